What follows belongs to an exercise in optimizing a design on an open flow for small area, a short achievable clock period and few clock cycles; a production flow would make more cautious choices.
RTL that was checked went through simulation tests only; none was proved equivalent to the original.
Runs are listed by start time; runs that overlapped did not see each other's results, and the first one shown may already differ from the original design.
Some runs may be left out. An edit can pass the tests and still lose a function that they never use.
The RTL of runs 2, 4 and 5 was laid out without a check of its function.

[flow/design.v]
module wge #(
    parameter NUM_LEDS      = 16,
    parameter MAX_POINTS    = 8,
    parameter MAX_GRADIENTS = 2
) (
    input  wire        clk,
    input  wire        rst,           
    input  wire [63:0] cmd,
    input  wire        cmd_valid,
    output wire        cmd_ready,
    output reg  [31:0] rsp,
    output wire        rsp_valid,
    input  wire        rsp_ready
);
    localparam LIW = (NUM_LEDS > 1) ? $clog2(NUM_LEDS) : 1;         
    localparam KW  = $clog2(NUM_LEDS + 1);                           
    localparam PIW = (MAX_POINTS > 1) ? $clog2(MAX_POINTS) : 1;      
    localparam NW  = $clog2(MAX_POINTS + 1);                         
    localparam SIW = (MAX_GRADIENTS > 1) ? $clog2(MAX_GRADIENTS) : 1;
    localparam UW  = $clog2(MAX_GRADIENTS + 1);
    localparam NPT = MAX_GRADIENTS * MAX_POINTS;
    localparam PTW = $clog2(NPT) > 0 ? $clog2(NPT) : 1;
    localparam [7:0] ST_OK = 8'h00, ST_CAP = 8'h01, ST_DUR = 8'h02, ST_IDX = 8'h03,
                     ST_NRDY = 8'h04, ST_CFG = 8'h05, ST_ILL = 8'h06, ST_STALE = 8'h07;
    localparam [2:0] S_IDLE = 3'd0, S_DELTA = 3'd1, S_PREP = 3'd2, S_PLACE = 3'd3,
                     S_STEP = 3'd4, S_RSP = 3'd5;
    reg [2:0] st;
    reg [7:0]     led_r   [0:NUM_LEDS-1];
    reg [7:0]     led_g   [0:NUM_LEDS-1];
    reg [7:0]     led_b   [0:NUM_LEDS-1];
    reg [PIW-1:0] led_idx [0:NUM_LEDS-1];
    reg [7:0]     led_sc  [0:NUM_LEDS-1];
    reg [7:0]        pt_r [0:NPT-1];
    reg [7:0]        pt_g [0:NPT-1];
    reg [7:0]        pt_b [0:NPT-1];
    reg [7:0]        pt_d [0:NPT-1];
    reg signed [8:0] dl_r [0:NPT-1];
    reg signed [8:0] dl_g [0:NPT-1];
    reg signed [8:0] dl_b [0:NPT-1];
    reg [NW-1:0] slot_n   [0:MAX_GRADIENTS-1];
    reg [NW-1:0] slot_cnt [0:MAX_GRADIENTS-1];
    reg [KW-1:0] slot_w   [0:MAX_GRADIENTS-1];
    reg [UW-1:0]  used;
    reg           act_valid;
    reg [SIW-1:0] act;
    reg [1:0]     fault;    
    reg [SIW-1:0] cur;        
    reg [PIW-1:0] di;         
    reg [KW-1:0]  k;          
    reg [KW-1:0]  j;          
    reg [KW-1:0]  plen;       
    reg [KW-1:0]  ptot;       
    assign cmd_ready = (st == S_IDLE);
    assign rsp_valid = (st == S_RSP);
    integer i;
    wire [7:0]  op   = cmd[63:56];
    wire [7:0]  fs   = cmd[55:48];
    wire [15:0] x16  = cmd[47:32];
    wire [7:0]  c3   = cmd[31:24];
    wire [7:0]  c2   = cmd[23:16];
    wire [7:0]  c1   = cmd[15:8];
    wire [7:0]  c0   = cmd[7:0];
    wire [1:0]  ch   = cmd[25:24];
    reg legal;
    always @(*) begin
        case (op)
            8'h00, 8'h04, 8'h07: legal = (cmd[55:0] == 56'd0);
            8'h01: legal = (fs == 8'd0) && (cmd[31:8] == 24'd0);
            8'h02: legal = (x16 == 16'd0);
            8'h03: legal = (cmd[47:0] == 48'd0);
            8'h05: legal = (fs == 8'd0) && (cmd[31:26] == 6'd0) && (cmd[23:0] == 24'd0) && (ch != 2'd3);
            8'h06: legal = (fs == 8'd0) && (cmd[31:0] == 32'd0);
            default: legal = 1'b0;
        endcase
    end
    wire [SIW-1:0] s_idx    = fs[SIW-1:0];
    wire           s_ok     = ({8'd0, fs} < {{(16-UW){1'b0}}, used});
    wire           s_ready  = (slot_cnt[s_idx] == slot_n[s_idx]);
    wire [PTW-1:0] app_addr = s_idx * MAX_POINTS + slot_cnt[s_idx];
    wire           k_ok     = (x16 < NUM_LEDS);
    wire [LIW-1:0] rk       = x16[LIW-1:0];
    wire [7:0]     act_byte = act_valid ? {{(8-SIW){1'b0}}, act} : 8'hFF;
    reg stale;
    always @(*) begin
        stale = 1'b0;
        for (i = 0; i < NUM_LEDS; i = i + 1)
            if ({1'b0, led_idx[i]} >= slot_n[act]) stale = 1'b1;
    end
    function signed [14:0] fdiv_p;
        input signed [14:0] num;
        input [5:0] den;
        reg [14:0] dvd;
        reg [14:0] q;
        begin
            dvd    = num[14] ? (15'd0 - num) + {9'd0, den} - 15'd1 : num;
            q      = dvd / den;
            fdiv_p = num[14] ? 15'd0 - q : q;
        end
    endfunction
    function signed [10:0] fdiv_d;
        input signed [10:0] num;
        input [8:0] den;
        reg [10:0] dvd;
        reg [10:0] q;
        begin
            dvd    = num[10] ? (11'd0 - num) + {2'd0, den} - 11'd1 : num;
            q      = dvd / den;
            fdiv_d = num[10] ? 11'd0 - q : q;
        end
    endfunction
    function [7:0] clamp8;
        input signed [9:0] v;
        begin
            if (v < 0)        clamp8 = 8'd0;
            else if (v > 255) clamp8 = 8'd255;
            else              clamp8 = v[7:0];
        end
    endfunction
    wire [PIW-1:0] d_nxt  = ({1'b0, di} + 1'b1 == slot_n[cur]) ? {PIW{1'b0}} : di + 1'b1;
    wire [PTW-1:0] d_a    = cur * MAX_POINTS + di;
    wire [PTW-1:0] d_b    = cur * MAX_POINTS + d_nxt;
    wire [7:0]     d_dur  = pt_d[d_a];
    wire signed [10:0] d_nr = 11'sd2 * ($signed({3'd0, pt_r[d_b]}) - $signed({3'd0, pt_r[d_a]})) + $signed({3'd0, d_dur});
    wire signed [10:0] d_ng = 11'sd2 * ($signed({3'd0, pt_g[d_b]}) - $signed({3'd0, pt_g[d_a]})) + $signed({3'd0, d_dur});
    wire signed [10:0] d_nb = 11'sd2 * ($signed({3'd0, pt_b[d_b]}) - $signed({3'd0, pt_b[d_a]})) + $signed({3'd0, d_dur});
    wire [8:0]         d_den = {d_dur, 1'b0};
    wire signed [10:0] d_qr = fdiv_d(d_nr, d_den);
    wire signed [10:0] d_qg = fdiv_d(d_ng, d_den);
    wire signed [10:0] d_qb = fdiv_d(d_nb, d_den);
    wire [KW-1:0] g_w     = slot_w[cur];
    localparam [KW-1:0] NLED = NUM_LEDS;
    wire [KW-1:0] g_waves = NLED / g_w;
    wire [KW-1:0] g_len   = NLED / g_waves;
    wire [KW-1:0] g_tot   = g_waves * g_len;
    wire [NW-1:0]  p_n    = slot_n[cur];
    wire [KW+NW-1:0] p_m  = j * p_n;
    wire [KW+NW-1:0] p_q  = p_m / plen;
    wire [KW-1:0]  p_rem  = p_m % plen;
    wire [PIW-1:0] p_idx  = p_q[PIW-1:0];
    wire [PIW-1:0] p_nxt  = ({1'b0, p_idx} + 1'b1 == p_n) ? {PIW{1'b0}} : p_idx + 1'b1;
    wire [PTW-1:0] p_a    = cur * MAX_POINTS + p_idx;
    wire [PTW-1:0] p_b    = cur * MAX_POINTS + p_nxt;
    wire [5:0]     p_den2 = {plen, 1'b0};
    wire signed [14:0] p_nr = 15'sd2 * $signed({10'd0, p_rem}) * ($signed({7'd0, pt_r[p_b]}) - $signed({7'd0, pt_r[p_a]})) + $signed({10'd0, plen});
    wire signed [14:0] p_ng = 15'sd2 * $signed({10'd0, p_rem}) * ($signed({7'd0, pt_g[p_b]}) - $signed({7'd0, pt_g[p_a]})) + $signed({10'd0, plen});
    wire signed [14:0] p_nb = 15'sd2 * $signed({10'd0, p_rem}) * ($signed({7'd0, pt_b[p_b]}) - $signed({7'd0, pt_b[p_a]})) + $signed({10'd0, plen});
    wire signed [14:0] p_or = fdiv_p(p_nr, p_den2);
    wire signed [14:0] p_og = fdiv_p(p_ng, p_den2);
    wire signed [14:0] p_ob = fdiv_p(p_nb, p_den2);
    wire [7:0]     p_cr   = pt_r[p_a] + p_or[7:0];
    wire [7:0]     p_cg   = pt_g[p_a] + p_og[7:0];
    wire [7:0]     p_cb   = pt_b[p_a] + p_ob[7:0];
    wire [12:0]    p_scn  = p_rem * pt_d[p_a];
    wire [12:0]    p_sc   = p_scn / plen;
    wire [LIW-1:0] sk     = k[LIW-1:0];
    wire [PIW-1:0] s_i    = led_idx[sk];
    wire [NW-1:0]  s_n    = slot_n[act];
    wire [PIW-1:0] s_ni   = ({1'b0, s_i} + 1'b1 == s_n) ? {PIW{1'b0}} : s_i + 1'b1;
    wire [PTW-1:0] s_a    = act * MAX_POINTS + s_i;
    wire [PTW-1:0] s_b    = act * MAX_POINTS + s_ni;
    wire           s_snap = ({1'b0, led_sc[sk]} >= {1'b0, pt_d[s_a]} - 9'd1);
    wire [7:0]     s_cr   = clamp8($signed({2'b00, led_r[sk]}) + dl_r[s_a]);
    wire [7:0]     s_cg   = clamp8($signed({2'b00, led_g[sk]}) + dl_g[s_a]);
    wire [7:0]     s_cb   = clamp8($signed({2'b00, led_b[sk]}) + dl_b[s_a]);
    always @(posedge clk) begin
        if (rst) begin
            st        <= S_IDLE;
            rsp       <= 32'd0;
            used      <= {UW{1'b0}};
            act_valid <= 1'b0;
            act       <= {SIW{1'b0}};
            fault     <= 2'b00;
            cur       <= {SIW{1'b0}};
            di        <= {PIW{1'b0}};
            k         <= {KW{1'b0}};
            j         <= {KW{1'b0}};
            plen      <= {KW{1'b0}};
            ptot      <= {KW{1'b0}};
            for (i = 0; i < NUM_LEDS; i = i + 1) begin
                led_r[i]   <= 8'd0;
                led_g[i]   <= 8'd0;
                led_b[i]   <= 8'd0;
                led_idx[i] <= {PIW{1'b0}};
                led_sc[i]  <= 8'd0;
            end
            for (i = 0; i < MAX_GRADIENTS; i = i + 1) begin
                slot_n[i]   <= {NW{1'b0}};
                slot_cnt[i] <= {NW{1'b0}};
                slot_w[i]   <= {KW{1'b0}};
            end
        end else begin
            case (st)
            S_IDLE: if (cmd_valid) begin
                st  <= S_RSP;
                rsp <= {ST_OK, 24'd0};
                if (!legal) begin
                    fault[1] <= 1'b1;
                    rsp      <= {ST_ILL, 24'd0};
                end else case (op)
                8'h01: begin  
                    if (c0 == 8'd0 || c0 > MAX_POINTS || x16 == 16'd0 || x16 > NUM_LEDS)
                        rsp <= {ST_CFG, 24'd0};
                    else if (used == MAX_GRADIENTS)
                        rsp <= {ST_CAP, 24'd0};
                    else begin
                        slot_n[used[SIW-1:0]]   <= c0[NW-1:0];
                        slot_w[used[SIW-1:0]]   <= x16[KW-1:0];
                        slot_cnt[used[SIW-1:0]] <= {NW{1'b0}};
                        used <= used + 1'b1;
                        rsp  <= {ST_OK, 16'd0, {{(8-UW){1'b0}}, used}};
                    end
                end
                8'h02: begin  
                    if (!s_ok)
                        rsp <= {ST_IDX, 24'd0};
                    else if (s_ready)
                        rsp <= {ST_CAP, 24'd0};
                    else if (c0 == 8'd0)
                        rsp <= {ST_DUR, 24'd0};
                    else begin
                        pt_r[app_addr] <= c3;
                        pt_g[app_addr] <= c2;
                        pt_b[app_addr] <= c1;
                        pt_d[app_addr] <= c0;
                        slot_cnt[s_idx] <= slot_cnt[s_idx] + 1'b1;
                        if (slot_cnt[s_idx] + 1'b1 == slot_n[s_idx]) begin
                            cur <= s_idx;
                            di  <= {PIW{1'b0}};
                            st  <= S_DELTA;
                        end
                    end
                end
                8'h03: begin  
                    if (!s_ok)
                        rsp <= {ST_IDX, 24'd0};
                    else if (!s_ready)
                        rsp <= {ST_NRDY, 24'd0};
                    else begin
                        cur <= s_idx;
                        st  <= S_PREP;
                    end
                end
                8'h04: begin  
                    if (!act_valid)
                        rsp <= {ST_NRDY, 24'd0};
                    else if (stale) begin
                        fault[0] <= 1'b1;
                        rsp      <= {ST_STALE, 24'd0};
                    end else begin
                        k  <= {KW{1'b0}};
                        st <= S_STEP;
                    end
                end
                8'h05: begin  
                    if (!k_ok)
                        rsp <= {ST_IDX, 24'd0};
                    else if (!act_valid)
                        rsp <= {ST_NRDY, 24'd0};
                    else
                        rsp <= {ST_OK, 16'd0, (ch == 2'd0) ? led_r[rk] : (ch == 2'd1) ? led_g[rk] : led_b[rk]};
                end
                8'h06: begin  
                    if (!k_ok)
                        rsp <= {ST_IDX, 24'd0};
                    else if (!act_valid)
                        rsp <= {ST_NRDY, 24'd0};
                    else
                        rsp <= {ST_OK, 8'd0, {{(8-PIW){1'b0}}, led_idx[rk]}, led_sc[rk]};
                end
                8'h07: begin  
                    rsp <= {ST_OK, {{(8-UW){1'b0}}, used}, act_byte, 6'd0, fault};
                end
                default: ;  
                endcase
            end
            S_DELTA: begin
                dl_r[d_a] <= d_qr[8:0];
                dl_g[d_a] <= d_qg[8:0];
                dl_b[d_a] <= d_qb[8:0];
                di <= di + 1'b1;
                if ({1'b0, di} + 1'b1 == slot_n[cur])
                    st <= S_PREP;
            end
            S_PREP: begin
                plen <= g_len;
                ptot <= g_tot;
                k    <= {KW{1'b0}};
                j    <= {KW{1'b0}};
                st   <= S_PLACE;
            end
            S_PLACE: begin
                led_r[k[LIW-1:0]]   <= p_cr;
                led_g[k[LIW-1:0]]   <= p_cg;
                led_b[k[LIW-1:0]]   <= p_cb;
                led_idx[k[LIW-1:0]] <= p_idx;
                led_sc[k[LIW-1:0]]  <= p_sc[7:0];
                k <= k + 1'b1;
                j <= (j + 1'b1 == plen) ? {KW{1'b0}} : j + 1'b1;
                if (k + 1'b1 == ptot) begin
                    act_valid <= 1'b1;
                    act       <= cur;
                    rsp       <= {ST_OK, 24'd0};
                    st        <= S_RSP;
                end
            end
            S_STEP: begin
                if (s_snap) begin
                    led_idx[sk] <= s_ni;
                    led_sc[sk]  <= 8'd0;
                    led_r[sk]   <= pt_r[s_b];
                    led_g[sk]   <= pt_g[s_b];
                    led_b[sk]   <= pt_b[s_b];
                end else begin
                    led_sc[sk]  <= led_sc[sk] + 1'b1;
                    led_r[sk]   <= s_cr;
                    led_g[sk]   <= s_cg;
                    led_b[sk]   <= s_cb;
                end
                k <= k + 1'b1;
                if (k + 1'b1 == NUM_LEDS) begin
                    rsp <= {ST_OK, 24'd0};
                    st  <= S_RSP;
                end
            end
            S_RSP: begin
                if (rsp_ready)
                    st <= S_IDLE;
            end
            default: st <= S_IDLE;
            endcase
        end
    end
endmodule
[flow/run.sh]
#!/bin/bash
# synth_recipe.tcl (not shown) runs the flow's synth.tcl, then flattens the netlist and writes it again
# the make line also repeats each setting of config.mk as NAME=value (left out here)
make -C /OpenROAD-flow-scripts/flow DESIGN_CONFIG=/design/flow/config.mk WORK_HOME=/design/flow/orfs CLKGATE_MAP_FILE= SYNTH_SCRIPT=/design/flow/synth_recipe.tcl finish
[flow/config.mk]
export PLATFORM = sky130hd
export DESIGN_NAME = wge
export DESIGN_NICKNAME = wge
export VERILOG_FILES = /design/flow/design.v
export SDC_FILE = /design/flow/constraint.sdc
export NUM_CORES = 4
export LEC_CHECK = 0
export CAP_MARGIN = 20
export CORE_MARGIN = 2
export CORE_UTILIZATION = 30
export PLACE_DENSITY = 0.35
export SLEW_MARGIN = 20
[flow/constraint.sdc]
create_clock -name core_clock -period 60.0 [get_ports {clk}]
set_input_delay 12.0000 -clock core_clock [delete_from_list [all_inputs] [get_ports {clk}]]
set_output_delay 12.0000 -clock core_clock [all_outputs]
set_load 0.01 [all_outputs]
==> reports/metrics.cfg, run 1 <==
[finish]
final_common_cell = nand2_1
areaGrowthSynthToFinish_pct = 12.36
multiInputGateArea_um2 = 72960
fin_nets = 13320
layout_common_cells = nand2_1 (1905), edfxtp_1 (1530), nor2_1 (1121)
nFillCells = 41390
regArea_um2 = 47100
drive_gt1_share_pct = 13.80

[synth]
ys.flop_type = edfxtp_1
seq_area_frac_synth_pct = 38.07
synth.top_cell.area_share_pct = 37.17
synth_area_um2 = 123600
yosysWarnings = 1
yosysTopAreaCell = edfxtp_1
ys_types = 139
avgSynthCellArea_um2 = 9.966
synth_edf_count = 1530
yosys_register_bits = 1586
synthTopCellsByArea = edfxtp_1 (37%), mux4_2 (10%), ha_1 (8.2%), nand2_1 (5.9%), nor2_1 (3.5%)
async_reset_ff_share_pct = 0
syn_inst = 12400

[clock_tree]
cts_sinks = 1586
numCtsBuffers = 200
clk_pin_slew_ns = 0.06
cts_hold_buf = 0
cts_max_level = 4
ctsRootBufferMaster = clkbuf_16
cts_tree = built
clkLatencyLatePin_ns = 0.93
clockBufferDepth = 4

[setup_path]
critical_path_required_ns = 60.63
crit_path_frequent_cell = o21a_1
crit_type = flop to flop
cp.arrival_ns = 56.22
crit_path_end_kind = flop
cpMaxStageDelayCell = or4_4
slowest_delay_ns = 0.68
cp-start-kind = flop
crit_fanout = 59

[routing]
wl_per_cell_um = 30.08
drt_iter0_markers = 9612
routed_via_density = 5.729
antenna_left = 0
totalWireLength_um = 539400
drc = 0
drt_pass1_iterations = 6
num_vias = 102700

[floorplanning]
dieArea_um2 = 417200
core-area_um2 = 409900
die_w_um = 645.9
rows = 235
initial_core_util_pct = 30.16
die_height_um = 645.9
pin_count = 102

[timing]
finalHoldViolCount = 0
tightest_slew_ns = 1.149
fin_crit_ns = 55.60
setup_violations = 0
rsz0062_at_grt = no
fin_crit_sh_pct = 92.66
fin_skew_ns = 0.06443
drv_slew = 0
fmax_mhz = 17.99
slew_headroom_pct = 23.41
fin_setup_tns_ns = 0

[global_routing]
track_usage_pct = 25.27
grt_pass1_vias = 102400
grt-ovfl-total = 0
grt_max_degree = 89
antenna_found_initial = 21
grt_first_pass_wirelength_um = 766100

[placement]
place.detailed.hpwl_um = 359100
numPortBuffers = 90
place_congestion = 0.8535

[min_path]
hold_class = flop to flop

[run_status]
status = complete, no violations

[job]
maxCapViolations = 0

==> flip-flops by register name, indices dropped and copies added (netlist names), 10 cells and up, named ones only <==
register	flops
pt_r	128
led_sc	128
dl_g	144
pt_b	128
led_idx	48
pt_d	128
led_g	128
rsp	17
led_b	128
dl_b	144
slot_w	10
dl_r	144
led_r	128
pt_g	128
==> path summary, 6_finish.rpt <==
| path | start | end | slack (ns) | cells past startpoint |
|---|---|---|---|---|
| max reg2reg | flop | led_g[5][7] | 4.40 | 248 |
| min | rsp[9] | rsp[9] | 0.45 | 2 |
| max | flop | led_g[5][7] | 4.40 | 248 |
| min reg2reg | rsp[9] | rsp[9] | 0.45 | 2 |
==> final cells by class <==
cell class / count / share of cell area [%]
tap: 5451 / 4.911
antenna: 8 / 0.01441
inverter: 480 / 1.316
multi-input combinational: 9602 / 52.53
sequential: 1586 / 33.91
clock inverter: 120 / 0.8801
timing repair buffer: 442 / 2.658
clock buffer: 245 / 3.776
==> through the flow <==
stage               cell area, um2  hold slack [ns]  setup slack (ns)  std cells  util, %
floorplan                   123700           0.4367             7.398      12410        -
global placement            131900           0.4474            0.9761      17540    32.17
detailed placement          131900           0.4526            0.8820      17540    32.18
CTS                         138400           0.4634            0.6809      17910    33.76
global route                138900           0.4853           0.02198      17930    33.88
finish                      138900           0.4548             4.405      17930    33.89
==> cells in the mapped netlist (21+ instances only) <==
cell      number
nand2_1     1931
edfxtp_1    1530
nor2_1      1140
ha_1         808
a21oi_1      641
clkbuf_1     578
mux4_2       575
inv_1        474
nor3_1       392
o21ai_0      363
nand3_1      320
o21a_1       290
xnor2_1      252
nor2b_1      211
a221oi_1     169
mux2i_1      167
nand2b_1     165
a31oi_1      151
and3_1       149
a311oi_1     143
and2_1       132
buf_1        132
fa_1         132
a21o_1       126
xor2_1       123
o31ai_1      116
a211oi_1     114
mux2_2       111
or3_1         94
dfxtp_1       56
o221ai_1      55
o21bai_1      54
or2_2         49
o22ai_1       48
o211ai_1      42
nand4_1       36
o21ai_1       36
nor4_1        34
a22oi_1       33
a21boi_0      31
nor3b_1       21
==> layer usage <==
metal | part of all wire (%) | GRT usage (%)
met3 | 5.6 | 3.124
met4 | 3.8 | 8.468
met2 | 46 | 40.94
met1 | 45 | 34.85
met5 | 0.0041 | 0
==> cell families (layout without fill, tap and decap cells) <==
logic type / Yosys count / count (layout) / synth area share [%]
AOI/OAI and AO/OA: 2614 / 2614 / 14.40
xor gates and xnor gates: 381 / 381 / 2.746
adders and majority gates: 941 / 941 / 10.32
buffers and inverters: 1227 / 1287 / 3.829
DFF: 1586 / 1586 / 38.07
muxes: 862 / 862 / 12.95
other: 1 / 19 / 0.003034
and+or+nand+nor: 4792 / 4793 / 17.67
==> critical path, delay by kind of cell (launching register included) <==
kind            cells  cell delay [ns]
fa+ha+maj          34            11.13
flops               1             0.53
mux                 5             1.53
buf+inv            14             2.01
simple gates       67            14.12
xor+xnor            4             0.71
compound gates    124            25.13
==> what timing repair did <==
item,CTS,global route
setup buffers,0,15
gates resized for setup,0,75
setup endpoints to repair,0,384
Testbench counts, summed over its fixed seeds: cycles 15,323.
Power of run 1 is not shown: default switching activity piles up to over one toggle a cycle in this logic, so the estimate is an artifact.
==> run 2, diff against run 1 <==
==> flow/design.v (replaced) <==
module wge #(
    parameter NUM_LEDS      = 16,
    parameter MAX_POINTS    = 8,
    parameter MAX_GRADIENTS = 2
) (
    input  wire        clk,
    input  wire        rst,           
    input  wire [63:0] cmd,
    input  wire        cmd_valid,
    output wire        cmd_ready,
    output reg  [31:0] rsp,
    output wire        rsp_valid,
    input  wire        rsp_ready
);
    localparam [2:0] ST_OK = 3'd0, ST_CAP = 3'd1, ST_DUR = 3'd2, ST_IDX = 3'd3,
                     ST_NRDY = 3'd4, ST_CFG = 3'd5, ST_ILL = 3'd6, ST_STALE = 3'd7;
    integer i;
    reg [7:0]  led_r   [0:15];
    reg [7:0]  led_g   [0:15];
    reg [7:0]  led_b   [0:15];
    reg [2:0]  led_idx [0:15];
    reg [7:0]  led_sc  [0:15];
    reg [15:0] done;              
    reg [7:0] pt_r [0:15];
    reg [7:0] pt_g [0:15];
    reg [7:0] pt_b [0:15];
    reg [7:0] pt_d [0:15];
    reg signed [8:0] dl_r [0:7];
    reg signed [8:0] dl_g [0:7];
    reg signed [8:0] dl_b [0:7];
    reg        dl_ok;
    reg        dl_slot;
    reg [3:0] slot_n   [0:1];
    reg [3:0] slot_cnt [0:1];
    reg [2:0] slot_lc  [0:1];     
    reg [1:0] used;
    reg       act_valid;
    reg       act;
    reg [1:0] fault;              
    reg       busy;               
    reg       rdy;                
    reg       rsp_v;
    assign cmd_ready = rdy;
    assign rsp_valid = rsp_v;
    reg        u_add;             
    reg        u_app;             
    reg        u_act;             
    reg        u_ill;             
    reg        u_stale;           
    reg        c_s;               
    reg [31:0] c_pt;              
    reg [2:0]  c_lc;              
    reg       stp;                
    reg       ia;                 
    reg       imode;              
    reg [2:0] seg;                
    reg [3:0] pj;                 
    reg [2:0] pp;                 
    reg [3:0] pr;                 
    reg [4:0] ac;                 
    wire [7:0]  op   = cmd[63:56];
    wire [7:0]  fs   = cmd[55:48];
    wire [15:0] x16  = cmd[47:32];
    wire [7:0]  c0   = cmd[7:0];
    wire [1:0]  ch   = cmd[25:24];
    wire z55_48 = (cmd[55:48] == 8'd0);
    wire z47_32 = (cmd[47:32] == 16'd0);
    wire z31_26 = (cmd[31:26] == 6'd0);
    wire z25_24 = (cmd[25:24] == 2'd0);
    wire z23_8  = (cmd[23:8]  == 16'd0);
    wire z7_0   = (cmd[7:0]   == 8'd0);
    wire z31_8  = z31_26 & z25_24 & z23_8;
    wire z31_0  = z31_8 & z7_0;
    wire op0 = (op == 8'h00), op1 = (op == 8'h01), op2 = (op == 8'h02), op3 = (op == 8'h03);
    wire op4 = (op == 8'h04), op5 = (op == 8'h05), op6 = (op == 8'h06), op7 = (op == 8'h07);
    wire legal = ((op0 | op4 | op7) & z55_48 & z47_32 & z31_0)
               | (op1 & z55_48 & z31_8)
               | (op2 & z47_32)
               | (op3 & z47_32 & z31_0)
               | (op5 & z55_48 & z31_26 & z23_8 & z7_0 & (ch != 2'd3))
               | (op6 & z55_48 & z31_0);
    wire       acc     = cmd_valid & ~busy;
    wire       s_idx   = fs[0];
    wire       s_lo    = (fs[7:2] == 6'd0) & ~fs[1];         
    wire       s_ok    = s_lo & (used[1] | (used[0] & ~fs[0]));
    wire [3:0] s_n     = slot_n[s_idx];
    wire [3:0] s_cnt   = slot_cnt[s_idx];
    wire       rdy0    = (slot_cnt[0] == slot_n[0]);
    wire       rdy1    = (slot_cnt[1] == slot_n[1]);
    wire       lst0    = (slot_cnt[0] + 4'd1 == slot_n[0]);
    wire       lst1    = (slot_cnt[1] + 4'd1 == slot_n[1]);
    wire       s_ready = s_idx ? rdy1 : rdy0;
    wire       s_last  = s_idx ? lst1 : lst0;
    wire       k_ok    = (x16[15:4] == 12'd0);
    wire [3:0] rk      = x16[3:0];
    wire [7:0] act_byte = act_valid ? {7'd0, act} : 8'hFF;
    wire       cfg_bad = z7_0 | (c0 > 8'd8) | z47_32 | (x16 > 16'd16);
    wire [3:0] a_n = slot_n[act];
    reg stale;
    always @(*) begin
        stale = 1'b0;
        for (i = 0; i < 16; i = i + 1)
            if ({1'b0, led_idx[i]} >= a_n) stale = 1'b1;
    end
    wire step_ok = act_valid & ~stale;
    wire step_go = cmd_valid & ~busy & step_ok & (cmd == 64'h0400_0000_0000_0000);
    function [2:0] wcode;
        input [15:0] w;
        begin
            case (w)
                16'd1:  wcode = 3'd0;
                16'd2:  wcode = 3'd1;
                16'd3:  wcode = 3'd2;
                16'd4:  wcode = 3'd3;
                16'd5:  wcode = 3'd4;
                16'd6, 16'd7, 16'd8: wcode = 3'd5;
                default: wcode = 3'd6;
            endcase
        end
    endfunction
    function [4:0] clen;
        input [2:0] lc;
        begin
            case (lc)
                3'd0: clen = 5'd1;
                3'd1: clen = 5'd2;
                3'd2: clen = 5'd3;
                3'd3: clen = 5'd4;
                3'd4: clen = 5'd5;
                3'd5: clen = 5'd8;
                default: clen = 5'd16;
            endcase
        end
    endfunction
    wire [2:0] lcode = slot_lc[act];
    wire [4:0] a_len = clen(lcode);
    wire [3:0] pj1 = pj + 4'd1;
    wire [6:0] pm1 = pj1 * a_n[3:0];
    reg  [2:0] pp1;
    reg  [3:0] pr1;
    always @(*) begin
        case (lcode)
            3'd0: begin pp1 = pm1[2:0];      pr1 = 4'd0;              end
            3'd1: begin pp1 = pm1[3:1];      pr1 = {3'd0, pm1[0]};    end
            3'd2: begin pp1 = pm1 / 3;       pr1 = pm1 % 3;           end
            3'd3: begin pp1 = pm1[4:2];      pr1 = {2'd0, pm1[1:0]};  end
            3'd4: begin pp1 = pm1 / 5;       pr1 = pm1 % 5;           end
            3'd5: begin pp1 = pm1[5:3];      pr1 = {1'b0, pm1[2:0]};  end
            default: begin pp1 = pm1[6:4];   pr1 = pm1[3:0];          end
        endcase
    end
    reg [7:0] occ;
    always @(*) begin
        occ = 8'd0;
        for (i = 0; i < 16; i = i + 1)
            if (!(stp && done[i])) occ[led_idx[i]] = 1'b1;
    end
    wire [7:0] xoh = occ & (~occ + 8'd1);           
    wire [7:0] rem = occ & ~xoh;
    wire       rem_le1 = ((rem & (rem - 8'd1)) == 8'd0);
    wire       rem_nz  = (rem != 8'd0);
    reg  [2:0] xs;
    always @(*) begin
        xs = 3'd0;
        for (i = 7; i >= 0; i = i - 1)
            if (xoh[i]) xs = i;
    end
    wire [2:0] li  = ia ? (imode ? pp : seg) : xs;
    wire [2:0] li1 = ({1'b0, li} + 4'd1 == a_n) ? 3'd0 : li + 3'd1;
    wire [3:0] lia = {act, li};
    wire [3:0] lib = {act, li1};
    wire [7:0] a_r = pt_r[lia], a_g = pt_g[lia], a_b = pt_b[lia], a_d = pt_d[lia];
    wire [7:0] b_r = pt_r[lib], b_g = pt_g[lib], b_b = pt_b[lib];
    function [8:0] absdiff;      
        input [7:0] a;
        input [7:0] b;
        reg   [8:0] df;
        begin
            df = {1'b0, b} - {1'b0, a};
            absdiff = {df[8], df[8] ? (8'd0 - df[7:0]) : df[7:0]};
        end
    endfunction
    reg        v1, m1;
    reg [2:0]  i1;               
    reg [3:0]  j1;
    reg [3:0]  r1;
    reg [7:0]  dn1;              
    reg [7:0]  d1;               
    reg [8:0]  x1_r, x1_g, x1_b;
    reg [7:0]  p1_r, p1_g, p1_b;
    function [16:0] stage1;      
        input [8:0] nx;
        input [3:0] r;
        input [7:0] dn;
        reg   [11:0] n;
        reg   [8:0]  rm;
        reg   [3:0]  q;
        integer t;
        begin
            n  = r * nx[7:0] + {4'd0, (dn - {7'd0, nx[8]}) >> 1};
            rm = {5'd0, n[11:8]};
            for (t = 7; t >= 4; t = t - 1) begin
                rm = {rm[7:0], n[t]};
                if (rm >= {1'b0, dn}) begin
                    rm = rm - {1'b0, dn};
                    q[t-4] = 1'b1;
                end else
                    q[t-4] = 1'b0;
            end
            stage1 = {nx[8], q, rm[7:0], n[3:0]};
        end
    endfunction
    function signed [8:0] stage2;
        input [16:0] s;
        input [7:0]  dn;
        reg   [8:0]  rm;
        reg   [7:0]  q;
        integer t;
        begin
            q[7:4] = s[15:12];
            rm = {1'b0, s[11:4]};
            for (t = 3; t >= 0; t = t - 1) begin
                rm = {rm[7:0], s[t]};
                if (rm >= {1'b0, dn}) begin
                    rm = rm - {1'b0, dn};
                    q[t] = 1'b1;
                end else
                    q[t] = 1'b0;
            end
            stage2 = s[16] ? -$signed({1'b0, q}) : $signed({1'b0, q});
        end
    endfunction
    wire [11:0] scp  = r1 * d1;
    wire [8:0]  scp3 = scp[8:0] / 3;
    wire [9:0]  scp5 = scp[9:0] / 5;
    reg  [7:0]  sc1;
    always @(*) begin
        case (lcode)
            3'd0: sc1 = 8'd0;
            3'd1: sc1 = scp[8:1];
            3'd2: sc1 = scp3[7:0];
            3'd3: sc1 = scp[9:2];
            3'd4: sc1 = scp5[7:0];
            3'd5: sc1 = scp[10:3];
            default: sc1 = scp[11:4];
        endcase
    end
    reg        v2, m2;
    reg [2:0]  i2;
    reg [3:0]  j2;
    reg [7:0]  sc2;
    reg [7:0]  dn2;
    reg [7:0]  p2_r, p2_g, p2_b;
    reg [16:0] s2_r, s2_g, s2_b;
    wire signed [8:0] q_r = stage2(s2_r, dn2);
    wire signed [8:0] q_g = stage2(s2_g, dn2);
    wire signed [8:0] q_b = stage2(s2_b, dn2);
    reg [15:0] pmask;
    reg [3:0]  kmod;
    reg        kin;
    always @(*) begin
        for (i = 0; i < 16; i = i + 1) begin
            case (lcode)
                3'd0: begin kmod = 4'd0;          kin = 1'b1;     end
                3'd1: begin kmod = i % 2;         kin = 1'b1;     end
                3'd2: begin kmod = i % 3;         kin = (i < 15); end
                3'd3: begin kmod = i % 4;         kin = 1'b1;     end
                3'd4: begin kmod = i % 5;         kin = (i < 15); end
                3'd5: begin kmod = i % 8;         kin = 1'b1;     end
                default: begin kmod = i;          kin = 1'b1;     end
            endcase
            pmask[i] = kin && (kmod == j2);
        end
    end
    wire        place   = v2 & m2;
    wire [7:0]  bc_r    = rst ? 8'd0 : place ? p2_r + q_r[7:0] : b_r;
    wire [7:0]  bc_g    = rst ? 8'd0 : place ? p2_g + q_g[7:0] : b_g;
    wire [7:0]  bc_b    = rst ? 8'd0 : place ? p2_b + q_b[7:0] : b_b;
    wire [2:0]  bc_i    = rst ? 3'd0 : place ? i2  : li1;
    wire [7:0]  bc_s    = rst ? 8'd0 : place ? sc2 : 8'd0;
    wire [7:0]  durm1   = a_d - 8'd1;
    wire signed [8:0] bd_r = dl_r[xs];
    wire signed [8:0] bd_g = dl_g[xs];
    wire signed [8:0] bd_b = dl_b[xs];
    wire        step_en = step_go | stp;
    function [7:0] clamp_add;
        input [7:0] c;
        input signed [8:0] d;
        reg signed [9:0] s;
        begin
            s = $signed({2'b00, c}) + d;
            if (s[9])      clamp_add = 8'd0;
            else if (s[8]) clamp_add = 8'd255;
            else           clamp_add = s[7:0];
        end
    endfunction
    reg [15:0] hit;
    reg [15:0] wen;
    reg [15:0] sel;
    always @(*) begin
        for (i = 0; i < 16; i = i + 1) begin
            hit[i] = xoh[led_idx[i]] && !(stp && done[i]);
            wen[i] = rst || (place ? pmask[i] : (step_en && hit[i]));
            sel[i] = rst || place || (led_sc[i] >= durm1);
        end
    end
    reg [7:0] rd_c;
    always @(*) begin
        case (ch)
            2'd0:    rd_c = led_r[rk];
            2'd1:    rd_c = led_g[rk];
            default: rd_c = led_b[rk];
        endcase
    end
    wire [10:0] rd_p = {led_idx[rk], led_sc[rk]};
    reg [2:0]  r_st;
    reg [23:0] r_dt;
    always @(*) begin
        r_st = ST_OK;
        r_dt = 24'd0;
        if (!legal)
            r_st = ST_ILL;
        else if (op1) begin
            if (cfg_bad)          r_st = ST_CFG;
            else if (used[1])     r_st = ST_CAP;
            else                  r_dt = {22'd0, used};
        end else if (op2) begin
            if (!s_ok)            r_st = ST_IDX;
            else if (s_ready)     r_st = ST_CAP;
            else if (z7_0)        r_st = ST_DUR;
        end else if (op3) begin
            if (!s_ok)            r_st = ST_IDX;
            else if (!s_ready)    r_st = ST_NRDY;
        end else if (op4) begin
            if (!act_valid)       r_st = ST_NRDY;
            else if (stale)       r_st = ST_STALE;
        end else if (op5 | op6) begin
            if (!k_ok)            r_st = ST_IDX;
            else if (!act_valid)  r_st = ST_NRDY;
            else                  r_dt = op5 ? {16'd0, rd_c} : {13'd0, rd_p};
        end else if (op7)
            r_dt = {6'd0, used, act_byte, 6'd0, fault};
    end
    wire app_ok   = legal & op2 & s_ok & ~s_ready & ~z7_0;
    wire start_ok = legal & op3 & s_ok & s_ready;
    wire need_dl  = !(dl_ok && dl_slot == s_idx);
    always @(posedge clk) begin
        if (!busy) begin
            rsp  <= {5'd0, r_st, r_dt};
            c_s  <= fs[0];
            c_pt <= cmd[31:0];
            c_lc <= wcode(x16);
        end
        m1   <= imode;
        i1   <= imode ? pp : seg;
        j1   <= pj;
        r1   <= imode ? pr : 4'd1;
        dn1  <= imode ? {3'd0, a_len} : a_d;
        d1   <= a_d;
        x1_r <= absdiff(a_r, b_r);
        x1_g <= absdiff(a_g, b_g);
        x1_b <= absdiff(a_b, b_b);
        p1_r <= a_r;
        p1_g <= a_g;
        p1_b <= a_b;
        m2   <= m1;
        i2   <= i1;
        j2   <= j1;
        sc2  <= sc1;
        dn2  <= dn1;
        p2_r <= p1_r;
        p2_g <= p1_g;
        p2_b <= p1_b;
        s2_r <= stage1(x1_r, r1, dn1);
        s2_g <= stage1(x1_g, r1, dn1);
        s2_b <= stage1(x1_b, r1, dn1);
        if (v2 && !m2) begin
            dl_r[i2] <= q_r;
            dl_g[i2] <= q_g;
            dl_b[i2] <= q_b;
        end
        for (i = 0; i < 16; i = i + 1) begin
            if (wen[i]) begin
                if (sel[i]) begin
                    led_r[i]   <= bc_r;
                    led_g[i]   <= bc_g;
                    led_b[i]   <= bc_b;
                    led_idx[i] <= bc_i;
                    led_sc[i]  <= bc_s;
                end else begin
                    led_r[i]   <= clamp_add(led_r[i], bd_r);
                    led_g[i]   <= clamp_add(led_g[i], bd_g);
                    led_b[i]   <= clamp_add(led_b[i], bd_b);
                    led_sc[i]  <= led_sc[i] + 8'd1;
                end
            end
        end
        if (u_app) begin
            pt_r[{c_s, slot_cnt[c_s][2:0]}] <= c_pt[31:24];
            pt_g[{c_s, slot_cnt[c_s][2:0]}] <= c_pt[23:16];
            pt_b[{c_s, slot_cnt[c_s][2:0]}] <= c_pt[15:8];
            pt_d[{c_s, slot_cnt[c_s][2:0]}] <= c_pt[7:0];
        end
        if (rst) begin
            busy      <= 1'b0;
            rdy       <= 1'b1;
            rsp_v     <= 1'b0;
            used      <= 2'd0;
            act_valid <= 1'b0;
            act       <= 1'b0;
            fault     <= 2'b00;
            u_add     <= 1'b0;
            u_app     <= 1'b0;
            u_act     <= 1'b0;
            u_ill     <= 1'b0;
            u_stale   <= 1'b0;
            stp       <= 1'b0;
            ia        <= 1'b0;
            imode     <= 1'b0;
            v1        <= 1'b0;
            v2        <= 1'b0;
            seg       <= 3'd0;
            pj        <= 4'd0;
            pp        <= 3'd0;
            pr        <= 4'd0;
            ac        <= 5'd0;
            dl_ok     <= 1'b0;
            dl_slot   <= 1'b0;
            done      <= 16'd0;
            for (i = 0; i < 2; i = i + 1) begin
                slot_n[i]   <= 4'd0;
                slot_cnt[i] <= 4'd0;
                slot_lc[i]  <= 3'd0;
            end
        end else begin
            if (step_en)
                done <= (stp ? done : 16'd0) | hit;
            if (stp) begin
                stp <= rem_nz;
                if (rem_le1) rsp_v <= 1'b1;
            end
            u_add   <= 1'b0;
            u_app   <= 1'b0;
            u_act   <= 1'b0;
            u_ill   <= 1'b0;
            u_stale <= 1'b0;
            if (u_ill)   fault[1] <= 1'b1;
            if (u_stale) fault[0] <= 1'b1;
            if (u_add) begin
                slot_n[used[0]]   <= c_pt[3:0];
                slot_lc[used[0]]  <= c_lc;
                slot_cnt[used[0]] <= 4'd0;
                used <= used + 2'd1;
            end
            if (u_app)
                slot_cnt[c_s] <= slot_cnt[c_s] + 4'd1;
            if (u_act) begin
                act       <= c_s;
                act_valid <= 1'b1;
                ia        <= 1'b1;
                imode     <= 1'b0;
                seg       <= 3'd0;
                pj        <= 4'd0;
                pp        <= 3'd0;
                pr        <= 4'd0;
                dl_ok     <= 1'b1;
                dl_slot   <= c_s;
            end
            v1 <= ia;
            v2 <= v1;
            if (ia) begin
                if (!imode) begin
                    seg <= seg + 3'd1;
                    if ({1'b0, seg} + 4'd1 == a_n)
                        imode <= 1'b1;
                end else begin
                    pj <= pj1;
                    pp <= pp1;
                    pr <= pr1;
                    if ({1'b0, pj} + 5'd1 == a_len)
                        ia <= 1'b0;
                end
            end
            if (ia || v1 || v2) begin
                ac <= ac - 5'd1;
                if (ac == 5'd2) rsp_v <= 1'b1;
            end
            if (rsp_v && rsp_ready) begin
                rsp_v <= 1'b0;
                busy  <= 1'b0;
                rdy   <= 1'b1;
            end
            if (acc) begin
                busy    <= 1'b1;
                rdy     <= 1'b0;
                rsp_v   <= 1'b1;
                u_ill   <= ~legal;
                u_add   <= legal & op1 & ~cfg_bad & ~used[1];
                u_app   <= app_ok;
                u_stale <= legal & op4 & act_valid & stale;
                if (app_ok & s_last) begin
                    u_act <= 1'b1;
                    rsp_v <= 1'b0;
                    ac    <= {1'b0, s_n} + clen(slot_lc[s_idx]) + 5'd2;
                end
                if (start_ok) begin
                    act       <= s_idx;
                    act_valid <= 1'b1;
                    ia        <= 1'b1;
                    imode     <= ~need_dl;
                    seg       <= 3'd0;
                    pj        <= 4'd0;
                    pp        <= 3'd0;
                    pr        <= 4'd0;
                    dl_ok     <= 1'b1;
                    dl_slot   <= s_idx;
                    rsp_v     <= 1'b0;
                    ac        <= (need_dl ? {1'b0, s_n} : 5'd0) + clen(slot_lc[s_idx]) + 5'd2;
                end
                if (step_go) begin
                    stp   <= rem_nz;
                    rsp_v <= rem_le1;
                end
            end
        end
    end
endmodule
==> run 2 against run 1 <==
Still clean. Worst setup slack improved by 38 ns. Critical path depth down 233. First-iteration DRC count shrank 16%. Wire length down 11%. Worst hold slack got worse by 0.13 ns. Cell area fell by 9.5%. Synthesized area is 10% lower. Die area is 9.9% lower. Register-to-register slack better by 41 ns. Count of clock-buffer cells in the layout is 21 higher. Final cell count shrank 8.7%. Global-route usage shrank 0.29 points. Critical endpoint is now led_idx[6][0].
==> reports/metrics.cfg, run 2 <==
[finish]
regArea_um2 = 45540  ; -3.3%
fin_nets = 12460  ; -6.5%
drive_gt1_share_pct = 8.242  ; -5.6 points
post-route-util_pct = 34.04  ; +0.16 points
areaGrowthSynthToFinish_pct = 12.92
layout_common_cells = edfxtp_1 (1355), nand2_1 (1055), ha_1 (1000)
final_common_cell = edfxtp_1
multiInputGateArea_um2 = 61810  ; -15%
nFillCells = 37270  ; -9.9%

[synth]
avgSynthCellArea_um2 = 9.944  ; -0.22%
yosysMostFrequentCell = edfxtp_1
syn_inst = 11190  ; -9.8%
yosysWarnings = 7  ; +6
synth_edf_count = 1355  ; -11%
yosys_register_bits = 1597  ; +0.69%
ys.flop_type = edfxtp_1
ys_types = 119  ; -14%
synth_area_um2 = 111300  ; -10%
async_reset_ff_share_pct = 0  ; unchanged
synthTopCellsByArea = edfxtp_1 (37%), ha_1 (11%), o21ai_0 (4.6%), xnor2_1 (4.4%), dfxtp_1 (4.4%)
seq_area_frac_synth_pct = 40.91  ; +2.8 points
yosysTopAreaCell = edfxtp_1
synth.top_cells.by_count = edfxtp_1 (1355), nand2_1 (1062), o21ai_0 (1014)
synth.top_cell.area_share_pct = 36.56  ; -0.61 points

[floorplanning]
pin_count = 102  ; unchanged
dieArea_um2 = 375900  ; -9.9%
initial_core_util_pct = 30.15  ; about the same
die_height_um = 613.1  ; -5.1%
rows = 223  ; -5.1%
die_w_um = 613.1  ; -5.1%
core-area_um2 = 369100  ; -9.9%

[timing]
fin_crit_sh_pct = 28.93  ; -64 points
rsz0062_at_grt = no
drv_slew = 0  ; unchanged
fin_crit_ns = 17.36  ; -38.24 ns
tightest_slew_ns = 1.188  ; +0.03923 ns
hold_slack_ns = 0.3264  ; -0.1284 ns
setup_violations = 0  ; unchanged
finalHoldViolCount = 0  ; unchanged
fin_skew_ns = 0.1135  ; +0.04907 ns
slew_headroom_pct = 20.26  ; -3.1 points
fin_setup_tns_ns = 0  ; unchanged
fmax_mhz = 57.61  ; +220%

[clock_tree]
cts_max_level = 4  ; unchanged
ctsRootBufferMaster = clkbuf_16
numCtsBuffers = 208  ; +4.0%
cts_sinks = 1597  ; +0.69%
clkLatencyLatePin_ns = 0.95  ; +0.02 ns
cts_hold_buf = 0  ; unchanged
clk_pin_slew_ns = 0.06  ; about the same
clockBufferDepth = 4  ; unchanged
cts_resized = 0  ; unchanged
cts_tree = built
cts_setup_buffers = 0  ; unchanged

[min_path]
min_to = p2_g[4]
min-delay-start = p1_g[4]
hold_path_depth = 0  ; -2
hold_class = flop to flop

[global_routing]
grt_max_degree = 119  ; +34%
grt_first_pass_wirelength_um = 675100  ; -12%
antenna_found_initial = 47  ; +120%
grt_pass1_vias = 87620  ; -14%
grt-ovfl-total = 0  ; unchanged
track_usage_pct = 24.98  ; -0.29 points

[routing]
drc = 0  ; unchanged
num_vias = 90100  ; -12%
antenna_left = 0  ; unchanged
drt_iter0_markers = 8113  ; -16%
totalWireLength_um = 481100  ; -11%
routed_via_density = 5.505  ; -3.9%
drt_pass1_iterations = 6  ; unchanged
wl_per_cell_um = 29.39  ; -2.3%

[job]
maxCapViolations = 0  ; unchanged

[setup_path]
crit_type = input port to flop
cp.arrival_ns = 17.93  ; -38.29 ns
crit_fanout = 25  ; -58%
r2r-start = dn2[1]
r2r_cells = 63  ; -75%
cp-start-kind = input port
rrSetupSlack_ns = 45.19  ; +40.79 ns
reg2reg_to = led_r[15][7]
crit_path_end_kind = flop
critical_path_required_ns = 60.57  ; -0.06 ns

[placement]
place.detailed.hpwl_um = 332400  ; -7.5%
place_congestion = 0.8957  ; +4.9%
numPortBuffers = 90  ; unchanged

[run_status]
status = complete, no violations

[run 2: cell types whose count changed after synthesis, moves of 306 or more]
cell / change
mux4_2: -518
nand2_1: -869
nor2_1: -735
nor3_1: -309
o21ai_0: +651
xnor2_1: +306
[run 2: cells by family after synthesis]
logic type | after synthesis | synth area share (%)
xor+xnor | 769 | 6.122
mux | 414 | 4.437
fa+ha+maj | 1155 | 13.98
flops | 1597 | 40.91
buf+inv | 1152 | 4.251
simple gates | 3022 | 13.15
compound gates | 3082 | 17.15
other cells | 1 | 0.003370
[run 2: layout make-up]
cell class	instances	area share, %
multi-input combinational	8453	49.18
clock buffer	266	4.436
antenna	11	0.02190
tap	4950	4.928
inverter	615	1.851
sequential	1597	36.24
clock inverter	107	0.8901
timing repair buffer	367	2.455
[run 2: worst max-delay path: stages]
cell	delay, ns
clkdlybuf4s50_1	0.43
nor4_1	0.83
nand4_1	0.51
nor4_2	0.71
and3_1	0.33
inv_1	0.07
nor4_2	0.26
buf_4	0.27
nor2_1	0.14
nor2_1	0.75
buf_4	0.31
nand3_1	0.10
nand2_2	0.32
buf_4	0.54
and2_1	0.28
[run 2: worst max-delay path by stage]
stage / start / end / slack (ns) / cells after the start
after floorplan: cmd[5] / led_idx[10][0] / 43.95 / 10
after global routing: cmd[18] / led_idx[6][0] / 42.51 / 15
final: cmd[21] / led_idx[6][0] / 42.64 / 15
after detailed placement: cmd[26] / led_idx[6][0] / 41.60 / 15
after CTS: cmd[26] / led_idx[6][0] / 42.57 / 15
after global placement: cmd[26] / led_idx[6][0] / 41.68 / 15
[run 2: per-layer routing]
layer,global-route usage [%],routed length [um],vias to the layer above
li1,-,-,41240
met1,35.01,220600,45390
met2,41.16,223200,2929
met3,2.191,24080,546
met4,6.479,13250,2
met5,0,7,-
[run 2: stage by stage]
step                      cells  setup WS [ns]  area [um2]
final                     16370          42.64      125700
after global routing      16360          42.51      125600
after CTS                 16350          42.57      125600
after detailed placement  15980          41.60      118900
after global placement    15980          41.68      118900
after floorplan           11200          43.95      111300
Power of run 2 is left out for the same reason.
==> run 3, diff against run 2 <==
--- a/flow/design.v
+++ b/flow/design.v
@@ -171,63 +171,105 @@
     wire [3:0] lib = {act, li1};
     wire [7:0] a_r = pt_r[lia], a_g = pt_g[lia], a_b = pt_b[lia], a_d = pt_d[lia];
     wire [7:0] b_r = pt_r[lib], b_g = pt_g[lib], b_b = pt_b[lib];
-    function [8:0] absdiff;      
-        input [7:0] a;
-        input [7:0] b;
-        reg   [8:0] df;
-        begin
-            df = {1'b0, b} - {1'b0, a};
-            absdiff = {df[8], df[8] ? (8'd0 - df[7:0]) : df[7:0]};
-        end
-    endfunction
     reg        v1, m1;
     reg [2:0]  i1;               
     reg [3:0]  j1;
     reg [3:0]  r1;
     reg [7:0]  dn1;              
     reg [7:0]  d1;               
-    reg [8:0]  x1_r, x1_g, x1_b;
+    reg [9:0]  w1_r, w1_g, w1_b;     
     reg [7:0]  p1_r, p1_g, p1_b;
+    function [9:0] s0w;
+        input       m;
+        input [7:0] a;
+        input [7:0] b;
+        reg   [8:0] df;
+        begin
+            df = {1'b0, b} - {1'b0, a};
+            if (m)
+                s0w = {df[8], df};
+            else
+                s0w = {df[8], 1'b0, df[8] ? (8'd0 - df[7:0]) : df[7:0]};
+        end
+    endfunction
+    function [8:0] dstep;        
+        input [7:0] rm;
+        input       nb;
+        input [7:0] dn;
+        reg   [8:0] t;
+        begin
+            t = {rm, nb};
+            if (t >= {1'b0, dn}) begin
+                t = t - {1'b0, dn};
+                dstep = {1'b1, t[7:0]};
+            end else
+                dstep = {1'b0, t[7:0]};
+        end
+    endfunction
     function [16:0] stage1;      
-        input [8:0] nx;
+        input       m;
+        input [9:0] w;
+        input [7:0] p;
         input [3:0] r;
         input [7:0] dn;
+        input [2:0] lc;
+        reg   [11:0] k;
+        reg   [13:0] pr;
         reg   [11:0] n;
-        reg   [8:0]  rm;
-        reg   [3:0]  q;
-        integer t;
+        reg   [8:0]  st;
+        reg   [1:0]  q;
         begin
-            n  = r * nx[7:0] + {4'd0, (dn - {7'd0, nx[8]}) >> 1};
-            rm = {5'd0, n[11:8]};
-            for (t = 7; t >= 4; t = t - 1) begin
-                rm = {rm[7:0], n[t]};
-                if (rm >= {1'b0, dn}) begin
-                    rm = rm - {1'b0, dn};
-                    q[t-4] = 1'b1;
-                end else
-                    q[t-4] = 1'b0;
+            if (m) begin
+                case (lc)
+                    3'd0: k = {4'd0, p};
+                    3'd1: k = {3'd0, p, 1'b0} + 12'd1;
+                    3'd2: k = {4'd0, p} + {3'd0, p, 1'b0} + 12'd1;
+                    3'd3: k = {2'd0, p, 2'd0} + 12'd2;
+                    3'd4: k = {4'd0, p} + {2'd0, p, 2'd0} + 12'd2;
+                    3'd5: k = {1'd0, p, 3'd0} + 12'd4;
+                    default: k = {p, 4'd0} + 12'd8;
+                endcase
+                pr = $signed({1'b0, r}) * $signed(w);
+            end else begin
+                k  = {4'd0, (dn - {7'd0, w[9]}) >> 1};
+                pr = {6'd0, w[7:0]};
             end
-            stage1 = {nx[8], q, rm[7:0], n[3:0]};
+            n  = k + pr[11:0];
+            st = dstep({4'd0, n[11:8]}, n[7], dn);
+            q[1] = st[8];
+            st = dstep(st[7:0], n[6], dn);
+            q[0] = st[8];
+            stage1 = {w[9] & ~m, q, st[7:0], n[5:0]};
         end
     endfunction
-    function signed [8:0] stage2;
+    function [16:0] stage2;      
         input [16:0] s;
         input [7:0]  dn;
-        reg   [8:0]  rm;
-        reg   [7:0]  q;
-        integer t;
+        reg   [8:0]  st;
+        reg   [2:0]  q;
         begin
-            q[7:4] = s[15:12];
-            rm = {1'b0, s[11:4]};
-            for (t = 3; t >= 0; t = t - 1) begin
-                rm = {rm[7:0], s[t]};
-                if (rm >= {1'b0, dn}) begin
-                    rm = rm - {1'b0, dn};
-                    q[t] = 1'b1;
-                end else
-                    q[t] = 1'b0;
-            end
-            stage2 = s[16] ? -$signed({1'b0, q}) : $signed({1'b0, q});
+            st = dstep(s[13:6], s[5], dn);
+            q[2] = st[8];
+            st = dstep(st[7:0], s[4], dn);
+            q[1] = st[8];
+            st = dstep(st[7:0], s[3], dn);
+            q[0] = st[8];
+            stage2 = {s[16], s[15:14], q, st[7:0], s[2:0]};
+        end
+    endfunction
+    function [8:0] stage3;       
+        input [16:0] s;
+        input [7:0]  dn;
+        reg   [8:0]  st;
+        reg   [2:0]  q;
+        begin
+            st = dstep(s[10:3], s[2], dn);
+            q[2] = st[8];
+            st = dstep(st[7:0], s[1], dn);
+            q[1] = st[8];
+            st = dstep(st[7:0], s[0], dn);
+            q[0] = st[8];
+            stage3 = {s[16], s[15:11], q};
         end
     endfunction
     wire [11:0] scp  = r1 * d1;
@@ -245,16 +287,19 @@
             default: sc1 = scp[11:4];
         endcase
     end
-    reg        v2, m2;
-    reg [2:0]  i2;
-    reg [3:0]  j2;
-    reg [7:0]  sc2;
-    reg [7:0]  dn2;
-    reg [7:0]  p2_r, p2_g, p2_b;
+    reg        v2, m2, v3, m3;
+    reg [2:0]  i2, i3;
+    reg [3:0]  j2, j3;
+    reg [7:0]  sc2, sc3;
+    reg [7:0]  dn2, dn3;
     reg [16:0] s2_r, s2_g, s2_b;
-    wire signed [8:0] q_r = stage2(s2_r, dn2);
-    wire signed [8:0] q_g = stage2(s2_g, dn2);
-    wire signed [8:0] q_b = stage2(s2_b, dn2);
+    reg [16:0] s3_r, s3_g, s3_b;
+    wire [8:0] o_r = stage3(s3_r, dn3);
+    wire [8:0] o_g = stage3(s3_g, dn3);
+    wire [8:0] o_b = stage3(s3_b, dn3);
+    wire signed [8:0] q_r = o_r[8] ? -$signed({1'b0, o_r[7:0]}) : $signed({1'b0, o_r[7:0]});
+    wire signed [8:0] q_g = o_g[8] ? -$signed({1'b0, o_g[7:0]}) : $signed({1'b0, o_g[7:0]});
+    wire signed [8:0] q_b = o_b[8] ? -$signed({1'b0, o_b[7:0]}) : $signed({1'b0, o_b[7:0]});
     reg [15:0] pmask;
     reg [3:0]  kmod;
     reg        kin;
@@ -269,15 +314,15 @@
                 3'd5: begin kmod = i % 8;         kin = 1'b1;     end
                 default: begin kmod = i;          kin = 1'b1;     end
             endcase
-            pmask[i] = kin && (kmod == j2);
+            pmask[i] = kin && (kmod == j3);
         end
     end
-    wire        place   = v2 & m2;
-    wire [7:0]  bc_r    = rst ? 8'd0 : place ? p2_r + q_r[7:0] : b_r;
-    wire [7:0]  bc_g    = rst ? 8'd0 : place ? p2_g + q_g[7:0] : b_g;
-    wire [7:0]  bc_b    = rst ? 8'd0 : place ? p2_b + q_b[7:0] : b_b;
-    wire [2:0]  bc_i    = rst ? 3'd0 : place ? i2  : li1;
-    wire [7:0]  bc_s    = rst ? 8'd0 : place ? sc2 : 8'd0;
+    wire        place   = v3 & m3;
+    wire [7:0]  bc_r    = rst ? 8'd0 : place ? o_r[7:0] : b_r;
+    wire [7:0]  bc_g    = rst ? 8'd0 : place ? o_g[7:0] : b_g;
+    wire [7:0]  bc_b    = rst ? 8'd0 : place ? o_b[7:0] : b_b;
+    wire [2:0]  bc_i    = rst ? 3'd0 : place ? i3  : li1;
+    wire [7:0]  bc_s    = rst ? 8'd0 : place ? sc3 : 8'd0;
     wire [7:0]  durm1   = a_d - 8'd1;
     wire signed [8:0] bd_r = dl_r[xs];
     wire signed [8:0] bd_g = dl_g[xs];
@@ -354,12 +399,12 @@
         m1   <= imode;
         i1   <= imode ? pp : seg;
         j1   <= pj;
-        r1   <= imode ? pr : 4'd1;
+        r1   <= pr;
         dn1  <= imode ? {3'd0, a_len} : a_d;
         d1   <= a_d;
-        x1_r <= absdiff(a_r, b_r);
-        x1_g <= absdiff(a_g, b_g);
-        x1_b <= absdiff(a_b, b_b);
+        w1_r <= s0w(imode, a_r, b_r);
+        w1_g <= s0w(imode, a_g, b_g);
+        w1_b <= s0w(imode, a_b, b_b);
         p1_r <= a_r;
         p1_g <= a_g;
         p1_b <= a_b;
@@ -368,16 +413,21 @@
         j2   <= j1;
         sc2  <= sc1;
         dn2  <= dn1;
-        p2_r <= p1_r;
-        p2_g <= p1_g;
-        p2_b <= p1_b;
-        s2_r <= stage1(x1_r, r1, dn1);
-        s2_g <= stage1(x1_g, r1, dn1);
-        s2_b <= stage1(x1_b, r1, dn1);
-        if (v2 && !m2) begin
-            dl_r[i2] <= q_r;
-            dl_g[i2] <= q_g;
-            dl_b[i2] <= q_b;
+        s2_r <= stage1(m1, w1_r, p1_r, r1, dn1, lcode);
+        s2_g <= stage1(m1, w1_g, p1_g, r1, dn1, lcode);
+        s2_b <= stage1(m1, w1_b, p1_b, r1, dn1, lcode);
+        m3   <= m2;
+        i3   <= i2;
+        j3   <= j2;
+        sc3  <= sc2;
+        dn3  <= dn2;
+        s3_r <= stage2(s2_r, dn2);
+        s3_g <= stage2(s2_g, dn2);
+        s3_b <= stage2(s2_b, dn2);
+        if (v3 && !m3) begin
+            dl_r[i3] <= q_r;
+            dl_g[i3] <= q_g;
+            dl_b[i3] <= q_b;
         end
         for (i = 0; i < 16; i = i + 1) begin
             if (wen[i]) begin
@@ -419,6 +469,7 @@
             imode     <= 1'b0;
             v1        <= 1'b0;
             v2        <= 1'b0;
+            v3        <= 1'b0;
             seg       <= 3'd0;
             pj        <= 4'd0;
             pp        <= 3'd0;
@@ -468,6 +519,7 @@
             end
             v1 <= ia;
             v2 <= v1;
+            v3 <= v2;
             if (ia) begin
                 if (!imode) begin
                     seg <= seg + 3'd1;
@@ -481,7 +533,7 @@
                         ia <= 1'b0;
                 end
             end
-            if (ia || v1 || v2) begin
+            if (ia || v1 || v2 || v3) begin
                 ac <= ac - 5'd1;
                 if (ac == 5'd2) rsp_v <= 1'b1;
             end
@@ -501,7 +553,7 @@
                 if (app_ok & s_last) begin
                     u_act <= 1'b1;
                     rsp_v <= 1'b0;
-                    ac    <= {1'b0, s_n} + clen(slot_lc[s_idx]) + 5'd2;
+                    ac    <= {1'b0, s_n} + clen(slot_lc[s_idx]) + 5'd3;
                 end
                 if (start_ok) begin
                     act       <= s_idx;
@@ -515,7 +567,7 @@
                     dl_ok     <= 1'b1;
                     dl_slot   <= s_idx;
                     rsp_v     <= 1'b0;
-                    ac        <= (need_dl ? {1'b0, s_n} : 5'd0) + clen(slot_lc[s_idx]) + 5'd2;
+                    ac        <= (need_dl ? {1'b0, s_n} : 5'd0) + clen(slot_lc[s_idx]) + 5'd3;
                 end
                 if (step_go) begin
                     stp   <= rem_nz;
==> run 3 against run 2 <==
Critical endpoint is now led_idx[11][1]. Synthesized cell count up 5.4%. Critical path type unchanged. First-iteration DRC count shrank 6.1%. Highest routed layer unchanged. Clock skew down 0.030 ns. Final cell count rose by 4.2%.
==> reports/metrics.cfg, run 3 <==
[finish]
drive_gt1_share_pct = 7.547  ; -0.70 points
areaGrowthSynthToFinish_pct = 12.66
layoutNonFillerInstCount = 17050  ; +4.2%
fin_nets = 13070  ; +4.9%
layout_common_cells = edfxtp_1 (1355), o21ai_0 (1255), ha_1 (1061)
nFillCells = 39150  ; +5.1%
final_common_cell = edfxtp_1

[synth]
ys.flop_type = edfxtp_1
avgSynthCellArea_um2 = 9.828  ; -1.2%
yosysTopAreaCell = edfxtp_1
synth.top_cells.by_count = edfxtp_1 (1355), o21ai_0 (1257), ha_1 (1061)
synth_area_um2 = 115900  ; +4.1%
yosysWarnings = 7  ; unchanged
synth.top_cell.area_share_pct = 35.11  ; -1.5 points
yosys_register_bits = 1652  ; +3.4%
yosysMostFrequentCell = edfxtp_1
async_reset_ff_share_pct = 0  ; unchanged
synth_edf_count = 1355  ; unchanged
ys_types = 110  ; -7.6%
synthTopCellsByArea = edfxtp_1 (35%), ha_1 (11%), o21ai_0 (5.4%), dfxtp_1 (5.1%), xnor2_1 (4.2%)
syn_inst = 11790  ; +5.4%
seq_area_frac_synth_pct = 40.24  ; -0.68 points

[floorplanning]
core-area_um2 = 385100  ; +4.3%
die_w_um = 625.6  ; +2.0%
pin_count = 102  ; unchanged
dieArea_um2 = 391300  ; +4.1%
rows = 228  ; +2.2%
die_height_um = 625.6  ; +2.0%
initial_core_util_pct = 30.09  ; -0.054 points

[setup_path]
worst_path_dominant_cell_family = simple AND/OR/NAND/NOR gates
crit_path_frequent_cell = buf_4
cp-start-kind = input port
path_cells = clkdlybuf4s50_1, nor4_1, nand4_1, nor4_1, buf_4, nor4b_1, and3_1, and4_1, buf_4, nor2_1, nor2_1, buf_4, a311o_2, and2_1
critical_path_required_ns = 60.62  ; +0.05 ns
crit_buf_inv = 4  ; -1
slowest_delay_ns = 0.91  ; +0.08 ns
cp.arrival_ns = 16.87  ; -1.06 ns
crit_path_end_kind = flop
crit_fanout = 33  ; +32%
crit_type = input port to flop
cpMaxStageDelayCell = a311o_2

[global_routing]
grt-ovfl-total = 0  ; unchanged
track_usage_pct = 24.28  ; -0.70 points
grt_first_pass_wirelength_um = 693600  ; +2.7%
antenna_found_initial = 17  ; -64%
grt_max_degree = 126  ; +5.9%
grt_pass1_vias = 92480  ; +5.5%

[routing]
totalWireLength_um = 487200  ; +1.3%
antenna_left = 0  ; unchanged
drt_iter0_markers = 7616  ; -6.1%
routed_via_density = 5.481  ; -0.45%
drc = 0  ; unchanged
wl_per_cell_um = 28.58  ; -2.8%
num_vias = 93420  ; +3.7%
drt_pass1_iterations = 6  ; unchanged

[timing]
fin_setup_tns_ns = 0  ; unchanged
hold_slack_ns = 0.3219  ; -0.004514 ns
finalHoldViolCount = 0  ; unchanged
slew_headroom_pct = 19.45  ; -0.81 points
tightest_slew_ns = 1.200  ; +0.01212 ns
worst_slack_ns = 43.75  ; +1.108 ns
drv_slew = 0  ; unchanged
fmax_mhz = 61.53  ; +6.8%
setup_violations = 0  ; unchanged
fin_crit_ns = 16.25  ; -1.108 ns
rsz0062_at_grt = no
fin_crit_sh_pct = 27.09  ; -1.8 points
fin_skew_ns = 0.08373  ; -0.02976 ns

[clock_tree]
cts_tree = built
cts_resized = 0  ; unchanged
ctsRootBufferMaster = clkbuf_16
clkLatencyLatePin_ns = 0.94  ; about the same
clk_pin_slew_ns = 0.06  ; about the same
cts_setup_buffers = 0  ; unchanged
cts_hold_buf = 0  ; unchanged
clockBufferDepth = 4  ; unchanged
numCtsBuffers = 218  ; +4.8%
cts_max_level = 4  ; unchanged
cts_sinks = 1652  ; +3.4%

[job]
maxCapViolations = 0  ; unchanged

[placement]
numPortBuffers = 90  ; unchanged
dp_cells = 16640  ; +4.1%
place_congestion = 0.9404  ; +5.0%
place.detailed.hpwl_um = 346400  ; +4.2%
dp_slack_ns = 42.33  ; +0.7288 ns

[run_status]
status = complete, no violations

[min_path]
hold_class = flop to flop

==> run 3: path summary, 6_finish.rpt <==
path | end | from | slack (ns) | cells after the start
max | led_idx[11][1] | cmd[26] | 43.75 | 14
min | s3_b[1] | s2_b[1] | 0.32 | 0
max reg2reg | pr[2] | act | 47.28 | 49
min reg2reg | s3_b[1] | s2_b[1] | 0.32 | 0
==> run 3: metrics by stage <==
| step | instance area, um2 | utilization (%) |
|---|---|---|
| CTS | 130500 | 33.89 |
| global route | 130600 | 33.90 |
| finish | 130600 | 33.91 |
| global placement | 123300 | 32.02 |
| detailed placement | 123400 | 32.03 |
| floorplan | 115900 | - |
==> run 3: per-layer routing <==
metal  routed length [um]  GRT usage [%]  up-vias  part of all wire (%)
met5                   12              0        -                0.0025
met4                14690          6.597        2                   3.0
met3                23560          2.745      646                   4.8
met2               229500          40.92     2658                    47
met1               219400          32.79    46660                    45
li1                     -              -    43460                     -
==> run 3: area by class of cell <==
type,count,area (um2),area share (%)
Clock inverter,129,1296,0.9927
Multi-Input combinational cell,8892,64930,49.72
Timing Repair Buffer,349,2905,2.225
Sequential cell,1652,46640,35.72
Inverter,686,2587,1.982
Tap cell,5060,6331,4.849
Clock buffer,271,5868,4.494
Antenna cell,7,17.52,0.01342
==> run 3: kinds of logic after synthesis <==
kind of cell | count (synthesis) | share of synthesized area [%]
xor+xnor | 833 | 6.326
mux | 303 | 3.511
flops | 1652 | 40.24
fa+ha+maj | 1213 | 14.03
other cells | 1 | 0.003236
compound gates | 3614 | 19.43
simple gates | 2918 | 12.21
buf+inv | 1259 | 4.256
==> run 3: worst reg2reg max path: cells and delay by family (launching register included) <==
| kind | cells | cell delay [ns] |
|---|---|---|
| adders and majority gates | 9 | 3.22 |
| AOI/OAI and AO/OA | 16 | 2.94 |
| and+or+nand+nor | 12 | 2.89 |
| xor gates and xnor gates | 4 | 1.29 |
| muxes | 3 | 1.05 |
| DFF | 1 | 0.85 |
| buffers and inverters | 5 | 0.42 |
Testbench counts for the RTL of run 3, summed over its fixed seeds: cycles 7,453.
Power of run 3 is left out for the same reason.
==> run 4, diff against run 3 <==
--- a/flow/design.v
+++ b/flow/design.v
@@ -44,7 +44,8 @@
     assign rsp_valid = rsp_v;
     reg        u_add;             
     reg        u_app;             
-    reg        u_act;             
+    reg        u_go;              
+    reg        u_new;             
     reg        u_ill;             
     reg        u_stale;           
     reg        c_s;               
@@ -73,12 +74,16 @@
     wire z31_0  = z31_8 & z7_0;
     wire op0 = (op == 8'h00), op1 = (op == 8'h01), op2 = (op == 8'h02), op3 = (op == 8'h03);
     wire op4 = (op == 8'h04), op5 = (op == 8'h05), op6 = (op == 8'h06), op7 = (op == 8'h07);
-    wire legal = ((op0 | op4 | op7) & z55_48 & z47_32 & z31_0)
-               | (op1 & z55_48 & z31_8)
-               | (op2 & z47_32)
-               | (op3 & z47_32 & z31_0)
-               | (op5 & z55_48 & z31_26 & z23_8 & z7_0 & (ch != 2'd3))
-               | (op6 & z55_48 & z31_0);
+    wire zall  = z55_48 & z47_32 & z31_0;
+    wire lg0   = op0 & zall;
+    wire lg1   = op1 & z55_48 & z31_8;
+    wire lg2   = op2 & z47_32;
+    wire lg3   = op3 & z47_32 & z31_0;
+    wire lg4   = op4 & zall;
+    wire lg5   = op5 & z55_48 & z31_26 & z23_8 & z7_0 & ~(ch[1] & ch[0]);
+    wire lg6   = op6 & z55_48 & z31_0;
+    wire lg7   = op7 & zall;
+    wire legal = lg0 | lg1 | lg2 | lg3 | lg4 | lg5 | lg6 | lg7;
     wire       acc     = cmd_valid & ~busy;
     wire       s_idx   = fs[0];
     wire       s_lo    = (fs[7:2] == 6'd0) & ~fs[1];         
@@ -103,7 +108,7 @@
             if ({1'b0, led_idx[i]} >= a_n) stale = 1'b1;
     end
     wire step_ok = act_valid & ~stale;
-    wire step_go = cmd_valid & ~busy & step_ok & (cmd == 64'h0400_0000_0000_0000);
+    wire step_go = cmd_valid & ~busy & step_ok & lg4;
     function [2:0] wcode;
         input [15:0] w;
         begin
@@ -358,37 +363,22 @@
         endcase
     end
     wire [10:0] rd_p = {led_idx[rk], led_sc[rk]};
-    reg [2:0]  r_st;
-    reg [23:0] r_dt;
-    always @(*) begin
-        r_st = ST_OK;
-        r_dt = 24'd0;
-        if (!legal)
-            r_st = ST_ILL;
-        else if (op1) begin
-            if (cfg_bad)          r_st = ST_CFG;
-            else if (used[1])     r_st = ST_CAP;
-            else                  r_dt = {22'd0, used};
-        end else if (op2) begin
-            if (!s_ok)            r_st = ST_IDX;
-            else if (s_ready)     r_st = ST_CAP;
-            else if (z7_0)        r_st = ST_DUR;
-        end else if (op3) begin
-            if (!s_ok)            r_st = ST_IDX;
-            else if (!s_ready)    r_st = ST_NRDY;
-        end else if (op4) begin
-            if (!act_valid)       r_st = ST_NRDY;
-            else if (stale)       r_st = ST_STALE;
-        end else if (op5 | op6) begin
-            if (!k_ok)            r_st = ST_IDX;
-            else if (!act_valid)  r_st = ST_NRDY;
-            else                  r_dt = op5 ? {16'd0, rd_c} : {13'd0, rd_p};
-        end else if (op7)
-            r_dt = {6'd0, used, act_byte, 6'd0, fault};
-    end
-    wire app_ok   = legal & op2 & s_ok & ~s_ready & ~z7_0;
-    wire start_ok = legal & op3 & s_ok & s_ready;
-    wire need_dl  = !(dl_ok && dl_slot == s_idx);
+    wire [2:0] st1 = cfg_bad ? ST_CFG : used[1] ? ST_CAP : ST_OK;
+    wire [2:0] st2 = !s_ok ? ST_IDX : s_ready ? ST_CAP : z7_0 ? ST_DUR : ST_OK;
+    wire [2:0] st3 = !s_ok ? ST_IDX : !s_ready ? ST_NRDY : ST_OK;
+    wire [2:0] st4 = !act_valid ? ST_NRDY : stale ? ST_STALE : ST_OK;
+    wire [2:0] st5 = !k_ok ? ST_IDX : !act_valid ? ST_NRDY : ST_OK;
+    wire [2:0] r_st = ({3{~legal}} & ST_ILL)
+                    | ({3{lg1}} & st1) | ({3{lg2}} & st2) | ({3{lg3}} & st3)
+                    | ({3{lg4}} & st4) | ({3{lg5 | lg6}} & st5);
+    wire       rd_ok = k_ok & act_valid;
+    wire [23:0] r_dt = ({24{lg1 & ~cfg_bad & ~used[1]}} & {22'd0, used})
+                     | ({24{lg5 & rd_ok}} & {16'd0, rd_c})
+                     | ({24{lg6 & rd_ok}} & {13'd0, rd_p})
+                     | ({24{lg7}} & {6'd0, used, act_byte, 6'd0, fault});
+    wire app_ok   = lg2 & s_ok & ~s_ready & ~z7_0;
+    wire start_ok = lg3 & s_ok & s_ready;
+    wire g_dl     = u_new | !(dl_ok && dl_slot == c_s);
     always @(posedge clk) begin
         if (!busy) begin
             rsp  <= {5'd0, r_st, r_dt};
@@ -461,7 +451,8 @@
             fault     <= 2'b00;
             u_add     <= 1'b0;
             u_app     <= 1'b0;
-            u_act     <= 1'b0;
+            u_go      <= 1'b0;
+            u_new     <= 1'b0;
             u_ill     <= 1'b0;
             u_stale   <= 1'b0;
             stp       <= 1'b0;
@@ -492,7 +483,8 @@
             end
             u_add   <= 1'b0;
             u_app   <= 1'b0;
-            u_act   <= 1'b0;
+            u_go    <= 1'b0;
+            u_new   <= 1'b0;
             u_ill   <= 1'b0;
             u_stale <= 1'b0;
             if (u_ill)   fault[1] <= 1'b1;
@@ -505,17 +497,18 @@
             end
             if (u_app)
                 slot_cnt[c_s] <= slot_cnt[c_s] + 4'd1;
-            if (u_act) begin
+            if (u_go) begin
                 act       <= c_s;
                 act_valid <= 1'b1;
                 ia        <= 1'b1;
-                imode     <= 1'b0;
+                imode     <= ~g_dl;
                 seg       <= 3'd0;
                 pj        <= 4'd0;
                 pp        <= 3'd0;
                 pr        <= 4'd0;
                 dl_ok     <= 1'b1;
                 dl_slot   <= c_s;
+                ac        <= (g_dl ? {1'b0, slot_n[c_s]} : 5'd0) + clen(slot_lc[c_s]) + 5'd3;
             end
             v1 <= ia;
             v2 <= v1;
@@ -547,28 +540,13 @@
                 rdy     <= 1'b0;
                 rsp_v   <= 1'b1;
                 u_ill   <= ~legal;
-                u_add   <= legal & op1 & ~cfg_bad & ~used[1];
+                u_add   <= lg1 & ~cfg_bad & ~used[1];
                 u_app   <= app_ok;
-                u_stale <= legal & op4 & act_valid & stale;
-                if (app_ok & s_last) begin
-                    u_act <= 1'b1;
+                u_stale <= lg4 & act_valid & stale;
+                u_go    <= (app_ok & s_last) | start_ok;
+                u_new   <= app_ok & s_last;
+                if ((app_ok & s_last) | start_ok)
                     rsp_v <= 1'b0;
-                    ac    <= {1'b0, s_n} + clen(slot_lc[s_idx]) + 5'd3;
-                end
-                if (start_ok) begin
-                    act       <= s_idx;
-                    act_valid <= 1'b1;
-                    ia        <= 1'b1;
-                    imode     <= ~need_dl;
-                    seg       <= 3'd0;
-                    pj        <= 4'd0;
-                    pp        <= 3'd0;
-                    pr        <= 4'd0;
-                    dl_ok     <= 1'b1;
-                    dl_slot   <= s_idx;
-                    rsp_v     <= 1'b0;
-                    ac        <= (need_dl ? {1'b0, s_n} : 5'd0) + clen(slot_lc[s_idx]) + 5'd3;
-                end
                 if (step_go) begin
                     stp   <= rem_nz;
                     rsp_v <= rem_le1;
==> flow/flow/run.sh (new file) <==
#!/bin/bash
# Layout flow: the standard ORFS flow (standard.sh, unchanged synthesis),
# with ORFS's repair_timing asked to keep a setup margin, so that it sizes
# and buffers the paths that set the achieved period. The SDC is unchanged.
set -e
cp config.mk config.mk.orig
echo "export SETUP_SLACK_MARGIN = 46" >> config.mk
{ echo "== standard.sh"; cat standard.sh; echo "== config.mk"; cat config.mk; } > flow_inputs.log 2>&1
bash standard.sh > standard.log 2>&1
==> flow/standard.sh (new file) <==
#!/bin/bash
# synth_recipe.tcl (not shown) runs the flow's synth.tcl, then flattens the netlist and writes it again
# the make line also repeats each setting of config.mk as NAME=value (left out here)
make -C /OpenROAD-flow-scripts/flow DESIGN_CONFIG=/design/flow/config.mk WORK_HOME=/design/flow/orfs CLKGATE_MAP_FILE= SYNTH_SCRIPT=/design/flow/synth_recipe.tcl "${@:-finish}"
--- a/flow/config.mk
+++ b/flow/config.mk
@@ -10,3 +10,4 @@
 export CORE_UTILIZATION = 30
 export PLACE_DENSITY = 0.35
 export SLEW_MARGIN = 20
+export SETUP_SLACK_MARGIN = 46
removed: flow/run.sh
==> run 4 against run 3 <==
Still clean on timing, DRC and antenna. Worst setup slack improved by 1.4 ns. Utilization grew 1.2 points. Wire length increased by 17%. Final cell count is 4.5% higher. Sequential cell count grew 1. Critical path depth rose by 2. Register-to-register slack improved by 0.71 ns. Sequential share of layout area fell by 1.6 points. Cell area rose by 4.7%. Worst hold slack worse by 0.070 ns.
==> reports/metrics.cfg, run 4 <==
[run_status]
status = complete, no violations

[floorplanning]
rows = 229  ; +0.44%
pin_count = 102  ; unchanged
die_height_um = 628.7  ; +0.51%
initial_core_util_pct = 30.11  ; about the same
core-area_um2 = 388800  ; +0.96%
die_w_um = 628.7  ; +0.51%
dieArea_um2 = 395300  ; +1.0%

[global_routing]
grt_pass1_vias = 96380  ; +4.2%
grt_max_degree = 149  ; +18%
antenna_found_initial = 46  ; +29
track_usage_pct = 27.81  ; +3.5 points
grt-ovfl-total = 0  ; unchanged
grt_first_pass_wirelength_um = 781100  ; +13%

[setup_path]
cpMaxStageDelayCell = or4_1
crit_path_end_kind = flop
path_cells = clkdlybuf4s50_1, or4_1, nor4_4, buf_6, nand3_4, nor4_4, nand2_2, nor3_4, a21oi_4, nor2_4, clkbuf_16, nand2_4, o21ai_4, buf_12, buf_16, and2_4
crit_fanout = 6  ; -82%
critical_path_required_ns = 60.63  ; about the same
slowest_delay_ns = 0.61  ; -0.30 ns
crit_buf_inv = 5  ; +1
crit_path_frequent_cell = nor4_4
cp.arrival_ns = 15.50  ; -1.37 ns
crit_type = input port to flop
cp-start-kind = input port
worst_path_dominant_cell_family = simple AND/OR/NAND/NOR gates

[clock_tree]
ctsRootBufferMaster = clkbuf_16
cts_tree = built
cts_hold_buf = 0  ; unchanged
numCtsBuffers = 214  ; -1.8%
clk_pin_slew_ns = 0.06  ; about the same
cts_sinks = 1653  ; +0.061%
clkLatencyLatePin_ns = 0.98  ; +0.04 ns
clockBufferDepth = 4  ; unchanged
cts_max_level = 4  ; unchanged

[synth]
synth.top_cell.area_share_pct = 34.75  ; -0.36 points
yosys_register_bits = 1653  ; +0.061%
synth_area_um2 = 117100  ; +1.0%
synth.top_cells.by_count = nand2_1 (1396), edfxtp_1 (1355), a21oi_1 (1110)
synth-adder-area-share_pct = 13.79  ; -0.24 points
synthMuxAreaShare_pct = 3.146  ; -0.36 points
yosysTopAreaCell = edfxtp_1
yosysMostFrequentCell = nand2_1
syn_inst = 12210  ; +3.5%
synthTopCellsByArea = edfxtp_1 (35%), ha_1 (11%), dfxtp_1 (5.1%), a21oi_1 (4.7%), nand2_1 (4.5%)
ys.flop_type = edfxtp_1
yosysWarnings = 7  ; unchanged
avgSynthCellArea_um2 = 9.588  ; -2.4%
ys_types = 100  ; -9.1%
synth_edf_count = 1355  ; unchanged
synth_comb_area_leader = compound AO/OA/AOI/OAI gates
async_reset_ff_share_pct = 0  ; unchanged
yosys.area_share.simple_pct = 13.85  ; +1.6 points
seq_area_frac_synth_pct = 39.85  ; -0.39 points
synth_compound_area_share_pct = 18.76  ; -0.67 points
synth_xor_area_share_pct = 6.060  ; -0.27 points

[routing]
drc = 0  ; unchanged
drt_pass1_iterations = 7  ; +1
wl_per_cell_um = 31.91  ; +12%
num_vias = 99130  ; +6.1%
routed_via_density = 5.563  ; +1.5%
totalWireLength_um = 568700  ; +17%
antenna_left = 0  ; unchanged
drt_iter0_markers = 9335  ; +23%

[finish]
nFillCells = 39200  ; +0.11%
multiInputGateArea_um2 = 67180  ; +3.5%
drive_gt1_share_pct = 10.31  ; +2.8 points
fin_area_um2 = 136700  ; +4.7%
fin_nets = 13690  ; +4.7%
regArea_um2 = 46670  ; about the same
final_common_cell = nand2_1
layout_common_cells = nand2_1 (1356), edfxtp_1 (1355), a21oi_1 (1101)
areaGrowthSynthToFinish_pct = 16.73

[placement]
place.detailed.hpwl_um = 383800  ; +11%
numPortBuffers = 90  ; unchanged
placed_area_um2 = 125800  ; +2.0%
place_congestion = 0.9073  ; -3.5%

[timing]
fmax_mhz = 67.25  ; +9.3%
drv_slew = 0  ; unchanged
fin_crit_sh_pct = 24.78  ; -2.3 points
fin_skew_ns = 0.1362  ; +0.05243 ns
hold_slack_ns = 0.2518  ; -0.07006 ns
fin_crit_ns = 14.87  ; -1.381 ns
slew_headroom_pct = 18.34  ; -1.1 points
finalHoldViolCount = 0  ; unchanged
rsz0062_at_grt = yes
fin_setup_tns_ns = 0  ; unchanged
tightest_slew_ns = 1.220  ; +0.02025 ns
setup_violations = 0  ; unchanged

[job]
maxCapViolations = 0  ; unchanged

[min_path]
hold_class = flop to flop

[run 4: cell count changes in the layout (fill, tap and decap cells not counted), sizes merged, moves of 154 or more]
cell / change
a21oi: +304
o21ai: -575
nand2: +375
buf: +191
a211o: +178
nor2: +154
[run 4: metrics by stage]
stage          utilization, %  setup WS, ns  cells
3_5_place_dp            32.35         41.44  17260
3_3_place_gp            32.34         41.49  17250
4_1_cts                 34.85         45.05  17760
6_report                35.15         45.13  17820
2_1_floorplan               -         44.81  12220
5_1_grt                 35.14         45.04  17810
[run 4: area by class of cell]
type / count / area share [%]
multi-input cells: 9237 / 49.16
well taps: 5197 / 4.758
diodes: 22 / 0.04028
flip-flops and latches: 1653 / 34.15
clock inverters: 129 / 0.9613
repair buffers: 545 / 4.617
inverters: 773 / 2.132
clock buffers: 265 / 4.187
[run 4: worst paths after layout]
kind / end / from / cells past startpoint / slack, ns
worst max-delay path: led_idx[4][0] / cmd[30] / 16 / 45.13
worst min-delay path: j3[3] / j2[3] / 0 / 0.25
worst max register to register: pr[3] / flop / 48 / 47.99
worst min register to register: j3[3] / j2[3] / 0 / 0.25
[run 4: what timing repair did]
| item | in CTS | in global routing |
|---|---|---|
| pin swaps | 45 | 68 |
| gates resized for setup | 229 | 159 |
| setup buffers | 78 | 32 |
| endpoints found under the hold margin | 0 | 0 |
| cloned | 30 | 9 |
| endpoints found under the setup margin | 741 | 618 |
[run 4: cells by family after synthesis]
family | after synthesis
compound gates | 3425
xor+xnor | 806
fa+ha+maj | 1205
buf+inv | 1332
flops | 1653
mux | 303
other cells | 1
simple gates | 3486
[run 4: layer usage]
metal / vias up / share of wire, % / track usage, %
met3: 814 / 5.8 / 3.732
met2: 3302 / 46 / 45.99
met4: 14 / 4.6 / 10.63
li1: 45040 / - / -
met5: - / 0.015 / 0
met1: 49960 / 43 / 36.79
Power of run 4 is left out for the same reason.
==> run 5, diff against run 4 <==
--- a/flow/config.mk
+++ b/flow/config.mk
@@ -7,7 +7,7 @@
 export LEC_CHECK = 0
 export CAP_MARGIN = 20
 export CORE_MARGIN = 2
-export CORE_UTILIZATION = 30
-export PLACE_DENSITY = 0.35
+export CORE_UTILIZATION = 55
+export PLACE_DENSITY = 0.62
 export SLEW_MARGIN = 20
 export SETUP_SLACK_MARGIN = 46
==> run 5 against run 4 <==
Largest cell class unchanged. Count of clock-buffer cells in the layout is 24 lower. Highest routed layer unchanged. Utilization is 27 points higher. Clock skew is 0.095 ns lower. Critical path type unchanged.
==> reports/metrics.cfg, run 5 <==
[run_status]
status = complete, no violations

[floorplanning]
die_w_um = 465.4  ; -26%
rows = 169  ; -26%
initial_core_util_pct = 55.26  ; +25 points
dieArea_um2 = 216600  ; -45%
core-area_um2 = 211900  ; -46%
pin_count = 102  ; unchanged
die_height_um = 465.4  ; -26%

[synth]
seq_area_frac_synth_pct = 39.85  ; unchanged
yosys_register_bits = 1653  ; unchanged
avgSynthCellArea_um2 = 9.588  ; unchanged
synthTopCellsByArea = edfxtp_1 (35%), ha_1 (11%), dfxtp_1 (5.1%), a21oi_1 (4.7%), nand2_1 (4.5%)
ys_types = 100  ; unchanged
yosysTopAreaCell = edfxtp_1
synth_edf_count = 1355  ; unchanged
yosysMostFrequentCell = nand2_1
synth.top_cell.area_share_pct = 34.75  ; unchanged
synth_area_um2 = 117100  ; unchanged
ys.flop_type = edfxtp_1
yosysWarnings = 7  ; unchanged
syn_inst = 12210  ; unchanged
async_reset_ff_share_pct = 0  ; unchanged
synth.top_cells.by_count = nand2_1 (1396), edfxtp_1 (1355), a21oi_1 (1110)

[clock_tree]
clk_pin_slew_ns = 0.06  ; about the same
ctsRootBufferMaster = clkbuf_16
cts_tree = built
cts_max_level = 4  ; unchanged
clockBufferDepth = 3  ; -1
cts_hold_buf = 0  ; unchanged
cts_sinks = 1653  ; unchanged
numCtsBuffers = 184  ; -14%
clkLatencyLatePin_ns = 0.90  ; -0.08 ns

[routing]
drc = 0  ; unchanged
num_vias = 102800  ; +3.7%
totalWireLength_um = 466400  ; -18%
drt_iter0_markers = 14350  ; +54%
drt_pass1_iterations = 10  ; +3
wl_per_cell_um = 30.33  ; -4.9%
antenna_left = 0  ; unchanged
routed_via_density = 6.685  ; +20%

[global_routing]
met3_usage_pct = 9.963  ; +6.2 points
grt_first_pass_wirelength_um = 665100  ; -15%
gr-usage-met2_pct = 62.31  ; +16 points
grt-ovfl-total = 0  ; unchanged
grtUsageMet1_pct = 53.82  ; +17 points
antenna_found_initial = 38  ; -17%
grt_max_degree = 129  ; -13%
grt_busiest_layer = met2
track_usage_pct = 41.82  ; +14 points
grt_pass1_vias = 97520  ; +1.2%

[finish]
layout_common_cells = nand2_1 (1368), edfxtp_1 (1355), a21oi_1 (1103)
final_common_cell = nand2_1
areaGrowthSynthToFinish_pct = 12.73
drive_gt1_share_pct = 9.194  ; -1.1 points
fin_nets = 13600  ; -0.65%

[setup_path]
rrSetupSlack_ns = 47.74  ; -0.25 ns
crit_type = input port to flop
reg2reg_to = w1_b[4]
crit_fanout = 8  ; +2
crit_path_end_kind = flop
r2r-start = led_idx[5][0]
r2r_cells = 32  ; -33%
critical_path_required_ns = 60.60  ; -0.03 ns
cp-start-kind = input port
cp.arrival_ns = 15.65  ; +0.15 ns

[placement]
numPortBuffers = 90  ; unchanged
place_congestion = 1.015  ; +12%
dp_slack_ns = 41.69  ; +0.2529 ns
place.detailed.hpwl_um = 310700  ; -19%

[min_path]
hold_path_depth = 0  ; unchanged
hold_class = flop to flop
min_to = i3[2]
min-delay-start = i2[2]

[job]
maxCapViolations = 0  ; unchanged

[timing]
rsz0062_at_grt = yes
setup_violations = 0  ; unchanged
tightest_slew_ns = 1.356  ; +0.1356 ns
finalHoldViolCount = 0  ; unchanged
fin_crit_ns = 15.05  ; +0.1791 ns
fin_setup_tns_ns = 0  ; unchanged
fin_crit_sh_pct = 25.08  ; +0.30 points
worst_slack_ns = 44.95  ; -0.1791 ns
slew_headroom_pct = 9.597  ; -8.7 points
fin_skew_ns = 0.04160  ; -0.09456 ns
drv_slew = 0  ; unchanged
fmax_mhz = 66.45  ; -1.2%

run 5: stage by stage:
stage	area [um2]	hold slack [ns]	std cells	util, %
3_5_place_dp	122100	0.3121	14800	57.61
5_1_grt	132000	0.3138	15370	62.28
4_1_cts	131000	0.3072	15270	61.85
3_3_place_gp	122000	0.3097	14800	57.60
6_report	132000	0.3039	15380	62.30
2_1_floorplan	117500	0.3096	12220	-
run 5: layer usage:
metal / vias up / share of wire (%)
met5: - / 0.018
met1: 49480 / 37
met2: 6753 / 42
met3: 1688 / 12
met4: 12 / 8.5
li1: 44860 / -
run 5: critical path, stage by stage:
cell	delay [ns]
clkdlybuf4s50_1	0.42
or4_4	0.60
nor3_4	0.52
nand3_4	0.14
nor4_4	0.34
nand2_2	0.13
nor3_4	0.20
a21oi_4	0.11
nor2_4	0.21
clkbuf_16	0.20
nand2_1	0.10
o21ai_4	0.21
buf_12	0.15
bufbuf_16	0.28
run 5: layout make-up:
class,instances,area (um2)
Inverter,773,2913
Fill cell,17510,79880
Multi-Input combinational cell,9242,67010
Tap cell,2821,3530
Timing Repair Buffer,481,5684
Clock buffer,241,4992
Sequential cell,1653,46660
Clock inverter,96,1028
Antenna cell,70,175.2
run 5: kinds of logic (layout without fill, tap and decap cells):
group                    Yosys count  count (layout)  synth area share, %
AND/OR/NAND/NOR                 3486            3489                13.85
AO/OA/AOI/OAI                   3425            3428                18.76
flip-flops                      1653            1653                39.85
buffers and inverters           1332            1591                4.549
adder cells (fa/ha/maj)         1205            1205                13.79
XOR/XNOR                         806             806                6.060
multiplexers                     303             303                3.146
other                              1              81             0.003203
run 5: repair_timing:
action / CTS / global route
pin swaps: 49 / 41
endpoints found under the setup margin: 783 / 638
setup buffers: 102 / 23
cloned: 33 / 7
hold endpoints to repair: 0 / 0
resized for setup: 232 / 95
run 5: worst max path at each step:
stage                  from             end  slack (ns)  depth (start not counted)
finish               cmd[5]     led_r[8][7]       44.95                         14
global route        cmd[29]     led_r[9][1]       44.87                         18
CTS                 cmd[31]     led_r[5][7]       45.02                         17
detailed placement  cmd[26]  led_idx[13][0]       41.69                         14
global placement    cmd[26]   led_idx[2][0]       41.82                         14
floorplan           cmd[41]   led_idx[6][0]       44.81                         14
Power of run 5 is left out for the same reason.
==> run 6, diff against run 5 <==
--- a/flow/design.v
+++ b/flow/design.v
@@ -51,7 +51,9 @@
     reg        c_s;               
     reg [31:0] c_pt;              
     reg [2:0]  c_lc;              
+    reg       rst_r;              
     reg       stp;                
+    reg       sfirst;             
     reg       ia;                 
     reg       imode;              
     reg [2:0] seg;                
@@ -158,12 +160,13 @@
     always @(*) begin
         occ = 8'd0;
         for (i = 0; i < 16; i = i + 1)
-            if (!(stp && done[i])) occ[led_idx[i]] = 1'b1;
+            if (!(stp && !sfirst && done[i])) occ[led_idx[i]] = 1'b1;
     end
     wire [7:0] xoh = occ & (~occ + 8'd1);           
     wire [7:0] rem = occ & ~xoh;
     wire       rem_le1 = ((rem & (rem - 8'd1)) == 8'd0);
     wire       rem_nz  = (rem != 8'd0);
+    wire       occ1    = (rem == 8'd0);             
     reg  [2:0] xs;
     always @(*) begin
         xs = 3'd0;
@@ -323,16 +326,16 @@
         end
     end
     wire        place   = v3 & m3;
-    wire [7:0]  bc_r    = rst ? 8'd0 : place ? o_r[7:0] : b_r;
-    wire [7:0]  bc_g    = rst ? 8'd0 : place ? o_g[7:0] : b_g;
-    wire [7:0]  bc_b    = rst ? 8'd0 : place ? o_b[7:0] : b_b;
-    wire [2:0]  bc_i    = rst ? 3'd0 : place ? i3  : li1;
-    wire [7:0]  bc_s    = rst ? 8'd0 : place ? sc3 : 8'd0;
+    wire [7:0]  bc_r    = rst_r ? 8'd0 : place ? o_r[7:0] : b_r;
+    wire [7:0]  bc_g    = rst_r ? 8'd0 : place ? o_g[7:0] : b_g;
+    wire [7:0]  bc_b    = rst_r ? 8'd0 : place ? o_b[7:0] : b_b;
+    wire [2:0]  bc_i    = rst_r ? 3'd0 : place ? i3  : li1;
+    wire [7:0]  bc_s    = rst_r ? 8'd0 : place ? sc3 : 8'd0;
     wire [7:0]  durm1   = a_d - 8'd1;
     wire signed [8:0] bd_r = dl_r[xs];
     wire signed [8:0] bd_g = dl_g[xs];
     wire signed [8:0] bd_b = dl_b[xs];
-    wire        step_en = step_go | stp;
+    wire        step_en = stp;
     function [7:0] clamp_add;
         input [7:0] c;
         input signed [8:0] d;
@@ -349,9 +352,9 @@
     reg [15:0] sel;
     always @(*) begin
         for (i = 0; i < 16; i = i + 1) begin
-            hit[i] = xoh[led_idx[i]] && !(stp && done[i]);
-            wen[i] = rst || (place ? pmask[i] : (step_en && hit[i]));
-            sel[i] = rst || place || (led_sc[i] >= durm1);
+            hit[i] = xoh[led_idx[i]] && !(stp && !sfirst && done[i]);
+            wen[i] = rst_r || (place ? pmask[i] : (step_en && hit[i]));
+            sel[i] = rst_r || place || (led_sc[i] >= durm1);
         end
     end
     reg [7:0] rd_c;
@@ -419,6 +422,7 @@
             dl_g[i3] <= q_g;
             dl_b[i3] <= q_b;
         end
+        rst_r <= rst;
         for (i = 0; i < 16; i = i + 1) begin
             if (wen[i]) begin
                 if (sel[i]) begin
@@ -456,6 +460,7 @@
             u_ill     <= 1'b0;
             u_stale   <= 1'b0;
             stp       <= 1'b0;
+            sfirst    <= 1'b0;
             ia        <= 1'b0;
             imode     <= 1'b0;
             v1        <= 1'b0;
@@ -476,9 +481,10 @@
             end
         end else begin
             if (step_en)
-                done <= (stp ? done : 16'd0) | hit;
+                done <= (sfirst ? 16'd0 : done) | hit;
             if (stp) begin
-                stp <= rem_nz;
+                stp    <= rem_nz;
+                sfirst <= 1'b0;
                 if (rem_le1) rsp_v <= 1'b1;
             end
             u_add   <= 1'b0;
@@ -548,8 +554,9 @@
                 if ((app_ok & s_last) | start_ok)
                     rsp_v <= 1'b0;
                 if (step_go) begin
-                    stp   <= rem_nz;
-                    rsp_v <= rem_le1;
+                    stp    <= 1'b1;
+                    sfirst <= 1'b1;
+                    rsp_v  <= occ1;
                 end
             end
         end
==> flow/config.mk (replaced) <==
export PLATFORM = sky130hd
export DESIGN_NAME = wge
export DESIGN_NICKNAME = wge
export VERILOG_FILES = /design/flow/design.v
export SDC_FILE = /design/flow/constraint.sdc
export NUM_CORES = 4
export LEC_CHECK = 0
export ABC_AREA = 1
export CAP_MARGIN = 20
export CORE_MARGIN = 2
export CORE_UTILIZATION = 30
export PLACE_DENSITY = 0.35
export SLEW_MARGIN = 20
export SETUP_SLACK_MARGIN = 46
==> run 6 against run 5 <==
Via count increased by 4.7%. First-iteration DRC count decreased by 30%. Register-to-register slack got worse by 0.20 ns. Utilization decreased by 28 points. Worst hold slack improved by 0.021 ns. Final cell count increased by 28%. Die area increased by 84%. Global-route usage decreased by 13 points. Highest routed layer unchanged.
==> reports/metrics.cfg, run 6 <==
[finish]
nFillCells = 40690  ; +130%
final_common_cell = nand2_1
areaGrowthSynthToFinish_pct = 13.53
fin_nets = 15550  ; +14%
drive_gt1_share_pct = 6.673  ; -2.5 points
layout_common_cells = nand2_1 (2579), nand3_1 (1596), inv_1 (1537)

[placement]
numPortBuffers = 90  ; unchanged
dp_slack_ns = 43.45  ; +1.762 ns
place.detailed.hpwl_um = 407000  ; +31%
place_congestion = 0.9190  ; -9.5%

[synth]
synth_edf_count = 1355  ; unchanged
synth.top_cell.area_share_pct = 34.40  ; -0.35 points
ys_types = 81  ; -19%
yosysTopAreaCell = edfxtp_1
ys.flop_type = edfxtp_1
synth_area_um2 = 118300  ; +1.0%
synth.top_cells.by_count = nand2_1 (2606), nand3_1 (1598), inv_1 (1562)
yosysWarnings = 7  ; unchanged
seq_area_frac_synth_pct = 39.48  ; -0.37 points
syn_inst = 14220  ; +16%
yosysMostFrequentCell = nand2_1
async_reset_ff_share_pct = 0  ; unchanged
avgSynthCellArea_um2 = 8.317  ; -13%
yosys_register_bits = 1655  ; +0.12%
synthTopCellsByArea = edfxtp_1 (34%), ha_1 (11%), nand2_1 (8.3%), nand3_1 (6.8%), dfxtp_1 (5.1%)

[routing]
totalWireLength_um = 581600  ; +25%
drc = 0  ; unchanged
drt_pass1_iterations = 8  ; -2
routed_via_density = 5.451  ; -18%
wl_per_cell_um = 29.47  ; -2.8%
antenna_left = 0  ; unchanged
drt_iter0_markers = 10020  ; -30%
num_vias = 107600  ; +4.7%

[job]
maxCapViolations = 0  ; unchanged

[floorplanning]
die_w_um = 631.9  ; +36%
pin_count = 102  ; unchanged
dieArea_um2 = 399300  ; +84%
core-area_um2 = 392500  ; +85%
die_height_um = 631.9  ; +36%
initial_core_util_pct = 30.13  ; -25 points
rows = 230  ; +36%

[setup_path]
crit_path_end_kind = output port
r2r_cells = 45  ; +41%
cp.arrival_ns = 2.06  ; -13.59 ns
critical_path_required_ns = 48.00  ; -12.60 ns
rrSetupSlack_ns = 47.54  ; -0.20 ns
slowest_delay_ns = 0.86  ; +0.26 ns
worst_path_dominant_cell_family = flip-flops
crit_cells = 1  ; -13
path_cells = buf_2
crit_fanout = 9  ; +1
endpoint = rsp[2]
crit_buf_inv = 1  ; -3
crit_path_start = rsp[2]
r2r-start = led_idx[2][0]
reg2reg_to = w1_g[6]
crit_type = flop to output port
cp-start-kind = flop
cpMaxStageDelayCell = edfxtp_1

[clock_tree]
cts_sinks = 1655  ; +0.12%
cts_hold_buf = 0  ; unchanged
clkLatencyLatePin_ns = 0.97  ; +0.07 ns
cts_tree = built
clk_pin_slew_ns = 0.06  ; about the same
clockBufferDepth = 4  ; +1
ctsRootBufferMaster = clkbuf_16
numCtsBuffers = 219  ; +19%
cts_max_level = 4  ; unchanged

[timing]
fin_setup_tns_ns = 0  ; unchanged
setup_violations = 0  ; unchanged
worst_slack_ns = 45.94  ; +0.9883 ns
hold_slack_ns = 0.3248  ; +0.02091 ns
rsz0062_at_grt = yes
drv_slew = 0  ; unchanged
tightest_slew_ns = 1.250  ; -0.1056 ns
fmax_mhz = 71.12  ; +7.0%
slew_headroom_pct = 16.55  ; +6.9 points
fin_crit_ns = 14.06  ; -0.9883 ns
fin_crit_sh_pct = 23.43  ; -1.6 points
finalHoldViolCount = 0  ; unchanged
fin_skew_ns = 0.06996  ; +0.02836 ns

[global_routing]
grt_max_degree = 168  ; +30%
grt_first_pass_wirelength_um = 809500  ; +22%
grt-ovfl-total = 0  ; unchanged
track_usage_pct = 28.38  ; -13 points
grt_pass1_vias = 103900  ; +6.6%
antenna_found_initial = 44  ; +16%

[run_status]
status = complete, no violations

[min_path]
hold_path_depth = 0  ; unchanged
hold_class = flop to flop

-- run 6: cell types whose count changed after synthesis, moves of 218 or more --
| cell | change |
|---|---|
| a21o_1 | -254 |
| a21oi_1 | -231 |
| and2_1 | -218 |
| inv_1 | +796 |
| nand2_1 | +1210 |
| nand3_1 | +1104 |
| nor2_1 | +360 |
| o21ai_0 | +488 |
| xnor2_1 | -425 |
| xor2_1 | +256 |
-- run 6: worst min path at each step --
stage / start / to / slack [ns]
after floorplan: i1[0] / i2[0] / 0.31
after global placement: j2[1] / j3[1] / 0.31
after detailed placement: j2[3] / j3[3] / 0.31
after CTS: j2[3] / j3[3] / 0.33
after global routing: s2_r[2] / s3_r[2] / 0.33
final: sc2[2] / sc3[2] / 0.32
-- run 6: cell type report --
| cell class | instances | area (um2) | area share (%) |
|---|---|---|---|
| multi-input combinational | 10420 | 64300 | 47.89 |
| sequential | 1655 | 46710 | 34.79 |
| tap | 5220 | 6531 | 4.864 |
| inverter | 1601 | 6068 | 4.520 |
| clock buffer | 292 | 6046 | 4.503 |
| timing repair buffer | 387 | 3313 | 2.468 |
| clock inverter | 109 | 1174 | 0.8741 |
| antenna | 54 | 135.1 | 0.1006 |
-- run 6: stage by stage --
stage               area (um2)  cells  utilization [%]
finish                  134300  19740            34.21
global placement        126000  19230            32.09
floorplan               118300  14230                -
CTS                     133900  19670            34.12
global route            134200  19720            34.19
detailed placement      126000  19230            32.11
-- run 6: repair_timing --
item | in CTS | in global routing
gates cloned | 1 | 0
pin swaps | 28 | 15
endpoints found under the setup margin | 49 | 17
gates resized for setup | 148 | 30
setup buffers | 43 | 6
-- run 6: routing by layer --
metal | track usage, % | vias up | share of wire [%]
li1 | - | 49580 | -
met1 | 37.19 | 53280 | 43
met2 | 46.69 | 3802 | 46
met3 | 3.530 | 889 | 5.6
met4 | 12.70 | 20 | 5.0
met5 | 0 | - | 0.020
-- run 6: logic make-up (layout without fill, tap and decap cells) --
kind of cell	after synthesis	in the layout	synth area share, %
and+or+nand+nor	5731	5732	21.09
other	1	65	0.003171
muxes	10	10	0.08675
DFF	1655	1655	39.48
xor gates and xnor gates	635	635	4.720
adders and majority gates	1198	1198	13.59
buffers and inverters	2160	2389	7.117
AOI/OAI and AO/OA	2831	2831	13.90
Testbench counts for the RTL of run 6, summed over its fixed seeds: cycles 7,812.
Power of run 6 is left out for the same reason.
==> run 7, diff against run 6 <==
==> flow/design.v: back to that of run 3 <==
--- a/flow/config.mk
+++ b/flow/config.mk
@@ -5,7 +5,6 @@
 export SDC_FILE = /design/flow/constraint.sdc
 export NUM_CORES = 4
 export LEC_CHECK = 0
-export ABC_AREA = 1
 export CAP_MARGIN = 20
 export CORE_MARGIN = 2
 export CORE_UTILIZATION = 30
==> run 7 against run 6 <==
Synthesized cell count decreased by 17%. Global-route usage is 3.0 points lower. Die area is 2.0% lower. Wire length shrank 12%. Critical endpoint is now led_r[5][3].
==> reports/metrics.cfg, run 7 <==
[run_status]
status = complete, no violations

[finish]
nFillCells = 38760  ; -4.7%
fin_nets = 13260  ; -15%
areaGrowthSynthToFinish_pct = 16.03
multiInputGateArea_um2 = 65820  ; +2.4%
final_common_cell = edfxtp_1
layout_common_cells = edfxtp_1 (1355), o21ai_0 (1242), ha_1 (1061)
drive_gt1_share_pct = 9.924  ; +3.3 points
regArea_um2 = 46640  ; -0.14%

[global_routing]
antenna_found_initial = 27  ; -39%
grt_first_pass_wirelength_um = 718400  ; -11%
track_usage_pct = 25.41  ; -3.0 points
grt_pass1_vias = 93890  ; -9.7%
grt_max_degree = 127  ; -24%
grt-ovfl-total = 0  ; unchanged

[clock_tree]
cts_max_level = 4  ; unchanged
cts_tree = built
cts_sinks = 1652  ; -0.18%
clkLatencyLatePin_ns = 0.95  ; -0.02 ns
clk_pin_slew_ns = 0.06  ; about the same
ctsRootBufferMaster = clkbuf_16
numCtsBuffers = 215  ; -1.8%
cts_hold_buf = 0  ; unchanged
clockBufferDepth = 4  ; unchanged

[routing]
top_layer = met4
dr_wl_met3_um = 23920  ; -27%
antenna_left = 0  ; unchanged
drt_iter0_markers = 8270  ; -17%
wl_per_cell_um = 29.55  ; +0.27%
drt_pass1_iterations = 8  ; unchanged
routed_via_density = 5.516  ; +1.2%
met2RoutedLength_um = 244100  ; -9.0%
met1_length_um = 225200  ; -10%
totalWireLength_um = 509300  ; -12%
drc = 0  ; unchanged
num_vias = 95060  ; -12%

[synth]
ys.flop_type = edfxtp_1
synth.top_cell.area_share_pct = 35.11  ; +0.70 points
yosysWarnings = 7  ; unchanged
yosys_register_bits = 1652  ; -0.18%
async_reset_ff_share_pct = 0  ; unchanged
yosysTopAreaCell = edfxtp_1
synth.top_cells.by_count = edfxtp_1 (1355), o21ai_0 (1257), ha_1 (1061)
synthTopCellsByArea = edfxtp_1 (35%), ha_1 (11%), o21ai_0 (5.4%), dfxtp_1 (5.1%), xnor2_1 (4.2%)
syn_inst = 11790  ; -17%
ys_types = 110  ; +36%
avgSynthCellArea_um2 = 9.828  ; +18%
synth_area_um2 = 115900  ; -2.0%
synth_edf_count = 1355  ; unchanged
yosysMostFrequentCell = edfxtp_1
seq_area_frac_synth_pct = 40.24  ; +0.76 points

[floorplanning]
initial_core_util_pct = 30.09  ; -0.036 points
die_w_um = 625.6  ; -1.0%
die_height_um = 625.6  ; -1.0%
rows = 228  ; -0.87%
dieArea_um2 = 391300  ; -2.0%
pin_count = 102  ; unchanged
core-area_um2 = 385100  ; -1.9%

[setup_path]
slowest_delay_ns = 0.62  ; -0.24 ns
critical_path_required_ns = 60.62  ; +12.62 ns
crit_type = input port to flop
r2r-start = act
cp-start-kind = input port
r2r_cells = 49  ; +8.9%
rrSetupSlack_ns = 47.28  ; -0.26 ns
cp.arrival_ns = 15.54  ; +13.48 ns
crit_path_end_kind = flop
reg2reg_to = pr[2]
cpMaxStageDelayCell = or4_4
path_cells = clkdlybuf4s50_1, or4_4, or3_4, nor4b_4, and3_4, and4_4, nor2_4, nor2_4, buf_6, buf_16, nand3_4, o311ai_4, buf_6, buf_12, buf_16
crit_fanout = 8  ; -1

[timing]
setup_violations = 0  ; unchanged
fin_crit_ns = 14.92  ; +0.8614 ns
fin_skew_ns = 0.05444  ; -0.01552 ns
slew_headroom_pct = 22.46  ; +5.9 points
tightest_slew_ns = 1.151  ; -0.09947 ns
fin_crit_sh_pct = 24.87  ; +1.4 points
drv_slew = 0  ; unchanged
fin_setup_tns_ns = 0  ; unchanged
hold_slack_ns = 0.3188  ; -0.006047 ns
fmax_mhz = 67.02  ; -5.8%
rsz0062_at_grt = yes
finalHoldViolCount = 0  ; unchanged

[min_path]
min_to = j3[1]
hold_path_depth = 0  ; unchanged
hold_class = flop to flop
min-delay-start = j2[1]

[placement]
place.detailed.hpwl_um = 347100  ; -15%
numPortBuffers = 90  ; unchanged
place_congestion = 0.8897  ; -3.2%

[job]
maxCapViolations = 0  ; unchanged

## run 7: worst max path at each step
stage	startpoint	endpoint	slack, ns
finish	cmd[6]	led_r[5][3]	45.08
CTS	cmd[31]	rsp_v	45.00
global placement	cmd[26]	led_idx[14][0]	41.79
floorplan	cmd[5]	led_idx[7][0]	44.67
global route	cmd[26]	ia	44.97
detailed placement	cmd[26]	led_idx[15][2]	42.22
## run 7: layer usage
layer | vias to the layer above | GRT usage (%)
met1 | 47910 | 33.70
met4 | 0 | 7.603
met3 | 628 | 2.756
met2 | 2649 | 43.33
li1 | 43880 | -
met5 | - | 0
## run 7: repair_timing
action / CTS / global route
setup endpoints to repair: 1017 / 740
gates cloned: 41 / 0
pin swaps: 37 / 42
gates resized for setup: 293 / 67
setup buffers: 119 / 21
## run 7: final cells by class
class,count,area share [%]
clock buffer,279,4.308
inverter,686,1.928
tap,5060,4.708
antenna,11,0.02047
clock inverter,114,0.7890
timing repair buffer,533,4.614
multi-input combinational,8899,48.95
sequential,1652,34.68
## run 7: cells by family (layout without fill, tap and decap cells)
| kind of cell | after synthesis | after routing | share of synthesized area [%] |
|---|---|---|---|
| XOR/XNOR | 833 | 833 | 6.326 |
| flip-flops | 1652 | 1652 | 40.24 |
| buffers and inverters | 1259 | 1612 | 4.256 |
| AND/OR/NAND/NOR | 2918 | 2925 | 12.21 |
| AO/OA/AOI/OAI | 3614 | 3614 | 19.43 |
| other | 1 | 22 | 0.003236 |
| multiplexers | 303 | 303 | 3.511 |
| adder cells (fa/ha/maj) | 1213 | 1213 | 14.03 |
## run 7: through the flow
step                utilization (%)  std cells  worst slack, ns  instance area (um2)
floorplan                         -      11800            44.67               116300
global placement              32.10      16640            41.79               123600
detailed placement            32.13      16650            42.22               123700
CTS                           34.80      17200            45.00               134000
global route                  34.91      17230            44.97               134500
finish                        34.92      17230            45.08               134500
## run 7: critical path, delay by kind of cell
| family | cells | cell delay [ns] |
|---|---|---|
| AND/OR/NAND/NOR | 8 | 2.21 |
| buffers and inverters | 6 | 1.17 |
| AO/OA/AOI/OAI | 1 | 0.13 |
Testbench counts for the RTL of run 7, summed over its fixed seeds: cycles 7,453.
Power of run 7 is left out for the same reason.
==> run 8, diff against run 7 <==
==> flow/design.v: back to that of run 6 <==
==> run 8 against run 7 <==
Clock skew increased by 0.0061 ns. First-iteration DRC count up 10%. Sequential cell count increased by 3. Worst setup slack better by 0.90 ns.
==> reports/metrics.cfg, run 8 <==
[setup_path]
critical_path_required_ns = 60.77  ; +0.15 ns
r2r-start = led_idx[8][0]
crit_type = input port to flop
crit_path_end_kind = flop
cp-start-kind = input port
cp.arrival_ns = 14.79  ; -0.75 ns
slowest_delay_ns = 0.64  ; +0.02 ns
path_cells = clkdlybuf4s50_1, buf_4, or2_2, nor2_1, nand2_1, inv_1, nand4_1, nand3_1, or4_1, o2111ai_1
crit_path_start = cmd[25]
crit_fanout = 16  ; +8
cpMaxStageDelayCell = or2_2

[synth]
avgSynthCellArea_um2 = 9.648  ; -1.8%
synth_edf_count = 1355  ; unchanged
synth.top_cell.area_share_pct = 34.73  ; -0.37 points
ys_types = 114  ; +3.6%
async_reset_ff_share_pct = 0  ; unchanged
yosys_register_bits = 1655  ; +0.18%
syn_inst = 12140  ; +3.0%
yosysMostFrequentCell = nand2_1
seq_area_frac_synth_pct = 39.86  ; -0.38 points
yosysTopAreaCell = edfxtp_1
ys.flop_type = edfxtp_1
synth.top_cells.by_count = nand2_1 (1595), edfxtp_1 (1355), ha_1 (1053)
synthTopCellsByArea = edfxtp_1 (35%), ha_1 (11%), dfxtp_1 (5.1%), nand2_1 (5.1%), xnor2_1 (4.3%)
synth_area_um2 = 117100  ; +1.1%
yosysWarnings = 7  ; unchanged

[global_routing]
track_usage_pct = 27.16  ; +1.8 points
grt_pass1_vias = 96770  ; +3.1%
grt_max_degree = 111  ; -13%
antenna_found_initial = 51  ; +89%
grt-ovfl-total = 0  ; unchanged
grt_first_pass_wirelength_um = 770300  ; +7.2%

[min_path]
hold_class = flop to flop
min-delay-start = j2[2]

[routing]
drc = 0  ; unchanged
num_vias = 98550  ; +3.7%
antenna_left = 0  ; unchanged
totalWireLength_um = 552900  ; +8.6%
drt_iter0_markers = 9105  ; +10%
routed_via_density = 5.616  ; +1.8%
drt_pass1_iterations = 9  ; +1
wl_per_cell_um = 31.51  ; +6.6%

[clock_tree]
cts_max_level = 4  ; unchanged
clockBufferDepth = 4  ; unchanged
clkLatencyLatePin_ns = 0.98  ; +0.03 ns
cts_hold_buf = 0  ; unchanged
cts_sinks = 1655  ; +0.18%
cts_tree = built
clk_pin_slew_ns = 0.06  ; about the same
numCtsBuffers = 221  ; +2.8%
ctsRootBufferMaster = clkbuf_16

[finish]
multiInputGateArea_um2 = 66180  ; +0.55%
layout_common_cells = nand2_1 (1586), edfxtp_1 (1355), ha_1 (1048)
final_common_cell = nand2_1
nFillCells = 39230  ; +1.2%
drive_gt1_share_pct = 8.241  ; -1.7 points
fin_nets = 13430  ; +1.3%
areaGrowthSynthToFinish_pct = 13.39
regArea_um2 = 46710  ; +0.14%

[floorplanning]
dieArea_um2 = 395500  ; +1.1%
die_height_um = 628.9  ; +0.53%
initial_core_util_pct = 30.13  ; +0.036 points
pin_count = 102  ; unchanged
rows = 229  ; +0.44%
core-area_um2 = 388800  ; +0.96%
die_w_um = 628.9  ; +0.53%

[placement]
numPortBuffers = 90  ; unchanged
place_congestion = 0.9401  ; +5.7%
place.detailed.hpwl_um = 382500  ; +10%

[timing]
finalHoldViolCount = 0  ; unchanged
slew_headroom_pct = 21.49  ; -0.97 points
fin_crit_ns = 14.02  ; -0.8976 ns
drv_slew = 0  ; unchanged
fin_setup_tns_ns = 0  ; unchanged
tightest_slew_ns = 1.169  ; +0.01832 ns
fin_skew_ns = 0.06049  ; +0.006050 ns
fin_crit_sh_pct = 23.37  ; -1.5 points
fmax_mhz = 71.30  ; +6.4%
rsz0062_at_grt = yes
setup_violations = 0  ; unchanged

[job]
maxCapViolations = 0  ; unchanged

[run_status]
status = complete, no violations

-- run 8: cell types whose count changed after synthesis, sizes merged, moves of 108 or more --
cell,delta
a211o,+132
a211oi,-118
a21oi,+155
a221o,+123
nand2,+575
nand3,+108
o211ai,+112
o21ai,-631
-- run 8: path summary, 6_finish.rpt --
check	end	slack, ns	cells after the start
max	rsp[25]	45.98	10
min	j3[2]	0.32	0
max reg2reg	w1_b[4]	47.63	37
min reg2reg	j3[2]	0.32	0
-- run 8: final cells by class --
class / instances / area share, %
inverters: 768 / 2.179
flip-flops and latches: 1655 / 35.16
multi-input cells: 9124 / 49.82
repair buffers: 394 / 2.514
clock buffers: 291 / 4.627
well taps: 5197 / 4.895
diodes: 9 / 0.01695
clock inverters: 108 / 0.7837
-- run 8: what timing repair did --
action / in CTS / in global routing
setup endpoints to repair: 34 / 14
gates cloned: 0 / 1
gates resized for setup: 71 / 25
pin swaps: 12 / 8
setup buffers: 9 / 3
-- run 8: metrics by stage --
stage	area (um2)	cells	hold slack, ns	utilization, %	setup slack (ns)
final	132800	17550	0.3248	34.16	45.98
after global routing	132800	17540	0.3281	34.16	45.97
after floorplan	117200	12150	0.3096	-	46.02
after CTS	132700	17530	0.3250	34.13	45.93
after detailed placement	125200	17130	0.3121	32.20	43.36
after global placement	125200	17120	0.3111	32.19	43.42
-- run 8: per-layer routing --
metal	track usage (%)	routed length (um)	vias up
li1	-	-	44650
met1	36.30	243100	49580
met2	44.13	252400	3471
met3	3.663	31880	842
met4	11.06	25520	6
met5	0	42	-
-- run 8: cells by family after synthesis --
group / count (synthesis) / share of synthesized area, %
xor gates and xnor gates: 834 / 6.260
muxes: 202 / 2.339
AOI/OAI and AO/OA: 3422 / 19.43
adders and majority gates: 1203 / 13.77
and+or+nand+nor: 3451 / 13.75
DFF: 1655 / 39.86
buffers and inverters: 1375 / 4.595
other: 1 / 0.003201
-- run 8: critical path, delay by kind of cell --
family                 cells  cell delay [ns]
and+or+nand+nor            6             1.76
buffers and inverters      3             0.85
AOI/OAI and AO/OA          1             0.13
Testbench counts for the RTL of run 8, summed over its fixed seeds: cycles 7,812.
Power of run 8 is left out for the same reason.
==> run 9, diff against run 8 <==
--- a/flow/flow/run.sh
+++ b/flow/flow/run.sh
@@ -4,6 +4,6 @@
 # and buffers the paths that set the achieved period. The SDC is unchanged.
 set -e
 cp config.mk config.mk.orig
-echo "export SETUP_SLACK_MARGIN = 46" >> config.mk
+echo "export SETUP_SLACK_MARGIN = 45.5" >> config.mk
 { echo "== standard.sh"; cat standard.sh; echo "== config.mk"; cat config.mk; } > flow_inputs.log 2>&1
 bash standard.sh > standard.log 2>&1
--- a/flow/config.mk
+++ b/flow/config.mk
@@ -10,4 +10,4 @@
 export CORE_UTILIZATION = 30
 export PLACE_DENSITY = 0.35
 export SLEW_MARGIN = 20
-export SETUP_SLACK_MARGIN = 46
+export SETUP_SLACK_MARGIN = 45.5
==> run 9 against run 8 <==
Still clean. Worst hold slack worse by 0.023 ns. Clock skew rose by 0.0067 ns. Synthesized area stayed put. Fmax decreased by 3.6%. Count of clock-buffer cells in the layout is 8 lower. Critical path type unchanged. Largest cell class unchanged.
==> reports/metrics.cfg, run 9 <==
[synth]
yosys_register_bits = 1655  ; unchanged
synth_area_um2 = 117100  ; unchanged
ys_types = 114  ; unchanged
synth_edf_count = 1355  ; unchanged
yosysMostFrequentCell = nand2_1
yosysWarnings = 7  ; unchanged
synthTopCellsByArea = edfxtp_1 (35%), ha_1 (11%), dfxtp_1 (5.1%), nand2_1 (5.1%), xnor2_1 (4.3%)
synth.top_cell.area_share_pct = 34.73  ; unchanged
seq_area_frac_synth_pct = 39.86  ; unchanged
syn_inst = 12140  ; unchanged
synth.top_cells.by_count = nand2_1 (1595), edfxtp_1 (1355), ha_1 (1053)
ys.flop_type = edfxtp_1
async_reset_ff_share_pct = 0  ; unchanged
yosysTopAreaCell = edfxtp_1
avgSynthCellArea_um2 = 9.648  ; unchanged

[floorplanning]
rows = 229  ; unchanged
core-area_um2 = 388800  ; unchanged
dieArea_um2 = 395500  ; unchanged
pin_count = 102  ; unchanged
die_w_um = 628.9  ; unchanged
initial_core_util_pct = 30.13  ; unchanged
die_height_um = 628.9  ; unchanged

[global_routing]
grt_max_degree = 140  ; +26%
grt_first_pass_wirelength_um = 764200  ; -0.79%
track_usage_pct = 26.88  ; -0.28 points
antenna_found_initial = 53  ; +3.9%
grt-ovfl-total = 0  ; unchanged
grt_pass1_vias = 96910  ; +0.14%

[timing]
rsz0062_at_grt = yes
fin_crit_sh_pct = 24.26  ; +0.88 points
setup_violations = 0  ; unchanged
fin_crit_ns = 14.55  ; +0.5293 ns
slew_headroom_pct = 15.76  ; -5.7 points
drv_slew = 0  ; unchanged
finalHoldViolCount = 0  ; unchanged
fin_setup_tns_ns = 0  ; unchanged
fin_skew_ns = 0.06722  ; +0.006736 ns
tightest_slew_ns = 1.232  ; +0.06244 ns
fmax_mhz = 68.71  ; -3.6%

[finish]
nFillCells = 39480  ; +0.62%
post-route-util_pct = 34.05  ; -0.11 points
layout_common_cells = nand2_1 (1589), edfxtp_1 (1355), ha_1 (1051)
fin_nets = 13420  ; -0.097%
drive_gt1_share_pct = 7.868  ; -0.37 points
areaGrowthSynthToFinish_pct = 13.02
final_common_cell = nand2_1

[clock_tree]
numCtsBuffers = 218  ; -1.4%
clockBufferDepth = 4  ; unchanged
cts_tree = built
clk_pin_slew_ns = 0.06  ; about the same
clkLatencyLatePin_ns = 0.95  ; -0.03 ns
ctsRootBufferMaster = clkbuf_16
cts_max_level = 4  ; unchanged
cts_sinks = 1655  ; unchanged

[job]
maxCapViolations = 0  ; unchanged

[setup_path]
r2r_cells = 35  ; -5.4%
path_cells = clkdlybuf4s50_1, inv_1, ha_1, and2_4, buf_4, a221oi_2, nand4_1, o211ai_1, o2111ai_1
cpMaxStageDelayCell = o211ai_1
cp.arrival_ns = 15.17  ; +0.38 ns
crit_path_end_kind = flop
crit_fanout = 19  ; +3
crit_type = input port to flop
slowest_delay_ns = 0.84  ; +0.20 ns
cp-start-kind = input port
critical_path_required_ns = 60.62  ; -0.15 ns

[placement]
place_congestion = 0.9464  ; +0.67%
place.detailed.hpwl_um = 383400  ; +0.22%
numPortBuffers = 90  ; unchanged

[routing]
drt_pass1_iterations = 10  ; +1
drt_iter0_markers = 9283  ; +2.0%
drc = 0  ; unchanged
totalWireLength_um = 546800  ; -1.1%
antenna_left = 0  ; unchanged
num_vias = 98760  ; +0.21%
wl_per_cell_um = 31.18  ; -1.1%
routed_via_density = 5.631  ; +0.26%

[run_status]
status = complete, no violations

[min_path]
hold_class = flop to flop
hold_path_depth = 0  ; unchanged

## run 9: cell counts after synthesis
Identical to the previous run, type by type.
## run 9: through the flow
| step | cell area, um2 | hold WS, ns | cells | setup WS [ns] |
|---|---|---|---|---|
| CTS | 132300 | 0.3088 | 17520 | 45.38 |
| global route | 132400 | 0.3221 | 17530 | 45.47 |
| floorplan | 117200 | 0.3096 | 12150 | 45.92 |
| finish | 132400 | 0.3020 | 17540 | 45.45 |
| detailed placement | 125100 | 0.3121 | 17120 | 43.32 |
| global placement | 125100 | 0.3115 | 17120 | 43.36 |
## run 9: cell type report
type                    count  area [um2]  share of cell area, %
flip-flops and latches   1655       46700                  35.27
clock inverters           114        1197                 0.9044
well taps                5197        6502                  4.911
clock buffers             283        5864                  4.429
inverters                 768        2894                  2.186
repair buffers            385        3206                  2.421
multi-input cells        9123       66000                  49.85
diodes                     13       32.53                0.02457
## run 9: cells by family (layout without fill, tap and decap cells)
| group | after synthesis | in the layout | synth area share (%) |
|---|---|---|---|
| muxes | 202 | 202 | 2.339 |
| other | 1 | 24 | 0.003201 |
| buffers and inverters | 1375 | 1550 | 4.595 |
| and+or+nand+nor | 3451 | 3451 | 13.75 |
| adders and majority gates | 1203 | 1203 | 13.77 |
| xor gates and xnor gates | 834 | 834 | 6.260 |
| DFF | 1655 | 1655 | 39.86 |
| AOI/OAI and AO/OA | 3422 | 3422 | 19.43 |
## run 9: critical path, delay by kind of cell
kind	cells	cell delay [ns]
compound gates	3	1.38
buf+inv	3	0.95
fa+ha+maj	1	0.29
simple gates	2	0.50
## run 9: layer usage
metal  track usage [%]  vias up  wire, um
met2             43.96     3483    251600
li1                  -    44660         -
met4             10.68        8     24900
met3             3.420      864     31180
met1             35.92    49740    239100
met5                 0        -        69
## run 9: path summary, 6_finish.rpt
path	slack (ns)	start	to
worst max-delay path	45.45	cmd[32]	rsp[0]
worst min-delay path	0.30	j1[3]	j2[3]
worst max register to register	47.46	led_idx[15][0]	w1_r[4]
worst min register to register	0.30	j1[3]	j2[3]
## run 9: repair_timing
action / in CTS / in global routing
pin swaps: 7 / 6
endpoints found under the hold margin: 0 / 0
resized for setup: 10 / 21
hold buffers: 0 / 0
endpoints found under the setup margin: 17 / 11
setup buffers: 5 / 1
Power of run 9 is left out for the same reason.
==> run 10, diff against run 9 <==
--- a/flow/flow/run.sh
+++ b/flow/flow/run.sh
@@ -4,6 +4,6 @@
 # and buffers the paths that set the achieved period. The SDC is unchanged.
 set -e
 cp config.mk config.mk.orig
-echo "export SETUP_SLACK_MARGIN = 45.5" >> config.mk
+echo "export SETUP_SLACK_MARGIN = 46" >> config.mk
 { echo "== standard.sh"; cat standard.sh; echo "== config.mk"; cat config.mk; } > flow_inputs.log 2>&1
 bash standard.sh > standard.log 2>&1
--- a/flow/config.mk
+++ b/flow/config.mk
@@ -7,7 +7,7 @@
 export LEC_CHECK = 0
 export CAP_MARGIN = 20
 export CORE_MARGIN = 2
-export CORE_UTILIZATION = 30
-export PLACE_DENSITY = 0.35
+export CORE_UTILIZATION = 45
+export PLACE_DENSITY = 0.5
 export SLEW_MARGIN = 20
-export SETUP_SLACK_MARGIN = 45.5
+export SETUP_SLACK_MARGIN = 46
==> run 10 against run 9 <==
Still clean. First-iteration DRC count rose by 28%. Clock skew rose by 0.056 ns. Critical path depth rose by 1. Fmax rose by 3.3%. Worst setup slack improved by 0.47 ns. Non-clock buffer count fell by 43. Synthesized cell count did not move. Highest routed layer unchanged.
==> reports/metrics.cfg, run 10 <==
[setup_path]
slowest_delay_ns = 0.54  ; -0.30 ns
crit_type = input port to flop
cp-start-kind = input port
critical_path_required_ns = 60.70  ; +0.08 ns
r2r-start = led_idx[5][0]
crit_path_start = cmd[35]
cp.arrival_ns = 14.79  ; -0.38 ns
cpMaxStageDelayCell = buf_4
r2r_cells = 33  ; -5.7%
crit_path_end_kind = flop
worst_path_dominant_cell_family = compound AO/OA/AOI/OAI gates
crit_cells = 10  ; +1
crit_fanout = 35  ; +16
path_cells = clkdlybuf4s15_2, nor2b_1, and2_2, buf_4, a22oi_1, nand4_1, nor2_4, a31oi_1, o211ai_1, o2111ai_1
crit_buf_inv = 2  ; -1

[synth]
avgSynthCellArea_um2 = 9.648  ; unchanged
syn_inst = 12140  ; unchanged
synthTopCellsByArea = edfxtp_1 (35%), ha_1 (11%), dfxtp_1 (5.1%), nand2_1 (5.1%), xnor2_1 (4.3%)
yosysMostFrequentCell = nand2_1
ys.flop_type = edfxtp_1
seq_area_frac_synth_pct = 39.86  ; unchanged
yosysWarnings = 7  ; unchanged
yosys_register_bits = 1655  ; unchanged
synth_edf_count = 1355  ; unchanged
synth.top_cells.by_count = nand2_1 (1595), edfxtp_1 (1355), ha_1 (1053)
yosysTopAreaCell = edfxtp_1
synth.top_cell.area_share_pct = 34.73  ; unchanged
ys_types = 114  ; unchanged
async_reset_ff_share_pct = 0  ; unchanged
synth_area_um2 = 117100  ; unchanged

[finish]
fin_nets = 13360  ; -0.42%
multiInputGateArea_um2 = 66110  ; +0.16%
areaGrowthSynthToFinish_pct = 10.60
drive_gt1_share_pct = 7.491  ; -0.38 points
layout_common_cells = nand2_1 (1587), edfxtp_1 (1355), ha_1 (1050)
nFillCells = 23650  ; -40%
regArea_um2 = 46700  ; unchanged
final_common_cell = nand2_1

[clock_tree]
numCtsBuffers = 204  ; -6.4%
cts_max_level = 4  ; unchanged
cts_sinks = 1655  ; unchanged
clkLatencyLatePin_ns = 0.96  ; about the same
clk_pin_slew_ns = 0.06  ; about the same
cts_tree = built
clockBufferDepth = 4  ; unchanged
ctsRootBufferMaster = clkbuf_16

[routing]
routed_via_density = 6.400  ; +14%
wl_per_cell_um = 31.61  ; +1.4%
totalWireLength_um = 495600  ; -9.4%
drc = 0  ; unchanged
drt_pass1_iterations = 10  ; unchanged
antenna_left = 0  ; unchanged
drt_iter0_markers = 11920  ; +28%
num_vias = 100300  ; +1.6%

[floorplanning]
rows = 187  ; -18%
die_w_um = 514.2  ; -18%
dieArea_um2 = 264400  ; -33%
pin_count = 102  ; unchanged
core-area_um2 = 259200  ; -33%
initial_core_util_pct = 45.19  ; +15 points
die_height_um = 514.2  ; -18%

[global_routing]
grt_first_pass_wirelength_um = 703200  ; -8.0%
grt_pass1_vias = 96610  ; -0.31%
grt_max_degree = 132  ; -5.7%
antenna_found_initial = 39  ; -26%
grt-ovfl-total = 0  ; unchanged
track_usage_pct = 36.62  ; +9.7 points

[timing]
drv_slew = 0  ; unchanged
tightest_slew_ns = 1.282  ; +0.05047 ns
setup_violations = 0  ; unchanged
fin_setup_tns_ns = 0  ; unchanged
fin_crit_ns = 14.08  ; -0.4713 ns
fmax_mhz = 71.01  ; +3.3%
slew_headroom_pct = 14.52  ; -1.2 points
fin_crit_sh_pct = 23.47  ; -0.79 points
rsz0062_at_grt = no
finalHoldViolCount = 0  ; unchanged
fin_skew_ns = 0.1231  ; +0.05586 ns

[placement]
place.detailed.hpwl_um = 343900  ; -10%
place_congestion = 1.004  ; +6.1%
numPortBuffers = 90  ; unchanged

[min_path]
hold_path_depth = 0  ; unchanged
hold_class = flop to flop
min-delay-start = s2_r[15]

[job]
maxCapViolations = 0  ; unchanged

[run_status]
status = complete, no violations

-- run 10: worst reg2reg max path: cells and delay by family, from the launching register on --
| kind | cells | cell delay (ns) |
|---|---|---|
| AO/OA/AOI/OAI | 13 | 3.97 |
| XOR/XNOR | 2 | 0.52 |
| multiplexers | 1 | 1.01 |
| AND/OR/NAND/NOR | 9 | 2.96 |
| adder cells (fa/ha/maj) | 3 | 1.14 |
| buffers and inverters | 5 | 2.28 |
| flip-flops | 1 | 0.74 |
-- run 10: stage by stage --
| step | setup WS, ns | instances | util, % | area [um2] | hold WS, ns |
|---|---|---|---|---|---|
| 2_1_floorplan | 46.02 | 12150 | - | 117200 | 0.3096 |
| 3_3_place_gp | 44.25 | 15280 | 47.25 | 122500 | 0.3110 |
| 3_5_place_dp | 44.28 | 15280 | 47.26 | 122500 | 0.3121 |
| 4_1_cts | 46.01 | 15650 | 49.92 | 129400 | 0.3008 |
| 5_1_grt | 45.93 | 15660 | 49.96 | 129500 | 0.3116 |
| 6_report | 45.92 | 15680 | 49.98 | 129600 | 0.2960 |
-- run 10: final cells by class --
type | instances | area share [%]
Inverter | 768 | 2.234
Clock buffer | 256 | 4.170
Antenna cell | 22 | 0.04249
Timing Repair Buffer | 342 | 2.275
Clock inverter | 110 | 0.9194
Multi-Input combinational cell | 9124 | 51.03
Sequential cell | 1655 | 36.05
Tap cell | 3402 | 3.285
-- run 10: logic make-up after synthesis --
group,synth area share (%)
AOI/OAI and AO/OA,19.43
xor gates and xnor gates,6.260
adders and majority gates,13.77
buffers and inverters,4.595
DFF,39.86
muxes,2.339
other,0.003201
and+or+nand+nor,13.75
-- run 10: final timing paths --
check,endpoint,slack (ns)
worst min register to register,s3_r[15],0.30
worst max-delay path,rsp[0],45.92
worst max register to register,w1_b[4],47.23
worst min-delay path,s3_r[15],0.30
-- run 10: layer usage --
metal / global-route usage [%] / wire, um / vias up
li1: - / - / 44530
met1: 47.55 / 197900 / 49440
met2: 56.83 / 217500 / 5115
met3: 6.178 / 43260 / 1249
met4: 22.92 / 36820 / 16
met5: 0 / 105 / -
-- run 10: what timing repair did --
action | 4_1_cts | 5_1_grt
pin swaps | 12 | 8
gates resized for setup | 64 | 14
gates cloned | 1 | 0
endpoints found under the setup margin | 23 | 13
hold buffers | 0 | 0
setup buffers | 9 | 2
Power of run 10 is left out for the same reason.
==> run 11, diff against run 10 <==
--- a/flow/config.mk
+++ b/flow/config.mk
@@ -7,7 +7,7 @@
 export LEC_CHECK = 0
 export CAP_MARGIN = 20
 export CORE_MARGIN = 2
-export CORE_UTILIZATION = 45
-export PLACE_DENSITY = 0.5
+export CORE_UTILIZATION = 52
+export PLACE_DENSITY = 0.58
 export SLEW_MARGIN = 20
 export SETUP_SLACK_MARGIN = 46
==> run 11 against run 10 <==
Die area fell by 13%. Critical path depth rose by 2. Cell area fell by 0.80%. Wire length fell by 4.2%. Fmax rose by 0.24%. Via count rose by 1.4%. Critical endpoint unchanged. Largest cell class unchanged.
==> reports/metrics.cfg, run 11 <==
[run_status]
status = complete, no violations

[routing]
antenna_left = 0  ; unchanged
drt_pass1_iterations = 6  ; -4
wl_per_cell_um = 31.18  ; -1.4%
routed_via_density = 6.684  ; +4.4%
drt_iter0_markers = 13240  ; +11%
drc = 0  ; unchanged
totalWireLength_um = 474600  ; -4.2%
num_vias = 101700  ; +1.4%

[setup_path]
rrSetupSlack_ns = 47.95  ; +0.72 ns
cp-start-kind = input port
crit_fanout = 35  ; unchanged
worst_path_dominant_cell_family = compound AO/OA/AOI/OAI gates
r2r_cells = 32  ; -3.0%
slowest_delay_ns = 0.40  ; -0.14 ns
path_cells = dlygate4sd2_1, inv_1, ha_2, and2_2, buf_8, a22o_1, a221oi_1, nand4_1, nor2_2, a31oi_1, o211ai_1, o2111ai_1
crit_buf_inv = 3  ; +1
crit_type = input port to flop
critical_path_required_ns = 60.57  ; -0.13 ns
cp.arrival_ns = 14.62  ; -0.17 ns
r2r-start = led_idx[9][1]
cpMaxStageDelayCell = o211ai_1
crit_path_end_kind = flop
reg2reg_to = w1_b[4]

[synth]
synth_area_um2 = 117100  ; unchanged
synthTopCellsByArea = edfxtp_1 (35%), ha_1 (11%), dfxtp_1 (5.1%), nand2_1 (5.1%), xnor2_1 (4.3%)
seq_area_frac_synth_pct = 39.86  ; unchanged
yosysWarnings = 7  ; unchanged
ys.flop_type = edfxtp_1
synth_edf_count = 1355  ; unchanged
yosys_register_bits = 1655  ; unchanged
synth.top_cells.by_count = nand2_1 (1595), edfxtp_1 (1355), ha_1 (1053)
yosysTopAreaCell = edfxtp_1
ys_types = 114  ; unchanged
syn_inst = 12140  ; unchanged
async_reset_ff_share_pct = 0  ; unchanged
yosysMostFrequentCell = nand2_1
synth.top_cell.area_share_pct = 34.73  ; unchanged
avgSynthCellArea_um2 = 9.648  ; unchanged

[floorplanning]
core-area_um2 = 224500  ; -13%
die_w_um = 478.6  ; -6.9%
rows = 174  ; -7.0%
initial_core_util_pct = 52.19  ; +7.0 points
dieArea_um2 = 229100  ; -13%
pin_count = 102  ; unchanged
die_height_um = 478.6  ; -6.9%

[global_routing]
track_usage_pct = 40.39  ; +3.8 points
grt_pass1_vias = 97180  ; +0.59%
grt-ovfl-total = 0  ; unchanged
grt_max_degree = 131  ; -0.76%
antenna_found_initial = 41  ; +5.1%
grt_first_pass_wirelength_um = 680200  ; -3.3%

[clock_tree]
clkLatencyLatePin_ns = 0.93  ; -0.03 ns
cts_max_level = 4  ; unchanged
clockBufferDepth = 3  ; -1
cts_sinks = 1655  ; unchanged
numCtsBuffers = 188  ; -7.8%
cts_hold_buf = 0  ; unchanged
ctsRootBufferMaster = clkbuf_16
clk_pin_slew_ns = 0.06  ; about the same
cts_tree = built

[min_path]
hold_class = flop to flop
hold_path_depth = 0  ; unchanged
min_to = j2[1]
min-delay-start = j1[1]

[placement]
place.detailed.hpwl_um = 326500  ; -5.0%
dp_slack_ns = 44.42  ; +0.1370 ns
place_congestion = 1.082  ; +7.7%
numPortBuffers = 90  ; unchanged

[timing]
setup_violations = 0  ; unchanged
worst_slack_ns = 45.95  ; +0.03400 ns
fin_crit_ns = 14.05  ; -0.03400 ns
hold_slack_ns = 0.2807  ; -0.01537 ns
rsz0062_at_grt = yes
drv_slew = 0  ; unchanged
fin_crit_sh_pct = 23.41  ; -0.057 points
fin_skew_ns = 0.09792  ; -0.02516 ns
slew_headroom_pct = 14.96  ; +0.44 points
fin_setup_tns_ns = 0  ; unchanged
tightest_slew_ns = 1.276  ; -0.006653 ns
finalHoldViolCount = 0  ; unchanged
fmax_mhz = 71.18  ; +0.24%

[finish]
fin_nets = 13320  ; -0.28%
areaGrowthSynthToFinish_pct = 9.707
drive_gt1_share_pct = 7.214  ; -0.28 points
final_common_cell = nand2_1
layout_common_cells = nand2_1 (1589), edfxtp_1 (1355), ha_1 (1050)
nFillCells = 19400  ; -18%

[job]
maxCapViolations = 0  ; unchanged

==> run 11: cell count changes in the layout (fill, tap and decap cells not counted), sizes merged <==
| cell | before | now |
|---|---|---|
| buf | 253 | 232 |
| bufinv | 22 | 11 |
| clkbuf | 256 | 248 |
| dlymetal6s2s | 0 | 7 |
| diode | 22 | 17 |
| clkdlybuf4s50 | 82 | 78 |
| clkdlybuf4s15 | 4 | 1 |
| clkinvlp | 4 | 7 |
| inv | 770 | 767 |
| dlygate4sd2 | 3 | 1 |
| and2 | 201 | 200 |
| clkinv | 82 | 83 |
==> run 11: repair_timing <==
item / 4_1_cts / 5_1_grt
pin swaps: 11 / 17
setup buffers: 6 / 4
resized for setup: 44 / 33
gates cloned: 0 / 0
endpoints found under the setup margin: 21 / 16
==> run 11: logic make-up after synthesis <==
kind of cell | after synthesis | synth area share (%)
DFF | 1655 | 39.86
and+or+nand+nor | 3451 | 13.75
AOI/OAI and AO/OA | 3422 | 19.43
other | 1 | 0.003201
buffers and inverters | 1375 | 4.595
xor gates and xnor gates | 834 | 6.260
adders and majority gates | 1203 | 13.77
muxes | 202 | 2.339
==> run 11: layer usage <==
metal  part of all wire, %  GRT usage (%)  up-vias
met2                    43          61.07     6132
met5                 0.018              0        -
li1                      -              -    44440
met4                   8.7          28.76       14
met1                    38          51.28    49580
met3                    11          8.879     1586
==> run 11: worst max-delay path by stage <==
stage | slack (ns) | to | cells after the start | startpoint
CTS | 45.99 | rsp[5] | 8 | cmd[41]
global placement | 44.42 | rsp[5] | 8 | cmd[9]
floorplan | 46.02 | rsp[1] | 10 | cmd[24]
global route | 45.97 | rsp_v | 12 | cmd[37]
finish | 45.95 | rsp[0] | 12 | cmd[33]
detailed placement | 44.42 | rsp[5] | 8 | cmd[9]
==> run 11: area by class of cell <==
class	instances	area (um2)	share of cell area, %
Tap cell	2992	3744	2.913
Sequential cell	1655	46700	36.34
Timing Repair Buffer	321	2754	2.143
Antenna cell	17	42.54	0.03310
Clock buffer	246	5140	3.999
Multi-Input combinational cell	9123	66090	51.42
Inverter	768	2894	2.252
Clock inverter	100	1151	0.8956
==> run 11: metrics by stage <==
step                std cells  util (%)  cell area (um2)
floorplan               12150         -           117200
global placement        14850     54.26           121800
detailed placement      14850     54.26           121800
CTS                     15200     57.15           128300
global route            15210     57.24           128500
finish                  15220     57.26           128500
==> run 11: worst register-to-register path: cells and delay by family (launching register included) <==
family	cells	cell delay (ns)
AND/OR/NAND/NOR	10	4.73
AO/OA/AOI/OAI	11	2.59
multiplexers	1	0.81
adder cells (fa/ha/maj)	3	0.87
XOR/XNOR	3	0.88
buffers and inverters	4	1.27
flip-flops	1	0.75
Power of run 11 is left out for the same reason.

port drivers added, routing unchanged:
No port has a modelled driver above. Below, the same layouts with a new extraction and two added sets of constraints. Step 1 sets driving cells, clkbuf_16 on the clock port and buf_2 on the other inputs (assumed; they add their load-dependent delay and slew). Step 2 times the ports against the registers' clock, not the clock port: input delays grow and output delays shrink by t, the midpoint of the rising clock arrivals with the driver on. Three values: no drivers, after step 1, after step 2; two values: the first two.
run	shift t [ns]	slack for setup (ns)	cell pins on the clock port's net
run 1	1.012	4.405 / 4.405 / 4.405	1
run 2	0.999	42.641 / 42.717 / 41.718	1
run 3	0.996	43.749 / 43.823 / 42.827	1
run 4	1.018	45.130 / 45.209 / 44.191	1
run 5	0.975	44.951 / 45.006 / 44.031	1
run 6	1.052	45.940 / 45.829 / 44.850	1
run 7	1.026	45.078 / 45.160 / 44.134	1
run 8	1.052	45.976 / 45.979 / 45.008	1
run 9	1.026	45.446 / 45.525 / 44.499	1
run 10	0.996	45.918 / 45.939 / 44.966	1
run 11	0.977	45.952 / 45.915 / 45.048	1
After both steps setup and hold are still met in every run listed. The setup slack of run 6, which loses most, moves by -0.111 ns with the drivers and by -1.090 ns with both steps.
